What follows belongs to an exercise in optimizing a design on an open flow for small area and few clock cycles; a production flow would make more cautious choices.
Where RTL was checked, it was by simulation tests only, not by an equivalence proof against the original.
Runs are listed by start time; runs that overlapped did not see each other's results, and the first one shown may already differ from the original design.
Some runs may be left out. An edit can pass the tests and still lose a function that they never use.
Function not checked in run 1: the RTL went through the layout flow alone.
No activity file was given, so power comes from the tool's default toggle rates.

==> design/flow/design.v <==
module framegen (
    input  wire        clk,
    input  wire        rst,           
    input  wire        bus_valid,
    input  wire        bus_we,
    input  wire [5:0]  bus_addr,
    input  wire [1:0]  bus_size,      
    input  wire [31:0] bus_wdata,
    output wire        bus_ready,
    output reg  [31:0] bus_rdata,
    output wire        bus_err,
    output wire        tx_valid,
    output wire [7:0]  tx_data,
    input  wire        tx_ready,
    output wire        irq
);
    localparam CMD_MAX   = 128;
    localparam FRAME_MAX = CMD_MAX + 17;
    localparam OP_NOP = 4'h0, OP_INIT = 4'h1, OP_CLR = 4'h2, OP_PUSH = 4'h3,
               OP_ENCODE = 4'h4, OP_ACK = 4'h5, OP_RESEND = 4'h6,
               OP_ERST = 4'h7, OP_CLREV = 4'h8, OP_RAW = 4'h9;
    localparam C_NONE = 4'd0, C_ILL_OP = 4'd1, C_ILL_RSVD = 4'd2, C_BUSY = 4'd3,
               C_RSTPEND = 4'd4, C_NOFRAME = 4'd5, C_TRUNC = 4'd6;
    reg [31:0] seq;
    reg [1:0]  streak;
    reg [7:0]  cmdlen;
    reg        cmdtrunc;
    reg [7:0]  cmdbuf [0:CMD_MAX-1];
    reg [7:0]  frame  [0:FRAME_MAX-1];
    reg [7:0]  framelen;
    reg [7:0]  txptr;
    reg        txbusy;
    reg        fvalid;
    reg [7:0]  chksum;
    reg        txdone, err_ill, err_state, seqwrap;
    reg [7:0]  ien;
    reg [3:0]  errcause;
    reg [31:0] errcmd;
    wire rstreq = (streak == 2'd3);
    wire [7:0] status_lo = {seqwrap, err_state, err_ill, txdone,
                            cmdtrunc, rstreq, fvalid, txbusy};
    assign irq = |(status_lo & ien & 8'hF4);
    wire [31:0] status = {23'd0, irq, status_lo};
    assign tx_valid = txbusy;
    assign tx_data  = frame[txptr];
    wire tx_fire = txbusy & tx_ready;
    wire tx_last = (txptr + 8'd1 == framelen);
    wire size_ok  = (bus_size == 2'd2) && (bus_addr[1:0] == 2'b00);
    wire [3:0] widx = bus_addr[5:2];
    wire rd_ok = (widx >= 4'd1) && (widx <= 4'd11);
    wire wr_ok = (widx == 4'd0) || (widx == 4'd2) || (widx == 4'd8);
    wire acc_ok = size_ok && (bus_we ? wr_ok : rd_ok);
    assign bus_err = !acc_ok;
    wire is_cmd   = bus_valid && bus_we && acc_ok && (widx == 4'd0);
    wire is_ienwr = bus_valid && bus_we && acc_ok && (widx == 4'd8);
    wire is_seqwr = bus_valid && bus_we && acc_ok && (widx == 4'd2);
    wire [31:0] w   = bus_wdata;
    wire [3:0]  op  = w[3:0];
    reg  [3:0]  cause;
    always @(*) begin
        cause = C_NONE;
        if (op >= 4'hA)
            cause = C_ILL_OP;
        else if (w[7:4] != 4'd0 || w[31:16] != 16'd0 || (op != OP_PUSH && w[15:8] != 8'd0))
            cause = C_ILL_RSVD;
        else begin
            case (op)
                OP_ENCODE: begin
                    if (txbusy)        cause = C_BUSY;
                    else if (rstreq)   cause = C_RSTPEND;
                    else if (cmdtrunc) cause = C_TRUNC;
                end
                OP_RAW: begin
                    if (txbusy)        cause = C_BUSY;
                    else if (cmdtrunc) cause = C_TRUNC;
                end
                OP_ACK, OP_RESEND: begin
                    if (txbusy)        cause = C_BUSY;
                    else if (rstreq)   cause = C_RSTPEND;
                    else if (!fvalid)  cause = C_NOFRAME;
                end
                OP_ERST: begin
                    if (txbusy)        cause = C_BUSY;
                end
                default: ;
            endcase
        end
    end
    wire refused = (cause != C_NONE);
    localparam E_IDLE = 3'd0, E_CONV = 3'd1, E_HDR = 3'd2, E_BODY = 3'd3,
               E_CS = 3'd4, E_LF = 3'd5, E_DONE = 3'd6;
    reg [2:0]  est;
    reg        e_raw;
    reg [31:0] dd_bin;       
    reg [39:0] dd_bcd;       
    reg [5:0]  dd_cnt;
    reg [3:0]  hdr_i;        
    reg [3:0]  ndig;
    reg [7:0]  rd_i;         
    reg [7:0]  wp;           
    reg [7:0]  xacc;         
    reg [1:0]  cs_i;
    wire start_build = is_cmd && !refused && (op == OP_ENCODE || op == OP_RAW)
                       && (est == E_IDLE);
    wire build_done  = (est == E_DONE);
    assign bus_ready = bus_valid && !start_build && !(est != E_IDLE && !build_done);
    wire cmd_fire    = is_cmd && bus_ready;
    reg [39:0] dd_adj;
    integer k;
    always @(*) begin
        for (k = 0; k < 10; k = k + 1)
            dd_adj[4*k +: 4] = (dd_bcd[4*k +: 4] >= 4'd5) ? dd_bcd[4*k +: 4] + 4'd3
                                                          : dd_bcd[4*k +: 4];
    end
    reg [3:0] nd;
    always @(*) begin
        nd = 4'd1;
        for (k = 1; k < 10; k = k + 1)
            if (dd_bcd[4*k +: 4] != 4'd0) nd = k[3:0] + 4'd1;
    end
    reg [7:0] hdr_byte;
    reg [3:0] dsel;
    always @(*) begin
        dsel = ndig - hdr_i;      
        if (hdr_i == 4'd0)       hdr_byte = 8'h4E;
        else if (hdr_i > ndig)   hdr_byte = 8'h20;
        else                     hdr_byte = 8'h30 + {4'd0, dd_bcd[4*dsel +: 4]};
    end
    wire [7:0] cs_h = xacc / 8'd100;
    wire [7:0] cs_t = (xacc / 8'd10) % 8'd10;
    wire [7:0] cs_o = xacc % 8'd10;
    wire [1:0] cs_n = (xacc >= 8'd100) ? 2'd3 : (xacc >= 8'd10) ? 2'd2 : 2'd1;
    reg  [7:0] cs_byte;
    always @(*) begin
        if (cs_i == 2'd0) cs_byte = 8'h2A;
        else if (cs_i == 2'd1) cs_byte = 8'h30 + ((cs_n == 2'd3) ? cs_h : (cs_n == 2'd2) ? cs_t : cs_o);
        else if (cs_i == 2'd2) cs_byte = 8'h30 + ((cs_n == 2'd3) ? cs_t : cs_o);
        else                   cs_byte = 8'h30 + cs_o;
    end
    reg        fw_en;
    reg [7:0]  fw_data;
    always @(*) begin
        fw_en = 1'b0;
        fw_data = 8'h00;
        case (est)
            E_HDR:  begin fw_en = 1'b1; fw_data = hdr_byte; end
            E_BODY: begin fw_en = (rd_i < cmdlen); fw_data = cmdbuf[rd_i]; end
            E_CS:   begin fw_en = 1'b1; fw_data = cs_byte; end
            E_LF:   begin fw_en = 1'b1; fw_data = 8'h0A; end
            default: ;
        endcase
    end
    always @(posedge clk) begin
        if (rst) begin
            est <= E_IDLE;
        end else begin
            case (est)
                E_IDLE: if (start_build) begin
                    e_raw  <= (op == OP_RAW);
                    rd_i   <= 8'd0;
                    wp     <= 8'd0;
                    xacc   <= 8'd0;
                    hdr_i  <= 4'd0;
                    cs_i   <= 2'd0;
                    dd_bin <= seq;
                    dd_bcd <= 40'd0;
                    dd_cnt <= 6'd0;
                    est    <= (op == OP_RAW) ? E_BODY : E_CONV;
                end
                E_CONV: begin
                    dd_bcd <= {dd_adj[38:0], dd_bin[31]};
                    dd_bin <= {dd_bin[30:0], 1'b0};
                    dd_cnt <= dd_cnt + 6'd1;
                    if (dd_cnt == 6'd31) est <= E_HDR;
                end
                E_HDR: begin
                    if (hdr_i == 4'd0) ndig <= nd;
                    wp    <= wp + 8'd1;
                    xacc  <= xacc ^ hdr_byte;
                    hdr_i <= hdr_i + 4'd1;
                    if (hdr_i != 4'd0 && hdr_i > ndig) est <= E_BODY;
                end
                E_BODY: begin
                    if (rd_i < cmdlen) begin
                        wp   <= wp + 8'd1;
                        rd_i <= rd_i + 8'd1;
                        xacc <= xacc ^ cmdbuf[rd_i];
                    end else begin
                        est <= e_raw ? E_LF : E_CS;
                    end
                end
                E_CS: begin
                    wp   <= wp + 8'd1;
                    cs_i <= cs_i + 2'd1;
                    if (cs_i == cs_n)
                        est <= E_LF;
                end
                E_LF: begin
                    wp  <= wp + 8'd1;
                    est <= E_DONE;
                end
                E_DONE: if (bus_valid) est <= E_IDLE;
                default: est <= E_IDLE;
            endcase
        end
    end
    wire push_ok = cmd_fire && !refused && op == OP_PUSH && cmdlen < CMD_MAX;
    integer i;
    always @(posedge clk) begin
        for (i = 0; i < CMD_MAX; i = i + 1)
            if (push_ok && cmdlen == i) cmdbuf[i] <= w[15:8];
        for (i = 0; i < FRAME_MAX; i = i + 1)
            if (fw_en && wp == i) frame[i] <= fw_data;
    end
    always @(posedge clk) begin
        if (rst) begin
            seq <= 32'd1; streak <= 2'd0;
            cmdlen <= 8'd0; cmdtrunc <= 1'b0;
            framelen <= 8'd0; txptr <= 8'd0; txbusy <= 1'b0;
            fvalid <= 1'b0; chksum <= 8'd0;
            txdone <= 1'b0; err_ill <= 1'b0; err_state <= 1'b0; seqwrap <= 1'b0;
            ien <= 8'd0; errcause <= 4'd0; errcmd <= 32'd0;
        end else begin
            if (tx_fire) begin
                txptr <= txptr + 8'd1;
                if (tx_last) begin
                    txbusy <= 1'b0;
                    txdone <= 1'b1;
                end
            end
            if (bus_ready && is_ienwr)
                ien <= bus_wdata[7:0] & 8'hF4;
            if (bus_ready && is_seqwr) begin
                seq    <= bus_wdata;
                streak <= 2'd0;
                fvalid <= 1'b0;
            end
            if (cmd_fire) begin
                if (refused) begin
                    if (cause == C_ILL_OP || cause == C_ILL_RSVD) err_ill <= 1'b1;
                    else                                        err_state <= 1'b1;
                    if (errcause == C_NONE) begin
                        errcause <= cause;
                        errcmd   <= w;
                    end
                end else begin
                    case (op)
                        OP_INIT: begin
                            seq <= 32'd1; streak <= 2'd0;
                            cmdlen <= 8'd0; cmdtrunc <= 1'b0;
                            framelen <= 8'd0; txptr <= 8'd0; txbusy <= 1'b0;
                            fvalid <= 1'b0; chksum <= 8'd0;
                            txdone <= 1'b0; err_ill <= 1'b0; err_state <= 1'b0;
                            seqwrap <= 1'b0; errcause <= 4'd0; errcmd <= 32'd0;
                        end
                        OP_CLR: begin
                            cmdlen <= 8'd0; cmdtrunc <= 1'b0;
                        end
                        OP_PUSH: begin
                            if (cmdlen < CMD_MAX) cmdlen <= cmdlen + 8'd1;
                            else                  cmdtrunc <= 1'b1;
                        end
                        OP_ENCODE, OP_RAW: begin
                            framelen <= wp;
                            txptr    <= 8'd0;
                            txbusy   <= 1'b1;
                            txdone   <= 1'b0;
                            fvalid   <= !e_raw;
                            if (!e_raw) chksum <= xacc;
                        end
                        OP_ACK: begin
                            if (seq == 32'hFFFFFFFF) seqwrap <= 1'b1;
                            seq <= seq + 32'd1;
                            streak <= 2'd0;
                            fvalid <= 1'b0;
                        end
                        OP_RESEND: begin
                            streak <= streak + 2'd1;
                            if (streak != 2'd2) begin
                                txptr  <= 8'd0;
                                txbusy <= 1'b1;
                                txdone <= 1'b0;
                            end
                        end
                        OP_ERST: begin
                            seq <= 32'd1; streak <= 2'd0; fvalid <= 1'b0;
                        end
                        OP_CLREV: begin
                            txdone <= tx_fire && tx_last;
                            err_ill <= 1'b0; err_state <= 1'b0; seqwrap <= 1'b0;
                            errcause <= 4'd0; errcmd <= 32'd0;
                        end
                        default: ;
                    endcase
                end
            end
        end
    end
    always @(*) begin
        case (widx)
            4'd1:  bus_rdata = status;
            4'd2:  bus_rdata = seq;
            4'd3:  bus_rdata = {30'd0, streak};
            4'd4:  bus_rdata = {24'd0, chksum};
            4'd5:  bus_rdata = {24'd0, cmdlen};
            4'd6:  bus_rdata = {24'd0, framelen};
            4'd7:  bus_rdata = {24'd0, txptr};
            4'd8:  bus_rdata = {24'd0, ien};
            4'd9:  bus_rdata = {28'd0, errcause};
            4'd10: bus_rdata = errcmd;
            4'd11: bus_rdata = 32'h01030080;
            default: bus_rdata = 32'd0;
        endcase
    end
endmodule
==> design/flow/run.sh <==
#!/bin/bash
# synth_recipe.tcl (not shown) runs the flow's synth.tcl, then flattens the netlist and writes it again
# the make line also repeats each setting of config.mk as NAME=value (left out here)
make -C /OpenROAD-flow-scripts/flow DESIGN_CONFIG=/design/flow/config.mk WORK_HOME=/design/flow/orfs CLKGATE_MAP_FILE= SYNTH_SCRIPT=/design/flow/synth_recipe.tcl finish
==> design/flow/config.mk <==
export PLATFORM = sky130hd
export DESIGN_NAME = framegen
export DESIGN_NICKNAME = framegen
export VERILOG_FILES = /design/flow/design.v
export SDC_FILE = /design/flow/constraint.sdc
export NUM_CORES = 4
export LEC_CHECK = 0
export CAP_MARGIN = 20
export CORE_MARGIN = 2
export CORE_UTILIZATION = 40
export SLEW_MARGIN = 20
==> design/flow/constraint.sdc <==
create_clock -name core_clock -period 10.0 [get_ports {clk}]
set_input_delay 2.0000 -clock core_clock [delete_from_list [all_inputs] [get_ports {clk}]]
set_output_delay 2.0000 -clock core_clock [all_outputs]
set_load 0.01 [all_outputs]
==> summary.md, run 1 <==
| Metric | Value |
|---|---|
| DP HPWL | `377,000 µm` |
| Final cell count without fillers | `10,419` |
| Max Fclk | `114 MHz` |
| Sequential share of the synthesized area | `0.748` |
| Die Ht | `492 µm` |
| Mapped Nets | `6,502` |
| R2r endpoint | `frame[90][5]` |
| Grt total ovfl | `0` |
| Main combinational cell family by area after synthesis | `compound AO/OA/AOI/OAI gates` |
| Final GP Congestion | `1.15` |
| Routed vias/inst | `7.07` |
| First drt pass iteration count | `10` |
| Tot GR Track Use | `0.425` |
| CP arrival | `6750 ps` |
| Initial antenna violation count | `53` |
| Drc violations | `0` |
| Yosys reg bits | `2,413` |
| Worst-path fanout max | `16` |
| CP startpoint | `txptr[7]` |
| P&R area growth vs syn | `18.1%` |
| Clock Skew | `110 ps` |
| Worst-margin pin slew | `1410 ps` |
| Clock buffer count from CTS | `280` |
| Most used flip-flop cell after synthesis | `edfxtp_1` |
| Fin nets | `7,168` |
| Reg2Reg Setup Slack | `2060 ps` |
| Rel. slew slack | `0.0603` |
| Synth cell types | `97` |
| Cts repair resizes | `0` |
| Storage cell area | `71,300 µm²` |
| Die ar. | `242,000 µm²` |
| Largest net degree at the start of global routing | `146` |
| # Post-CTS Setup Buffers | `0` |
| Detail Route Antenna Nets | `0` |
| WP data required | `8000 ps` |
| Crit Reg-Reg Startpoint | `rd_i[5]` |
| DRT iter0 DRCs | `15,524` |
| Mux contribution to synthesized area | `0.00566` |
| Ys async rst share | `0` |
| Clock buffer depth | `4` |
| Syn Inst Count | `6,378` |
| Endpoints failing hold | `0` |
| RSZ-0062 raised after global routing | `false` |
| Most frequent cells after synthesis | `edfxtp_1 (2,297), nor2_1 (848), a22oi_1 (732), nand2_1 (363), a221oi_1 (202)` |
| Cts hold-fix bufs | `0` |
| Fill cells | `20,667` |
| Adder-Cell Fraction of Synth Area | `0.0106` |
| CTS tree | `done` |
| Max H-tree Level | `5` |
| Count leader, synth | `edfxtp_1` |
| Critical Path End Type | `output port` |
| Final setup vio count | `0` |
| Final Cell Area | `113,000 µm²` |
| Top cells by area, synth | `edfxtp_1 (72%), a22oi_1 (5.8%), nor2_1 (3.3%)` |
| Area leader, netlist | `edfxtp_1` |
| Vias in the first global route | `65,925` |
| Simple-gate share of the synthesized area | `0.0931` |
| Critical Path Start Type | `register` |
| Status | `no timing/DRC/antenna violations` |
| Xor and xnor area share after synthesis | `0.00781` |
| Wire per inst | `50.8 µm` |
| Yosys warnings | `3` |
| Post-synth EDFFs | `2,297` |
| Area of the multi-input gates | `23,900 µm²` |
| Reg2Reg Depth | `13` |
| DIE WIDTH | `492 µm` |
| Root Driver | `clkbuf_16` |
| Reg clk slew, reported paths | `60 ps` |
| Cell Rows | `179` |
| Pins Over Slew Limit | `0` |
| Hold Crit Class | `register to register` |
| Initial Utilization | `0.402` |
| Period utilization | `0.875` |
| Minimum clock period | `8750 ps` |
| Max-Cap Viols | `0` |
| Placed Area | `104,000 µm²` |
| Post-Syn Area | `95,300 µm²` |
| Drt total wl | `529,000 µm` |
| Compound-Gate Fraction of Synth Area | `0.125` |
| Total negative slack | `0 ps` |
| Cells after DPL | `9,917` |
| Share of post-route cells with drive strength above 1 | `0.161` |
| I/O pin cnt | `89` |
| Avg Synthesized Cell Area | `14.9 µm²` |
| Port Buf Inserts | `88` |
| First-pass GRT wire length | `672,000 µm` |
| CTS sink cnt | `2,413` |
| Total core area | `237,000 µm²` |
| Setup CP Type | `register to output port` |
| Clock Latency Late Sink | `980 ps` |
| Area fraction of the dominant cell type after synthesis | `0.724` |
| Via count | `73,636` |
| Worst Setup EP | `tx_data[7]` |
-- state kept, by name (all words and copies together), names as in the netlist, 32 cells and up --
signal  flops
frame    1160
cmdbuf   1024
dd_bcd     40
dd_bin     32
errcmd     32
seq        32
-- cells in the final DEF, fill, tap and decap left out, types with 11 or more instances in the layout --
| cell | netlist | routed |
|---|---|---|
| inv_1 | 76 | 76 |
| nand4_1 | 166 | 166 |
| clkdlybuf4s50_1 | 0 | 79 |
| a22oi_1 | 732 | 732 |
| o21ai_0 | 73 | 70 |
| and3_1 | 37 | 37 |
| clkinv_2 | 0 | 45 |
| a21oi_1 | 160 | 160 |
| nor2b_1 | 30 | 29 |
| nor2_4 | 1 | 15 |
| clkbuf_16 | 0 | 283 |
| nand2_1 | 363 | 356 |
| clkinv_1 | 1 | 48 |
| xor2_1 | 27 | 27 |
| and2_1 | 20 | 20 |
| dfxtp_1 | 116 | 116 |
| bufinv_16 | 0 | 20 |
| a41oi_1 | 13 | 13 |
| clkbuf_1 | 160 | 47 |
| nor4_1 | 105 | 100 |
| edfxtp_1 | 2297 | 2297 |
| a211oi_1 | 13 | 13 |
| nor2_1 | 848 | 628 |
| a31oi_1 | 16 | 16 |
| o22ai_1 | 12 | 12 |
| nand3_1 | 184 | 180 |
| nand2b_1 | 27 | 27 |
| a222oi_1 | 37 | 37 |
| a221oi_1 | 202 | 202 |
| buf_4 | 1 | 456 |
| clkinvlp_4 | 0 | 11 |
| ha_1 | 78 | 78 |
| a22o_1 | 196 | 196 |
| nor2_2 | 1 | 207 |
| diode_2 | 0 | 21 |
| a21o_1 | 17 | 16 |
| xnor2_1 | 58 | 58 |
| nor3b_1 | 11 | 11 |
| nor3_1 | 84 | 73 |
| mux2i_1 | 28 | 28 |
-- cell type report --
class                   instances  share of cell area
multi-input cells            3710               0.213
inverters                      80             0.00267
well taps                    3167              0.0352
repair buffers                559              0.0400
clock inverters               134              0.0108
diodes                         21            0.000467
clock buffers                 335              0.0651
flip-flops and latches       2413               0.633
-- worst max-delay path: stages (launching register included) --
cell and delay (ps):
dfxtp_1 670, nor2_1 190, nand2_1 730, nor2_1 530, buf_4 340, a22o_1 300, a221oi_1 760, nand4_1 380
or4_1 650, nor3_1 570, a31oi_1 180, clkdlybuf4s50_1 520
-- metal layers --
metal | part of all wire | up-vias | track usage
li1 | - | 27152 | -
met1 | 0.37 | 37744 | 0.555
met2 | 0.39 | 7226 | 0.565
met3 | 0.17 | 1468 | 0.223
met4 | 0.068 | 46 | 0.226
met5 | 0.0019 | - | 0.0186
-- worst min path at each step --
| stage | depth (start not counted) | slack (ps) | end | startpoint |
|---|---|---|---|---|
| CTS | 2 | 460 | chksum[7] | chksum[7] |
| global placement | 2 | 440 | chksum[4] | chksum[4] |
| finish | 2 | 450 | chksum[4] | chksum[4] |
| global route | 2 | 480 | chksum[0] | chksum[0] |
| detailed placement | 2 | 450 | chksum[7] | chksum[7] |
| floorplan | 2 | 430 | chksum[4] | chksum[4] |
-- stage by stage --
stage	util	worst slack, ps	hold slack [ps]
floorplan	-	576	429
global placement	0.436	2020	440
detailed placement	0.437	2100	450
CTS	0.473	1770	459
global route	0.474	1530	477
finish	0.474	1250	454
-- cell families (layout without fill, tap and decap cells) --
kind of cell    Yosys count  in the layout
simple gates           1936           1936
xor+xnor                 85             85
flops                  2413           2413
fa+ha+maj                80             80
buf+inv                 255           1108
other cells               0             21
compound gates         1566           1566
mux                      43             43
Power of run 1 is not shown: the default activity estimate is doubtful for this run.
==> run 2, diff against run 1 <==
==> design/flow/design.v (replaced) <==
module framegen (
    input  wire        clk,
    input  wire        rst,           
    input  wire        bus_valid,
    input  wire        bus_we,
    input  wire [5:0]  bus_addr,
    input  wire [1:0]  bus_size,      
    input  wire [31:0] bus_wdata,
    output wire        bus_ready,
    output reg  [31:0] bus_rdata,
    output wire        bus_err,
    output wire        tx_valid,
    output reg  [7:0]  tx_data,
    input  wire        tx_ready,
    output wire        irq
);
    localparam CMD_MAX = 128;
    localparam OP_NOP = 4'h0, OP_INIT = 4'h1, OP_CLR = 4'h2, OP_PUSH = 4'h3,
               OP_ENCODE = 4'h4, OP_ACK = 4'h5, OP_RESEND = 4'h6,
               OP_ERST = 4'h7, OP_CLREV = 4'h8, OP_RAW = 4'h9;
    localparam C_NONE = 4'd0, C_ILL_OP = 4'd1, C_ILL_RSVD = 4'd2, C_BUSY = 4'd3,
               C_RSTPEND = 4'd4, C_NOFRAME = 4'd5, C_TRUNC = 4'd6;
    localparam PH_N = 3'd0, PH_DIG = 3'd1, PH_SP = 3'd2, PH_BODY = 3'd3,
               PH_STAR = 3'd4, PH_CS = 3'd5, PH_LF = 3'd6;
    reg [31:0] seq;
    reg [39:0] sbcd;         
    reg        bcd_ok;
    reg [4:0]  bcnt;         
    reg [1:0]  streak;
    reg [7:0]  cmdlen;
    reg        cmdtrunc;
    reg [7:0]  cx;           
    reg [7:0]  framelen;
    reg [7:0]  txptr;
    reg        txbusy;
    reg        fvalid;
    reg [7:0]  chksum;
    reg        txdone, err_ill, err_state, seqwrap;
    reg [4:0]  ien_r;        
    reg [3:0]  errcause;
    reg [31:0] errcmd;
    wire [7:0] ien = {ien_r[4:1], 1'b0, ien_r[0], 2'b00};
    reg [2047:0] ring;
    reg [7:0]  rot;
    reg [7:0]  cb;           
    reg [7:0]  fb;           
    reg [7:0]  fe;           
    reg [7:0]  fa;           
    reg        f_raw;        
    reg [2:0]  ph;
    reg [1:0]  ci;           
    reg [7:0]  fq0, fq1, fq2, fq3;
    reg [1:0]  fwp, frp;
    reg [2:0]  fcnt;
    wire rstreq = (streak == 2'd3);
    wire [7:0] status_lo = {seqwrap, err_state, err_ill, txdone,
                            cmdtrunc, rstreq, fvalid, txbusy};
    assign irq = |(status_lo & ien);
    wire [31:0] status = {23'd0, irq, status_lo};
    integer k;
    reg [3:0] nd;            
    reg [3:0] dx;            
    always @(*) begin
        nd = 4'd1;
        dx = 4'd0;
        for (k = 0; k < 10; k = k + 1) begin
            dx = dx ^ sbcd[4*k +: 4];
            if (k > 0 && sbcd[4*k +: 4] != 4'd0) nd = k[3:0] + 4'd1;
        end
    end
    wire [7:0] hdr_x  = 8'h6E ^ (nd[0] ? 8'h30 : 8'h00) ^ {4'd0, dx};
    wire [7:0] chk_new = hdr_x ^ cx;
    wire [1:0] csn_new = (chk_new >= 8'd100) ? 2'd3 : (chk_new >= 8'd10) ? 2'd2 : 2'd1;
    wire [1:0] csn     = (chksum >= 8'd100) ? 2'd3 : (chksum >= 8'd10) ? 2'd2 : 2'd1;
    reg [39:0] sbcd_inc;
    reg        bc;
    always @(*) begin
        bc = 1'b1;
        for (k = 0; k < 10; k = k + 1) begin
            if (bc && sbcd[4*k +: 4] == 4'd9) begin
                sbcd_inc[4*k +: 4] = 4'd0;
            end else begin
                sbcd_inc[4*k +: 4] = sbcd[4*k +: 4] + {3'd0, bc};
                bc = 1'b0;
            end
        end
    end
    reg [39:0] dd_adj;
    always @(*) begin
        for (k = 0; k < 10; k = k + 1)
            dd_adj[4*k +: 4] = (bcnt != 5'd0 && sbcd[4*k +: 4] >= 4'd5) ? sbcd[4*k +: 4] + 4'd3
                             : (bcnt != 5'd0) ? sbcd[4*k +: 4] : 4'd0;
    end
    wire dd_bit = seq[~bcnt];
    wire [39:0] dd_next = {dd_adj[38:0], dd_bit};
    wire size_ok  = (bus_size == 2'd2) && (bus_addr[1:0] == 2'b00);
    wire [3:0] widx = bus_addr[5:2];
    wire rd_ok = (widx >= 4'd1) && (widx <= 4'd11);
    wire wr_ok = (widx == 4'd0) || (widx == 4'd2) || (widx == 4'd8);
    wire acc_ok = size_ok && (bus_we ? wr_ok : rd_ok);
    assign bus_err = !acc_ok;
    wire is_cmd   = bus_valid && bus_we && acc_ok && (widx == 4'd0);
    wire is_ienwr = bus_valid && bus_we && acc_ok && (widx == 4'd8);
    wire is_seqwr = bus_valid && bus_we && acc_ok && (widx == 4'd2);
    wire [31:0] w   = bus_wdata;
    wire [3:0]  op  = w[3:0];
    reg  [3:0]  cause;
    always @(*) begin
        cause = C_NONE;
        if (op >= 4'hA)
            cause = C_ILL_OP;
        else if (w[7:4] != 4'd0 || w[31:16] != 16'd0 || (op != OP_PUSH && w[15:8] != 8'd0))
            cause = C_ILL_RSVD;
        else begin
            case (op)
                OP_ENCODE: begin
                    if (txbusy)        cause = C_BUSY;
                    else if (rstreq)   cause = C_RSTPEND;
                    else if (cmdtrunc) cause = C_TRUNC;
                end
                OP_RAW: begin
                    if (txbusy)        cause = C_BUSY;
                    else if (cmdtrunc) cause = C_TRUNC;
                end
                OP_ACK, OP_RESEND: begin
                    if (txbusy)        cause = C_BUSY;
                    else if (rstreq)   cause = C_RSTPEND;
                    else if (!fvalid)  cause = C_NOFRAME;
                end
                OP_ERST: begin
                    if (txbusy)        cause = C_BUSY;
                end
                default: ;
            endcase
        end
    end
    wire refused = (cause != C_NONE);
    wire go      = is_cmd && !refused;
    wire [7:0] cwa      = cb + cmdlen;
    wire [7:0] rot1     = rot + 8'd1;
    wire push_align = (cwa == rot1);
    wire cmd_full   = cmdlen[7];
    wire raw_align  = (rot[1:0] == cb[1:0]) || (cmdlen == 8'd0);
    wire stall = go && (
                 (op == OP_PUSH   && !cmd_full && !push_align) ||
                 (op == OP_RAW    && !raw_align) ||
                 ((op == OP_ENCODE || op == OP_ACK) && !bcd_ok));
    assign bus_ready = bus_valid && !stall;
    wire cmd_fire = is_cmd && bus_ready;
    wire ok       = cmd_fire && !refused;
    wire do_init   = ok && op == OP_INIT;
    wire do_push   = ok && op == OP_PUSH && !cmd_full;
    wire do_enc    = ok && op == OP_ENCODE;
    wire do_raw    = ok && op == OP_RAW;
    wire do_resend = ok && op == OP_RESEND && streak != 2'd2;
    wire start     = do_enc || do_raw || do_resend;
    assign tx_valid = txbusy;
    wire tx_fire = txbusy & tx_ready;
    wire [7:0] fa_c  = (do_enc || do_raw) ? cb : do_resend ? fb : fa;
    wire [7:0] fe_c  = (do_enc || do_raw) ? cwa : fe;
    wire [2:0] fcnt_c = start ? 3'd0 : fcnt;
    wire [1:0] fwp_c  = start ? 2'd0 : fwp;
    wire       pop   = tx_fire && ph == PH_BODY;
    wire [7:0] tpos  = rot - fa_c;
    wire       fetch = (start || txbusy) && !do_init && (fa_c != fe_c) &&
                       (tpos[1:0] == 2'd0) && (!fcnt_c[2] || pop);
    reg  [7:0] tap;
    always @(*) begin
        tap = 8'd0;
        for (k = 0; k < 64; k = k + 1)
            tap = tap | (ring[32*k +: 8] & {8{tpos[7:2] == k[5:0]}});
    end
    reg [7:0] fhead;
    always @(*) begin
        case (frp)
            2'd0: fhead = fq0;
            2'd1: fhead = fq1;
            2'd2: fhead = fq2;
            default: fhead = fq3;
        endcase
    end
    wire [3:0] didx = nd - txptr[3:0];
    wire [3:0] hdig = sbcd[4*didx +: 4];
    wire [7:0] cs_h = chksum / 8'd100;
    wire [7:0] cs_t = (chksum / 8'd10) % 8'd10;
    wire [7:0] cs_o = chksum % 8'd10;
    wire [7:0] cdig = (ci == 2'd2) ? cs_h : (ci == 2'd1) ? cs_t : cs_o;
    always @(*) begin
        case (ph)
            PH_N:    tx_data = 8'h4E;
            PH_DIG:  tx_data = {4'h3, hdig};
            PH_SP:   tx_data = 8'h20;
            PH_BODY: tx_data = fhead;
            PH_STAR: tx_data = 8'h2A;
            PH_CS:   tx_data = 8'h30 + cdig;
            default: tx_data = 8'h0A;
        endcase
    end
    wire body_left = (fcnt != 3'd0) || (fa != fe);
    wire body_last = (fcnt == 3'd1) && (fa == fe);
    always @(posedge clk)
        ring <= {ring[2039:0], do_push ? w[15:8] : ring[2047:2040]};
    wire fneed = txbusy || (fvalid && !rstreq);
    wire hdr_busy = txbusy && !f_raw && (ph == PH_N || ph == PH_DIG);
    always @(posedge clk) begin
        if (rst) begin
            seq <= 32'd1; sbcd <= 40'd1; bcd_ok <= 1'b1; bcnt <= 5'd0;
            streak <= 2'd0;
            cmdlen <= 8'd0; cmdtrunc <= 1'b0; cx <= 8'd0;
            framelen <= 8'd0; txptr <= 8'd0; txbusy <= 1'b0;
            fvalid <= 1'b0; chksum <= 8'd0;
            txdone <= 1'b0; err_ill <= 1'b0; err_state <= 1'b0; seqwrap <= 1'b0;
            ien_r <= 5'd0; errcause <= 4'd0; errcmd <= 32'd0;
            rot <= 8'd0; cb <= 8'd1;
            fcnt <= 3'd0;
        end else begin
            rot <= rot1;
            if (fetch) begin
                case (fwp_c)
                    2'd0: fq0 <= tap;
                    2'd1: fq1 <= tap;
                    2'd2: fq2 <= tap;
                    default: fq3 <= tap;
                endcase
            end
            fwp  <= fwp_c + {1'b0, fetch};
            frp  <= (start ? 2'd0 : frp) + {1'b0, pop};
            fcnt <= fcnt_c + {2'd0, fetch} - {2'd0, pop};
            fa   <= fa_c + {7'd0, fetch};
            fe   <= fe_c;
            if (!bcd_ok && !hdr_busy) begin
                sbcd <= dd_next;
                bcnt <= bcnt + 5'd1;
                if (bcnt == 5'd31) bcd_ok <= 1'b1;
            end
            if (tx_fire) begin
                txptr <= txptr + 8'd1;
                case (ph)
                    PH_N:    ph <= PH_DIG;
                    PH_DIG:  if (txptr[3:0] == nd) ph <= PH_SP;
                    PH_SP:   ph <= body_left ? PH_BODY : PH_STAR;
                    PH_BODY: if (body_last) ph <= f_raw ? PH_LF : PH_STAR;
                    PH_STAR: begin ph <= PH_CS; ci <= csn - 2'd1; end
                    PH_CS:   begin ci <= ci - 2'd1; if (ci == 2'd0) ph <= PH_LF; end
                    default: begin
                        txbusy <= 1'b0;
                        txdone <= 1'b1;
                    end
                endcase
            end
            if (bus_ready && is_ienwr)
                ien_r <= {bus_wdata[7:4], bus_wdata[2]};
            if (bus_ready && is_seqwr) begin
                seq    <= bus_wdata;
                streak <= 2'd0;
                fvalid <= 1'b0;
                bcd_ok <= 1'b0;
                bcnt   <= 5'd0;
            end
            if (cmd_fire) begin
                if (refused) begin
                    if (cause == C_ILL_OP || cause == C_ILL_RSVD) err_ill <= 1'b1;
                    else                                        err_state <= 1'b1;
                    if (errcause == C_NONE) begin
                        errcause <= cause;
                        errcmd   <= w;
                    end
                end else begin
                    case (op)
                        OP_INIT: begin
                            seq <= 32'd1; sbcd <= 40'd1; bcd_ok <= 1'b1; bcnt <= 5'd0;
                            streak <= 2'd0;
                            cmdlen <= 8'd0; cmdtrunc <= 1'b0; cx <= 8'd0;
                            framelen <= 8'd0; txptr <= 8'd0; txbusy <= 1'b0;
                            fvalid <= 1'b0; chksum <= 8'd0;
                            txdone <= 1'b0; err_ill <= 1'b0; err_state <= 1'b0;
                            seqwrap <= 1'b0; errcause <= 4'd0; errcmd <= 32'd0;
                            cb <= rot + 8'd2;
                            fcnt <= 3'd0;
                        end
                        OP_CLR: begin
                            cmdlen <= 8'd0; cmdtrunc <= 1'b0; cx <= 8'd0;
                            cb <= fneed ? fe : rot + 8'd2;
                        end
                        OP_PUSH: begin
                            if (!cmd_full) begin
                                cmdlen <= cmdlen + 8'd1;
                                cx <= cx ^ w[15:8];
                            end else
                                cmdtrunc <= 1'b1;
                        end
                        OP_ENCODE: begin
                            framelen <= cmdlen + {4'd0, nd} + {6'd0, csn_new} + 8'd4;
                            chksum   <= chk_new;
                            fb       <= cb;
                            f_raw    <= 1'b0;
                            ph       <= PH_N;
                            txptr    <= 8'd0;
                            txbusy   <= 1'b1;
                            txdone   <= 1'b0;
                            fvalid   <= 1'b1;
                        end
                        OP_RAW: begin
                            framelen <= cmdlen + 8'd1;
                            fb       <= cb;
                            f_raw    <= 1'b1;
                            ph       <= (cmdlen == 8'd0) ? PH_LF : PH_BODY;
                            txptr    <= 8'd0;
                            txbusy   <= 1'b1;
                            txdone   <= 1'b0;
                            fvalid   <= 1'b0;
                        end
                        OP_ACK: begin
                            if (seq == 32'hFFFFFFFF) begin
                                seqwrap <= 1'b1;
                                sbcd <= 40'd0;
                            end else
                                sbcd <= sbcd_inc;
                            seq <= seq + 32'd1;
                            streak <= 2'd0;
                            fvalid <= 1'b0;
                        end
                        OP_RESEND: begin
                            streak <= streak + 2'd1;
                            if (streak != 2'd2) begin
                                ph     <= PH_N;
                                txptr  <= 8'd0;
                                txbusy <= 1'b1;
                                txdone <= 1'b0;
                            end
                        end
                        OP_ERST: begin
                            seq <= 32'd1; sbcd <= 40'd1; bcd_ok <= 1'b1; bcnt <= 5'd0;
                            streak <= 2'd0; fvalid <= 1'b0;
                        end
                        OP_CLREV: begin
                            txdone <= tx_fire && ph == PH_LF;
                            err_ill <= 1'b0; err_state <= 1'b0; seqwrap <= 1'b0;
                            errcause <= 4'd0; errcmd <= 32'd0;
                        end
                        default: ;
                    endcase
                end
            end
        end
    end
    always @(*) begin
        case (widx)
            4'd1:  bus_rdata = status;
            4'd2:  bus_rdata = seq;
            4'd3:  bus_rdata = {30'd0, streak};
            4'd4:  bus_rdata = {24'd0, chksum};
            4'd5:  bus_rdata = {24'd0, cmdlen};
            4'd6:  bus_rdata = {24'd0, framelen};
            4'd7:  bus_rdata = {24'd0, txptr};
            4'd8:  bus_rdata = {24'd0, ien};
            4'd9:  bus_rdata = {28'd0, errcause};
            4'd10: bus_rdata = errcmd;
            4'd11: bus_rdata = 32'h01030080;
            default: bus_rdata = 32'd0;
        endcase
    end
endmodule
==> summary.md, run 2 <==
| Metric | Value |
|---|---|
| Area leader, netlist | `dfxtp_1` |
| VDD IR max | `201 µV` |
| P_leak | `28.3 nW` |
| Worst-margin pin slew | `1240 ps` |
| Tot GR Track Use | `0.221` |
| Clock buffer count from CTS | `202` |
| Port Buf Inserts | `88` |
| DRT iter0 DRCs | `3,901` |
| CTS sink cnt | `2,300` |
| Initial Utilization | `0.403` |
| Cts hold-fix bufs | `0` |
| Cells after DPL | `7,045` |
| Root Driver | `clkbuf_16` |
| Detail Route Antenna Nets | `0` |
| Hold_ws | `276 ps` |
| Max H-tree Level | `4` |
| Total negative slack | `0 ps` |
| Most used flip-flop cell after synthesis | `dfxtp_1` |
| P&R area growth vs syn | `16.6%` |
| Top cells by area, synth | `dfxtp_1 (70%), edfxtp_1 (3.1%), nor2_1 (1.9%)` |
| Most frequent cells in the layout | `dfxtp_1 (2,234), nor2_1 (316), nand2_1 (248), a21oi_1 (231), clkbuf_16 (207)` |
| CTS tree | `done` |
| Sequential share of the synthesized area | `0.730` |
| Initial antenna violation count | `11` |
| Period utilization | `0.930` |
| Wire per inst | `24.8 µm` |
| Hold Crit Class | `register to register` |
| Area of the multi-input gates | `16,300 µm²` |
| Grt total ovfl | `0` |
| Minimum clock period | `9300 ps` |
| Synth cell types | `101` |
| Most frequent cells after synthesis | `dfxtp_1 (2,234), nor2_1 (323), nand2_1 (248), a21oi_1 (236), clkbuf_1 (169)` |
| Syn Inst Count | `5,010` |
| # Post-CTS Setup Buffers | `0` |
| Yosys warnings | `1` |
| Pins Over Slew Limit | `0` |
| WP data required | `8000 ps` |
| Yosys reg bits | `2,300` |
| I/O pin cnt | `89` |
| Share of post-route cells with drive strength above 1 | `0.104` |
| Die Ht | `404 µm` |
| First-pass GRT wire length | `262,000 µm` |
| Ys async rst share | `0` |
| Drc violations | `0` |
| Reg clk slew, reported paths | `70 ps` |
| Largest Register | `ring` |
| Final setup vio count | `0` |
| Final GP Congestion | `0.960` |
| RSZ-0062 raised after global routing | `false` |
| Total power | `0.0177 W` |
| Status | `no timing/DRC/antenna violations` |
| Post-synth EDFFs | `66` |
| Setup CP Type | `register to output port` |
| Critical Path Start Type | `register` |
| Final cell count without fillers | `7,425` |
| DP HPWL | `132,000 µm` |
| Largest net degree at the start of global routing | `66` |
| Count leader, synth | `dfxtp_1` |
| Most common cell after layout, fill and taps aside | `dfxtp_1` |
| Routed vias/inst | `5.26` |
| CP arrival | `7300 ps` |
| Critical Path End Type | `output port` |
| Cell Rows | `146` |
| Area fraction of the dominant cell type after synthesis | `0.699` |
| Drt total wl | `184,000 µm` |
| Rel. slew slack | `0.171` |
| Post-Syn Area | `64,000 µm²` |
| Clock Latency Late Sink | `860 ps` |
| Cts repair resizes | `0` |
| Clock buffer depth | `3` |
| Max Fclk | `107 MHz` |
| Worst-path fanout max | `20` |
| Max-Cap Viols | `0` |
| Fin nets | `5,321` |
| Post-layout util | `0.471` |
| Vias in the first global route | `37,125` |
| DIE WIDTH | `404 µm` |
| Die ar. | `163,000 µm²` |
| Clock Skew | `84.7 ps` |
| Fill cells | `14,037` |
| Via count | `39,072` |
| Endpoints failing hold | `0` |
| Storage cell area | `46,700 µm²` |
| First drt pass iteration count | `7` |
| Total core area | `159,000 µm²` |
| Largest registers | `ring: 2048 flops, sbcd: 40 flops` |
| Avg Synthesized Cell Area | `12.8 µm²` |
| Mapped Nets | `5,154` |
| Largest register FFs | `2,048` |
| Pwr Density | `237 nW/µm²` |
run 2: final cells by class:
type,count,area share
multi-input cells,2414,0.218
diodes,5,0.000168
well taps,2072,0.0347
flip-flops and latches,2300,0.626
clock buffers,282,0.0782
clock inverters,93,0.0176
inverters,78,0.00392
repair buffers,181,0.0213
run 2: worst paths after layout:
kind,from,end,slack [ps],cells after the start
worst max-delay path,ci[0],tx_data[5],700,24
worst min-delay path,ring[382],ring[390],280,0
worst max register to register,cmdlen[0],fq0[5],2510,25
worst min register to register,ring[382],ring[390],280,0
run 2: per-stage QoR:
stage | setup slack [ps] | cell area [µm²]
final | 695 | 74600
after global routing | 150 | 74600
after global placement | 267 | 67400
after CTS | 307 | 74600
after detailed placement | 496 | 67400
after floorplan | 2550 | 64000
run 2: metal layers:
metal | up-vias | part of all wire | track usage
met1 | 18940 | 0.43 | 0.295
met4 | 2 | 0.053 | 0.108
li1 | 17929 | - | -
met5 | - | 0.000076 | 0
met2 | 1741 | 0.44 | 0.342
met3 | 460 | 0.076 | 0.0453
run 2: power by group:
part / total (W) / switching, W / internal (W)
clock network: 0.00806 / 0.00350 / 0.00456
registers: 0.00922 / 0.0000134 / 0.00921
logic: 0.000425 / 0.000313 / 0.000112
total: 0.0177 / 0.00383 / 0.0139
run 2: kinds of logic after synthesis:
kind of cell | count (synthesis) | share of synthesized area
AO/OA/AOI/OAI | 936 | 0.102
adder cells (fa/ha/maj) | 99 | 0.0201
buffers and inverters | 296 | 0.0182
AND/OR/NAND/NOR | 1084 | 0.0815
multiplexers | 110 | 0.0229
flip-flops | 2300 | 0.730
XOR/XNOR | 185 | 0.0257
run 2: worst max-delay path, cell delays in order (launching register included):
cell and delay [ps]:
edfxtp_1 410, ha_1 220, buf_4 200, nand2b_1 160, ha_1 310, nor2b_1 60, nor3_1 650, nand2_1 130
nand3_1 110, o21ai_0 90, a21oi_1 320, ha_1 240, nand2_1 80, o311ai_1 650, xnor2_1 250, ha_1 250
or2_2 300, and2_1 160, o211a_1 200, o21ai_1 200, ha_1 260, nand2_1 60, nand2_1 60, a211oi_1 480
clkdlybuf4s50_1 640
Testbench counts for the RTL of run 2, summed over its fixed seeds: cycles 41,068.
==> run 3, diff against run 2 <==
--- a/design/flow/design.v
+++ b/design/flow/design.v
@@ -18,8 +18,8 @@
     localparam OP_NOP = 4'h0, OP_INIT = 4'h1, OP_CLR = 4'h2, OP_PUSH = 4'h3,
                OP_ENCODE = 4'h4, OP_ACK = 4'h5, OP_RESEND = 4'h6,
                OP_ERST = 4'h7, OP_CLREV = 4'h8, OP_RAW = 4'h9;
-    localparam C_NONE = 4'd0, C_ILL_OP = 4'd1, C_ILL_RSVD = 4'd2, C_BUSY = 4'd3,
-               C_RSTPEND = 4'd4, C_NOFRAME = 4'd5, C_TRUNC = 4'd6;
+    localparam C_NONE = 3'd0, C_ILL_OP = 3'd1, C_ILL_RSVD = 3'd2, C_BUSY = 3'd3,
+               C_RSTPEND = 3'd4, C_NOFRAME = 3'd5, C_TRUNC = 3'd6;
     localparam PH_N = 3'd0, PH_DIG = 3'd1, PH_SP = 3'd2, PH_BODY = 3'd3,
                PH_STAR = 3'd4, PH_CS = 3'd5, PH_LF = 3'd6;
     reg [31:0] seq;
@@ -37,18 +37,15 @@
     reg [7:0]  chksum;
     reg        txdone, err_ill, err_state, seqwrap;
     reg [4:0]  ien_r;        
-    reg [3:0]  errcause;
+    reg [2:0]  errcause;
     reg [31:0] errcmd;
     wire [7:0] ien = {ien_r[4:1], 1'b0, ien_r[0], 2'b00};
     reg [2047:0] ring;
-    reg [7:0]  rot;
-    reg [7:0]  cb;           
-    reg [7:0]  fb;           
-    reg [7:0]  fe;           
-    reg [7:0]  fa;           
+    reg [7:0]  cd;           
+    reg [7:0]  fbp;          
+    reg [7:0]  fd;           
     reg        f_raw;        
     reg [2:0]  ph;
-    reg [1:0]  ci;           
     reg [7:0]  fq0, fq1, fq2, fq3;
     reg [1:0]  fwp, frp;
     reg [2:0]  fcnt;
@@ -104,7 +101,7 @@
     wire is_seqwr = bus_valid && bus_we && acc_ok && (widx == 4'd2);
     wire [31:0] w   = bus_wdata;
     wire [3:0]  op  = w[3:0];
-    reg  [3:0]  cause;
+    reg  [2:0]  cause;
     always @(*) begin
         cause = C_NONE;
         if (op >= 4'hA)
@@ -136,11 +133,10 @@
     end
     wire refused = (cause != C_NONE);
     wire go      = is_cmd && !refused;
-    wire [7:0] cwa      = cb + cmdlen;
-    wire [7:0] rot1     = rot + 8'd1;
-    wire push_align = (cwa == rot1);
+    wire [7:0] c0p  = cmdlen + ~cd;      
+    wire push_align = (cd == 8'd0);
     wire cmd_full   = cmdlen[7];
-    wire raw_align  = (rot[1:0] == cb[1:0]) || (cmdlen == 8'd0);
+    wire raw_align  = (c0p[1:0] == 2'd0) || (cmdlen == 8'd0);
     wire stall = go && (
                  (op == OP_PUSH   && !cmd_full && !push_align) ||
                  (op == OP_RAW    && !raw_align) ||
@@ -156,19 +152,16 @@
     wire start     = do_enc || do_raw || do_resend;
     assign tx_valid = txbusy;
     wire tx_fire = txbusy & tx_ready;
-    wire [7:0] fa_c  = (do_enc || do_raw) ? cb : do_resend ? fb : fa;
-    wire [7:0] fe_c  = (do_enc || do_raw) ? cwa : fe;
+    wire [7:0] fd_c  = (do_enc || do_raw) ? c0p : do_resend ? fbp : fd;
     wire [2:0] fcnt_c = start ? 3'd0 : fcnt;
     wire [1:0] fwp_c  = start ? 2'd0 : fwp;
     wire       pop   = tx_fire && ph == PH_BODY;
-    wire [7:0] tpos  = rot - fa_c;
-    wire       fetch = (start || txbusy) && !do_init && (fa_c != fe_c) &&
-                       (tpos[1:0] == 2'd0) && (!fcnt_c[2] || pop);
+    wire       fetch = (start || txbusy) && (fd_c[1:0] == 2'd0) && (!fcnt_c[2] || pop);
     reg  [7:0] tap;
     always @(*) begin
         tap = 8'd0;
         for (k = 0; k < 64; k = k + 1)
-            tap = tap | (ring[32*k +: 8] & {8{tpos[7:2] == k[5:0]}});
+            tap = tap | (ring[32*k +: 8] & {8{fd_c[7:2] == k[5:0]}});
     end
     reg [7:0] fhead;
     always @(*) begin
@@ -184,6 +177,8 @@
     wire [7:0] cs_h = chksum / 8'd100;
     wire [7:0] cs_t = (chksum / 8'd10) % 8'd10;
     wire [7:0] cs_o = chksum % 8'd10;
+    wire [7:0] rem  = framelen - txptr;      
+    wire [1:0] ci   = rem[1:0] - 2'd2;       
     wire [7:0] cdig = (ci == 2'd2) ? cs_h : (ci == 2'd1) ? cs_t : cs_o;
     always @(*) begin
         case (ph)
@@ -196,8 +191,7 @@
             default: tx_data = 8'h0A;
         endcase
     end
-    wire body_left = (fcnt != 3'd0) || (fa != fe);
-    wire body_last = (fcnt == 3'd1) && (fa == fe);
+    wire body_end = f_raw ? (rem == 8'd2) : (rem == {6'd0, csn} + 8'd3);
     always @(posedge clk)
         ring <= {ring[2039:0], do_push ? w[15:8] : ring[2047:2040]};
     wire fneed = txbusy || (fvalid && !rstreq);
@@ -210,11 +204,12 @@
             framelen <= 8'd0; txptr <= 8'd0; txbusy <= 1'b0;
             fvalid <= 1'b0; chksum <= 8'd0;
             txdone <= 1'b0; err_ill <= 1'b0; err_state <= 1'b0; seqwrap <= 1'b0;
-            ien_r <= 5'd0; errcause <= 4'd0; errcmd <= 32'd0;
-            rot <= 8'd0; cb <= 8'd1;
+            ien_r <= 5'd0; errcause <= 3'd0; errcmd <= 32'd0;
+            cd <= 8'd0;
             fcnt <= 3'd0;
         end else begin
-            rot <= rot1;
+            cd  <= cd - {7'd0, !do_push};
+            fbp <= ((do_enc || do_raw) ? c0p : fbp) + 8'd1;
             if (fetch) begin
                 case (fwp_c)
                     2'd0: fq0 <= tap;
@@ -226,8 +221,7 @@
             fwp  <= fwp_c + {1'b0, fetch};
             frp  <= (start ? 2'd0 : frp) + {1'b0, pop};
             fcnt <= fcnt_c + {2'd0, fetch} - {2'd0, pop};
-            fa   <= fa_c + {7'd0, fetch};
-            fe   <= fe_c;
+            fd   <= fd_c + {7'd0, !fetch};
             if (!bcd_ok && !hdr_busy) begin
                 sbcd <= dd_next;
                 bcnt <= bcnt + 5'd1;
@@ -238,10 +232,10 @@
                 case (ph)
                     PH_N:    ph <= PH_DIG;
                     PH_DIG:  if (txptr[3:0] == nd) ph <= PH_SP;
-                    PH_SP:   ph <= body_left ? PH_BODY : PH_STAR;
-                    PH_BODY: if (body_last) ph <= f_raw ? PH_LF : PH_STAR;
-                    PH_STAR: begin ph <= PH_CS; ci <= csn - 2'd1; end
-                    PH_CS:   begin ci <= ci - 2'd1; if (ci == 2'd0) ph <= PH_LF; end
+                    PH_SP:   ph <= body_end ? PH_STAR : PH_BODY;
+                    PH_BODY: if (body_end) ph <= f_raw ? PH_LF : PH_STAR;
+                    PH_STAR: ph <= PH_CS;
+                    PH_CS:   if (ci == 2'd0) ph <= PH_LF;
                     default: begin
                         txbusy <= 1'b0;
                         txdone <= 1'b1;
@@ -274,13 +268,13 @@
                             framelen <= 8'd0; txptr <= 8'd0; txbusy <= 1'b0;
                             fvalid <= 1'b0; chksum <= 8'd0;
                             txdone <= 1'b0; err_ill <= 1'b0; err_state <= 1'b0;
-                            seqwrap <= 1'b0; errcause <= 4'd0; errcmd <= 32'd0;
-                            cb <= rot + 8'd2;
+                            seqwrap <= 1'b0; errcause <= 3'd0; errcmd <= 32'd0;
+                            cd <= 8'd0;
                             fcnt <= 3'd0;
                         end
                         OP_CLR: begin
                             cmdlen <= 8'd0; cmdtrunc <= 1'b0; cx <= 8'd0;
-                            cb <= fneed ? fe : rot + 8'd2;
+                            cd <= fneed ? 8'd126 - fbp : 8'd0;
                         end
                         OP_PUSH: begin
                             if (!cmd_full) begin
@@ -292,7 +286,6 @@
                         OP_ENCODE: begin
                             framelen <= cmdlen + {4'd0, nd} + {6'd0, csn_new} + 8'd4;
                             chksum   <= chk_new;
-                            fb       <= cb;
                             f_raw    <= 1'b0;
                             ph       <= PH_N;
                             txptr    <= 8'd0;
@@ -302,7 +295,6 @@
                         end
                         OP_RAW: begin
                             framelen <= cmdlen + 8'd1;
-                            fb       <= cb;
                             f_raw    <= 1'b1;
                             ph       <= (cmdlen == 8'd0) ? PH_LF : PH_BODY;
                             txptr    <= 8'd0;
@@ -336,7 +328,7 @@
                         OP_CLREV: begin
                             txdone <= tx_fire && ph == PH_LF;
                             err_ill <= 1'b0; err_state <= 1'b0; seqwrap <= 1'b0;
-                            errcause <= 4'd0; errcmd <= 32'd0;
+                            errcause <= 3'd0; errcmd <= 32'd0;
                         end
                         default: ;
                     endcase
@@ -354,7 +346,7 @@
             4'd6:  bus_rdata = {24'd0, framelen};
             4'd7:  bus_rdata = {24'd0, txptr};
             4'd8:  bus_rdata = {24'd0, ien};
-            4'd9:  bus_rdata = {28'd0, errcause};
+            4'd9:  bus_rdata = {29'd0, errcause};
             4'd10: bus_rdata = errcmd;
             4'd11: bus_rdata = 32'h01030080;
             default: bus_rdata = 32'd0;
--- a/design/flow/config.mk
+++ b/design/flow/config.mk
@@ -7,5 +7,7 @@
 export LEC_CHECK = 0
 export CAP_MARGIN = 20
 export CORE_MARGIN = 2
-export CORE_UTILIZATION = 40
+export CORE_UTILIZATION = 65
+export CTS_CLUSTER_DIAMETER = 100
+export CTS_CLUSTER_SIZE = 30
 export SLEW_MARGIN = 20
==> summary.md, run 3 <==
| Metric | Value |
|---|---|
| Adder-Cell Fraction of Synth Area | `0.0207` |
| DIE WIDTH | `315 µm` |
| Clock buffer count from CTS | `89` |
| WP data required | `8000 ps` |
| Avg Synthesized Cell Area | `12.8 µm²` |
| Post-synth EDFFs | `56` |
| Worst-margin pin slew | `1260 ps` |
| Die ar. | `99,200 µm²` |
| Main combinational cell family by area after synthesis | `compound AO/OA/AOI/OAI gates` |
| Total power | `0.0140 W` |
| Max H-tree Level | `3` |
| Max stage delay on crit path | `670 ps` |
| Largest Register | `ring` |
| Setup WS pre-CTS | `1050 ps` |
| CP max stage cell | `fa_1` |
| Initial Utilization | `0.653` |
| Drc violations | `0` |
| Placed Area | `65,300 µm²` |
| Routed vias/inst | `6.08` |
| Simple-gate share of the synthesized area | `0.0853` |
| Crit Reg-Reg Startpoint | `cmdlen[0]` |
| Vias in the first global route | `35,682` |
| Max-Cap Viols | `0` |
| Setup ws final | `610 ps` |
| DRT iter0 DRCs | `5,055` |
| VDD IR max | `205 µV` |
| Mapped Nets | `5,038` |
| Cell Rows | `114` |
| Hold path endpoint | `ring[1825]` |
| Status | `no timing/DRC/antenna violations` |
| Area leader, netlist | `dfxtp_1` |
| First-pass GRT wire length | `244,000 µm` |
| Count leader, synth | `dfxtp_1` |
| Mux contribution to synthesized area | `0.0173` |
| Total negative slack | `0 ps` |
| RSZ-0062 raised after global routing | `false` |
| CTS sink cnt | `2,282` |
| Most frequent cells after synthesis | `dfxtp_1 (2,226), nor2_1 (353), nand2_1 (230), a22oi_1 (185), a21oi_1 (171)` |
| I/O pin cnt | `89` |
| Clock Skew | `39.1 ps` |
| Endpoints failing hold | `0` |
| DP HPWL | `120,000 µm` |
| Reg2Reg Depth | `15` |
| P_leak | `25.9 nW` |
| Most common cell after layout, fill and taps aside | `dfxtp_1` |
| Critical Path Start Type | `register` |
| Worst-path fanout max | `13` |
| Minimum clock period | `9390 ps` |
| Pwr Density | `206 nW/µm²` |
| Syn Inst Count | `4,893` |
| Wire per inst | `27.2 µm` |
| Setup CP Type | `register to output port` |
| Largest net degree at the start of global routing | `87` |
| Hold depth | `0` |
| Final GP Congestion | `1.10` |
| CTS tree | `done` |
| Largest registers | `ring: 2048 flops, sbcd: 40 flops` |
| Most frequent cells in the layout | `dfxtp_1 (2,226), nor2_1 (348), nand2_1 (229), a22oi_1 (185), a21oi_1 (171)` |
| R2r endpoint | `fq1[1]` |
| Reg clk slew, reported paths | `110 ps` |
| Largest register FFs | `2,048` |
| Post-Syn Area | `62,900 µm²` |
| Reg2Reg Setup Slack | `3540 ps` |
| Rel. slew slack | `0.157` |
| Hold path startpoint | `ring[1817]` |
| Final setup vio count | `0` |
| Fin nets | `5,097` |
| Port Buf Inserts | `88` |
| Compound-Gate Fraction of Synth Area | `0.0981` |
| Synth cell types | `97` |
| Grt total ovfl | `0` |
| Initial antenna violation count | `9` |
| Clock buffer depth | `3` |
| Top cells by area, synth | `dfxtp_1 (71%), edfxtp_1 (2.7%), a22oi_1 (2.2%)` |
| Via count | `38,054` |
| Final Cell Area | `68,000 µm²` |
| Critical Path End Type | `output port` |
| Xor and xnor area share after synthesis | `0.0235` |
| Share of post-route cells with drive strength above 1 | `0.0637` |
| CP arrival | `7390 ps` |
| Clock Latency Late Sink | `730 ps` |
| Drt total wl | `170,000 µm` |
| Yosys warnings | `1` |
| P&R area growth vs syn | `8.12%` |
| Yosys reg bits | `2,282` |
| Area fraction of the dominant cell type after synthesis | `0.709` |
| Sequential share of the synthesized area | `0.736` |
| Hold_ws | `318 ps` |
| Die Ht | `315 µm` |
| Root Driver | `clkbuf_16` |
| Total core area | `96,300 µm²` |
| Ys async rst share | `0` |
| Max Fclk | `106 MHz` |
| Period utilization | `0.939` |
| Hold Crit Class | `register to register` |
| Detail Route Antenna Nets | `0` |
| Tot GR Track Use | `0.340` |
| First drt pass iteration count | `13` |
| Most used flip-flop cell after synthesis | `dfxtp_1` |
| Pins Over Slew Limit | `0` |
## run 3: cell count changes in the layout (fill, tap and decap cells not counted), moves of 20 or more
cell,change
o21ai_0,-20
nand3_1,-47
nand4_1,-20
clkbuf_16,-115
a21oi_1,-60
clkbuf_1,-25
mux2i_1,-22
a22o_1,-31
a22oi_1,+41
clkinv_2,-39
clkbuf_8,-37
nor2_1,+32
## run 3: timing repair
item | CTS | global route
setup endpoints to repair | 0 | 2
resized for setup | 0 | 3
hold buffers | 0 | 0
hold endpoints to repair | 0 | 0
setup buffers | 0 | 0
## run 3: logic make-up after synthesis
| kind of cell | Yosys count |
|---|---|
| AO/OA/AOI/OAI | 874 |
| AND/OR/NAND/NOR | 1088 |
| XOR/XNOR | 169 |
| buffers and inverters | 307 |
| adder cells (fa/ha/maj) | 100 |
| multiplexers | 73 |
| flip-flops | 2282 |
## run 3: worst max path at each step
stage                       endpoint  slack [ps]      from  cells past startpoint
after floorplan           tx_data[5]        2300  txptr[0]                     26
after global placement    tx_data[5]        1140  txptr[0]                     26
after detailed placement  tx_data[5]        1050  txptr[0]                     26
after CTS                 tx_data[5]         240  txptr[0]                     26
after global routing      tx_data[5]         140  txptr[0]                     26
final                     tx_data[5]         610  txptr[0]                     25
## run 3: report_power, final
part / switching [W] / internal (W) / total, W
Sequential: 0.0000200 / 0.00913 / 0.00915
Combinational: 0.000278 / 0.000112 / 0.000389
Clock: 0.00271 / 0.00173 / 0.00444
## run 3: final cells by class
type / instances / area [µm²]
antenna: 4 / 10.0
sequential: 2282 / 46200
clock inverter: 14 / 245
inverter: 91 / 342
tap: 1276 / 1600
timing repair buffer: 184 / 1600
fill: 6507 / 28300
clock buffer: 105 / 2350
multi-input combinational: 2304 / 15600
## run 3: layer usage
metal / vias to the layer above / wire length (µm) / track usage
met4: 4 / 11800 / 0.189
met1: 18162 / 67000 / 0.441
met5: - / 103 / 0.00193
li1: 17124 / - / -
met3: 669 / 16200 / 0.0853
met2: 2095 / 74900 / 0.524
## run 3: worst max-delay path, delay by kind of cell, from the launching register on
family	cells	cell delay [ps]
AOI/OAI and AO/OA	6	1660
and+or+nand+nor	11	2100
adders and majority gates	5	1710
xor gates and xnor gates	1	150
DFF	1	470
buffers and inverters	2	580
## run 3: stage by stage
stage / util / instances
2_1_floorplan: - / 4893
3_3_place_gp: 0.679 / 6137
3_5_place_dp: 0.679 / 6137
4_1_cts: 0.706 / 6256
5_1_grt: 0.706 / 6256
6_report: 0.706 / 6260
Testbench counts for the RTL of run 3, summed over its fixed seeds: cycles 41,068.
==> run 4, diff against run 3 <==
--- a/design/flow/design.v
+++ b/design/flow/design.v
@@ -174,9 +174,19 @@
     end
     wire [3:0] didx = nd - txptr[3:0];
     wire [3:0] hdig = sbcd[4*didx +: 4];
-    wire [7:0] cs_h = chksum / 8'd100;
-    wire [7:0] cs_t = (chksum / 8'd10) % 8'd10;
-    wire [7:0] cs_o = chksum % 8'd10;
+    reg [11:0] csb;
+    integer j;
+    always @(*) begin
+        csb = 12'd0;
+        for (j = 7; j >= 0; j = j - 1) begin
+            if (csb[3:0] >= 4'd5) csb[3:0] = csb[3:0] + 4'd3;
+            if (csb[7:4] >= 4'd5) csb[7:4] = csb[7:4] + 4'd3;
+            csb = {csb[10:0], chksum[j]};
+        end
+    end
+    wire [7:0] cs_h = {4'd0, csb[11:8]};
+    wire [7:0] cs_t = {4'd0, csb[7:4]};
+    wire [7:0] cs_o = {4'd0, csb[3:0]};
     wire [7:0] rem  = framelen - txptr;      
     wire [1:0] ci   = rem[1:0] - 2'd2;       
     wire [7:0] cdig = (ci == 2'd2) ? cs_h : (ci == 2'd1) ? cs_t : cs_o;
==> design/flow/flow/run.sh (new file) <==
#!/bin/bash
# The standard layout (standard.sh) with three changes:
#  - synthesis: abc maps for area (see flow/abc.tcl);
#  - clock tree synthesis: sink clusters of 24 within 80 um, no dummy loads;
#  - the ports are buffered with the smallest buffer.
# Each tool's full output stays in ORFS's step logs under orfs/logs/; the
# make output goes to standard.log.
set -euo pipefail
W=$PWD
cat flow/abc.tcl synth_recipe.tcl > own_synth.tcl
sed "s|SYNTH_SCRIPT=[^ ']*|SYNTH_SCRIPT=$W/own_synth.tcl|" standard.sh > own_standard.sh
grep -q "SYNTH_SCRIPT=$W/own_synth.tcl" own_standard.sh
export CTS_ARGS="-sink_clustering_enable -repair_clock_nets -sink_clustering_size 24 -sink_clustering_max_diameter 80 -dont_use_dummy_load"
export BUFFER_PORTS_ARGS="-buffer_cell sky130_fd_sc_hd__buf_1"
bash own_standard.sh > standard.log 2>&1
==> design/flow/flow/abc.tcl (new file) <==
# Prepended to the standard flow's synthesis script: abc maps with its default script
# for the 10 ns clock period in ps (the standard flow's passes the period in ns, which
# abc reads as ps), so it maps for area and inserts no buffers. Everything
# else, flip-flop mapping and register names included, is the standard flow's.
proc abc {args} {
  set i [lsearch -exact $args -script]
  if {$i >= 0} { set args [lreplace $args $i [expr {$i + 1}]] }
  set i [lsearch -exact $args -D]
  if {$i >= 0} { set args [lreplace $args $i [expr {$i + 1}] -D 10000] }
  yosys abc {*}$args
}
==> design/flow/standard.sh (new file) <==
#!/bin/bash
# synth_recipe.tcl (not shown) runs the flow's synth.tcl, then flattens the netlist and writes it again
# the make line also repeats each setting of config.mk as NAME=value (left out here)
make -C /OpenROAD-flow-scripts/flow DESIGN_CONFIG=/design/flow/config.mk WORK_HOME=/design/flow/orfs CLKGATE_MAP_FILE= SYNTH_SCRIPT=/design/flow/synth_recipe.tcl "${@:-finish}"
--- a/design/flow/config.mk
+++ b/design/flow/config.mk
@@ -8,6 +8,4 @@
 export CAP_MARGIN = 20
 export CORE_MARGIN = 2
 export CORE_UTILIZATION = 65
-export CTS_CLUSTER_DIAMETER = 100
-export CTS_CLUSTER_SIZE = 30
 export SLEW_MARGIN = 20
removed: design/flow/run.sh
==> summary.md, run 4 <==
| Metric | Value |
|---|---|
| Clock buffer depth | `3` |
| Mapped Nets | `4,641` |
| Switch share | `0.204` |
| Total negative slack | `0 ps` |
| DR WL met3 | `18,200 µm` |
| Vias in the first global route | `33,795` |
| Most common cell after layout, fill and taps aside | `dfxtp_1` |
| CTS tree | `done` |
| Top cell family by delay on the critical path | `compound AO/OA/AOI/OAI gates` |
| Pwr Density | `215 nW/µm²` |
| Cts repair resizes | `0` |
| Max H-tree Level | `3` |
| First drt pass iteration count | `19` |
| CP startpoint | `chksum[6]` |
| Final GP Congestion | `1.04` |
| Die Ht | `309 µm` |
| Initial Utilization | `0.657` |
| Met1 wire length | `69,800 µm` |
| RSZ-0062 raised after global routing | `false` |
| Fin nets | `4,755` |
| DRT iter0 DRCs | `5,671` |
| Clock power frac | `0.331` |
| Hold_ws | `267 ps` |
| Cell Rows | `111` |
| Syn Inst Count | `4,487` |
| Die ar. | `95,300 µm²` |
| CP max stage cell | `dfxtp_1` |
| Sequential share of power | `0.654` |
| Initial antenna violation count | `26` |
| WP data required | `8000 ps` |
| Max-Cap Viols | `0` |
| Total core area | `91,800 µm²` |
| DIE WIDTH | `309 µm` |
| Largest register FFs | `2,048` |
| DP HPWL | `124,000 µm` |
| Buf/Inv on CP | `5` |
| Yosys reg bits | `2,282` |
| Endpoints failing hold | `0` |
| Avg Synthesized Cell Area | `13.4 µm²` |
| Routed met2 length | `74,300 µm` |
| Via count | `35,466` |
| Post-synth EDFFs | `56` |
| Combinational share of power | `0.015` |
| Area leader, netlist | `dfxtp_1` |
| P&R area growth vs syn | `7.52%` |
| Sw Pwr | `0.00285 W` |
| VDD IR max | `183 µV` |
| Drt total wl | `173,000 µm` |
| CP arrival | `6940 ps` |
| Worst-path fanout max | `8` |
| CTS sink cnt | `2,282` |
| First-pass GRT wire length | `243,000 µm` |
| Tot GR Track Use | `0.362` |
| Area fraction of the dominant cell type after synthesis | `0.739` |
| Setup CP Type | `register to output port` |
| Status | `no timing/DRC/antenna violations` |
| Sequential share of the synthesized area | `0.767` |
| Post-Syn Area | `60,300 µm²` |
| Minimum clock period | `8940 ps` |
| I/O pin cnt | `89` |
| Max layer used | `met5` |
| Clock Latency Late Sink | `750 ps` |
| Worst-margin pin slew | `1300 ps` |
| Reg clk slew, reported paths | `100 ps` |
| Period utilization | `0.894` |
| Fill cells | `5,935` |
| Crit Reg-Reg Startpoint | `streak[0]` |
| Share of post-route cells with drive strength above 1 | `0.0465` |
| Cts hold-fix bufs | `0` |
| Detail Route Antenna Nets | `0` |
| Grt total ovfl | `0` |
| Critical Path End Type | `output port` |
| Largest Register | `ring` |
| Storage cell area | `46,200 µm²` |
| Hold path startpoint | `ring[141]` |
| Port Buf Inserts | `88` |
| Power Internal | `0.0111 W` |
| Final setup vio count | `0` |
| Clock buffer count from CTS | `109` |
| Routed vias/inst | `6.06` |
| Largest net degree at the start of global routing | `89` |
| Synth cell types | `66` |
| Max stage delay on crit path | `600 ps` |
| Most used cell, CP | `ha_1` |
| Rel. slew slack | `0.130` |
| Most used flip-flop cell after synthesis | `dfxtp_1` |
| Clock Skew | `94.1 ps` |
| Wire per inst | `29.6 µm` |
| Largest registers | `ring: 2048 flops, sbcd: 40 flops` |
| Max Fclk | `112 MHz` |
| Most frequent cells in the layout | `dfxtp_1 (2,226), nor2_1 (370), a21oi_1 (166), nand2_1 (156), a22oi_1 (146)` |
| Drc violations | `0` |
| P_leak | `25.3 nW` |
| Count leader, synth | `dfxtp_1` |
| Area of the multi-input gates | `13,300 µm²` |
| Top cells by area, synth | `dfxtp_1 (74%), edfxtp_1 (2.8%), nor2_1 (2.3%)` |
| Pins Over Slew Limit | `0` |
| Root Driver | `clkbuf_16` |
| Ys async rst share | `0` |
| Critical Path Start Type | `register` |
| # Post-CTS Setup Buffers | `0` |
| Yosys warnings | `1` |
| Hold Crit Class | `register to register` |
| Most frequent cells after synthesis | `dfxtp_1 (2,226), nor2_1 (370), a21oi_1 (167), nand2_1 (156), a22oi_1 (146)` |
-- run 4: changes by cell type after synthesis, moves of 22 or more --
| cell | delta |
|---|---|
| a222oi_1 | +116 |
| nand2_1 | -74 |
| a32oi_1 | -53 |
| a22oi_1 | -39 |
| clkbuf_1 | -37 |
| a31oi_1 | -32 |
| o21ai_0 | -30 |
| nor3_1 | -25 |
| a221oi_1 | -23 |
| buf_1 | -22 |
-- run 4: area by class of cell --
class | instances | area share
multi-input combinational | 1976 | 0.205
tap | 1243 | 0.0240
antenna | 8 | 0.000309
clock buffer | 109 | 0.0421
sequential | 2282 | 0.713
inverter | 99 | 0.00573
timing repair buffer | 133 | 0.0104
-- run 4: cells by family (layout without fill, tap and decap cells) --
logic type,after synthesis,after routing,synth area share
adder cells (fa/ha/maj),109,109,0.0235
AO/OA/AOI/OAI,718,718,0.0846
buffers and inverters,229,341,0.0142
XOR/XNOR,151,151,0.0219
flip-flops,2282,2282,0.767
multiplexers,83,83,0.0176
AND/OR/NAND/NOR,915,915,0.0716
other,0,8,0
-- run 4: power groups by stage --
stage	Combinational, W	Sequential [W]	Clock, W
2_1_floorplan	0.000128	0.00935	0
3_3_place_gp	0.000197	0.00936	0
3_5_place_dp	0.000199	0.00936	0
4_1_cts	0.000201	0.00915	0.00464
5_1_grt	0.000220	0.00915	0.00493
6_report	0.000207	0.00915	0.00462
-- run 4: per-layer routing --
| layer | vias up | track usage |
|---|---|---|
| li1 | 15720 | - |
| met1 | 17232 | 0.487 |
| met2 | 2018 | 0.543 |
| met3 | 480 | 0.0980 |
| met4 | 16 | 0.181 |
| met5 | - | 0.00556 |
-- run 4: worst paths after layout --
| path | to | slack (ps) | depth (start not counted) |
|---|---|---|---|
| min reg2reg | ring[149] | 270 | 0 |
| max | tx_data[0] | 1060 | 26 |
| max reg2reg | fq0[1] | 3080 | 15 |
| min | ring[149] | 270 | 0 |
-- run 4: per-stage QoR --
step | util | total power (W) | worst slack [ps] | instance area, µm² | std cells
global route | 0.706 | 0.0143 | 659 | 64800 | 5844
floorplan | - | 0.00948 | 3220 | 60300 | 4487
finish | 0.707 | 0.0140 | 1060 | 64900 | 5850
global placement | 0.676 | 0.00956 | 1350 | 62100 | 5732
CTS | 0.706 | 0.0140 | 1130 | 64800 | 5841
detailed placement | 0.676 | 0.00956 | 1090 | 62100 | 5732
-- run 4: worst reg2reg max path: cells and delay by family, from the launching register on --
kind                     cells  cell delay [ps]
flip-flops                   1              410
AO/OA/AOI/OAI                3             2160
adder cells (fa/ha/maj)      1              340
AND/OR/NAND/NOR             11             3650
Testbench counts for the RTL of run 4, summed over its fixed seeds: cycles 41,068.
==> run 5, diff against run 4 <==
==> design/flow/flow/run.sh (replaced) <==
#!/bin/bash
# The standard layout (standard.sh) with three changes:
#  - synthesis: abc maps for area (see flow/abc.tcl);
#  - clock tree synthesis: sink clusters of 16 within 60 um, clkbuf_8 only, no dummy loads;
#  - the ports are buffered with the smallest buffer.
# Each tool's full output stays in ORFS's step logs under orfs/logs/; the
# make output goes to standard.log.
set -euo pipefail
W=$PWD
cat flow/abc.tcl synth_recipe.tcl > own_synth.tcl
sed "s|SYNTH_SCRIPT=[^ ']*|SYNTH_SCRIPT=$W/own_synth.tcl|" standard.sh > own_standard.sh
grep -q "SYNTH_SCRIPT=$W/own_synth.tcl" own_standard.sh
export CTS_ARGS="-sink_clustering_enable -repair_clock_nets -sink_clustering_size 16 -sink_clustering_max_diameter 60 -dont_use_dummy_load -buf_list sky130_fd_sc_hd__clkbuf_8"
export BUFFER_PORTS_ARGS="-buffer_cell sky130_fd_sc_hd__buf_1"
bash own_standard.sh > standard.log 2>&1
--- a/design/flow/config.mk
+++ b/design/flow/config.mk
@@ -7,5 +7,5 @@
 export LEC_CHECK = 0
 export CAP_MARGIN = 20
 export CORE_MARGIN = 2
-export CORE_UTILIZATION = 65
+export CORE_UTILIZATION = 60
 export SLEW_MARGIN = 20
==> summary.md, run 5 <==
| Metric | Value |
|---|---|
| Status | `no timing/DRC/antenna violations` |
| DRT iter0 DRCs | `4,517` |
| Yosys warnings | `1` |
| Via count | `34,411` |
| Vias in the first global route | `31,695` |
| Yosys reg bits | `2,282` |
| Drc violations | `0` |
| Area leader, netlist | `dfxtp_1` |
| P&R area growth vs syn | `7.02%` |
| Reg2Reg Setup Slack | `3240 ps` |
| Post-Syn Area | `60,300 µm²` |
| Hold depth | `0` |
| Rel. slew slack | `0.161` |
| Detail Route Antenna Nets | `0` |
| Worst-path fanout max | `8` |
| Tot GR Track Use | `0.314` |
| Mapped Nets | `4,641` |
| Avg Synthesized Cell Area | `13.4 µm²` |
| Ys async rst share | `0` |
| Max Fclk | `112 MHz` |
| Share of post-route cells with drive strength above 1 | `0.0602` |
| Sequential share of the synthesized area | `0.767` |
| Critical Path Start Type | `register` |
| Grt total ovfl | `0` |
| Initial Utilization | `0.604` |
| Final GP Congestion | `0.995` |
| Setup CP Type | `register to output port` |
| Drt total wl | `163,000 µm` |
| Initial antenna violation count | `16` |
| Largest registers | `ring: 2048 flops, sbcd: 40 flops` |
| I/O pin cnt | `89` |
| Clock buffer depth | `3` |
| Max-Cap Viols | `0` |
| Cell Rows | `116` |
| Clock buffer count from CTS | `171` |
| Max stage delay on crit path | `580 ps` |
| Cts hold-fix bufs | `0` |
| Die Ht | `321 µm` |
| Area fraction of the dominant cell type after synthesis | `0.739` |
| Most frequent cells in the layout | `dfxtp_1 (2,226), nor2_1 (370), clkbuf_8 (171), a21oi_1 (165), nand2_1 (156)` |
| Buf/Inv on CP | `5` |
| Routed vias/inst | `5.77` |
| Top cell family by delay on the critical path | `compound AO/OA/AOI/OAI gates` |
| Fill cells | `7,453` |
| Pins Over Slew Limit | `0` |
| Largest register FFs | `2,048` |
| Most common cell after layout, fill and taps aside | `dfxtp_1` |
| First drt pass iteration count | `10` |
| Pwr Density | `209 nW/µm²` |
| Clock Latency Late Sink | `920 ps` |
| Clock Skew | `95.8 ps` |
| Minimum clock period | `8960 ps` |
| Final setup vio count | `0` |
| First-pass GRT wire length | `229,000 µm` |
| Hold path endpoint | `ring[1815]` |
| Synth cell types | `66` |
| DIE WIDTH | `321 µm` |
| Wire per inst | `27.4 µm` |
| Critical Path End Type | `output port` |
| Root Driver | `clkbuf_8` |
| Port Buf Inserts | `88` |
| Storage cell area | `46,200 µm²` |
| Area of the multi-input gates | `13,300 µm²` |
| Reg2Reg Depth | `15` |
| Syn Inst Count | `4,487` |
| Largest net degree at the start of global routing | `74` |
| Endpoints failing hold | `0` |
| Fin nets | `4,820` |
| Period utilization | `0.896` |
| Hold path startpoint | `ring[1807]` |
| Total negative slack | `0 ps` |
| R2r endpoint | `fq2[5]` |
| Cts repair resizes | `0` |
| WP data required | `8000 ps` |
| Reg clk slew, reported paths | `100 ps` |
| Post-synth EDFFs | `56` |
| Hold Crit Class | `register to register` |
| CTS tree | `done` |
| Largest Register | `ring` |
| CP arrival | `6960 ps` |
| Worst-margin pin slew | `1250 ps` |
| Final Cell Area | `64,600 µm²` |
| CTS sink cnt | `2,282` |
| Max H-tree Level | `4` |
| CP max stage cell | `dfxtp_1` |
| Top cells by area, synth | `dfxtp_1 (74%), edfxtp_1 (2.8%), nor2_1 (2.3%)` |
| Placed Area | `62,200 µm²` |
| Most used cell, CP | `ha_1` |
| P_leak | `25.2 nW` |
| Crit Reg-Reg Startpoint | `cmdlen[0]` |
| Total core area | `99,900 µm²` |
| Count leader, synth | `dfxtp_1` |
| VDD IR max | `174 µV` |
| # Post-CTS Setup Buffers | `0` |
| DP HPWL | `124,000 µm` |
| RSZ-0062 raised after global routing | `false` |
| Most used flip-flop cell after synthesis | `dfxtp_1` |
| Die ar. | `103,000 µm²` |
| Most frequent cells after synthesis | `dfxtp_1 (2,226), nor2_1 (370), a21oi_1 (167), nand2_1 (156), a22oi_1 (146)` |
==> run 5: cells by family (layout without fill, tap and decap cells) <==
family | after synthesis | in the layout | share of synthesized area
DFF | 2282 | 2282 | 0.767
and+or+nand+nor | 915 | 915 | 0.0716
AOI/OAI and AO/OA | 718 | 718 | 0.0846
buffers and inverters | 229 | 406 | 0.0142
xor gates and xnor gates | 151 | 151 | 0.0219
adders and majority gates | 109 | 109 | 0.0235
muxes | 83 | 83 | 0.0176
other | 0 | 2 | 0
==> run 5: how the worst max path moves through the flow <==
stage / startpoint / end / depth (start not counted)
2_1_floorplan: chksum[6] / tx_data[0] / 25
3_3_place_gp: bus_wdata[0] / fq0[3] / 17
3_5_place_dp: bus_wdata[1] / fq1[2] / 18
4_1_cts: chksum[6] / tx_data[0] / 26
5_1_grt: chksum[6] / tx_data[0] / 26
6_report: chksum[6] / tx_data[0] / 26
==> run 5: final cells by class <==
class / instances / share of cell area
Antenna cell: 2 / 0.0000775
Clock buffer: 171 / 0.0365
Inverter: 99 / 0.00576
Multi-Input combinational cell: 1976 / 0.206
Sequential cell: 2282 / 0.716
Tap cell: 1298 / 0.0252
Timing Repair Buffer: 136 / 0.0108
==> run 5: power by group <==
| group | switching (W) | total (W) | leakage (nW) | internal [W] |
|---|---|---|---|---|
| clock | 0.00258 | 0.00411 | 1.23 | 0.00153 |
| combinational | 0.000148 | 0.000208 | 5.47 | 0.0000599 |
| sequential | 0.0000178 | 0.00915 | 18.5 | 0.00913 |
| total | 0.00275 | 0.0135 | 25.2 | 0.0107 |
==> run 5: per-layer routing <==
| layer | vias up | wire length, µm | global-route usage |
|---|---|---|---|
| li1 | 15825 | - | - |
| met1 | 16763 | 71600 | 0.445 |
| met4 | 0 | 9070 | 0.156 |
| met2 | 1449 | 70300 | 0.471 |
| met3 | 374 | 12200 | 0.0523 |
| met5 | - | 0 | 0 |
==> run 5: worst register-to-register path, stage by stage, from the launching register on <==
cell	delay, ps
dfxtp_1	560
ha_1	240
inv_1	60
fa_1	540
a21oi_1	100
o31ai_1	250
o41a_1	380
nand4_1	520
o21ai_0	570
o211ai_1	410
nand3_1	660
nor2_1	400
a222oi_1	1030
nand2_1	100
nor4_1	280
nand3_1	330
==> run 5: through the flow <==
step                      instances  setup slack (ps)  hold WS (ps)  total power [W]  utilization
after floorplan                4487              3220           310          0.00948            -
after global routing           5963               378           248           0.0139        0.647
final                          5964              1040           248           0.0135        0.647
after detailed placement       5791              1070           312          0.00956        0.623
after global placement         5791              1370           310          0.00956        0.623
after CTS                      5962               964           240           0.0135        0.646
==> run 6, diff against run 5 <==
==> design/flow/flow/run.sh (replaced) <==
#!/bin/bash
# The standard layout (standard.sh) with three changes:
#  - synthesis: abc maps for area (see flow/abc.tcl);
#  - clock tree synthesis: sink clusters of 20 within 70 um, clkbuf_8 only, no dummy loads;
#  - the ports are buffered with the smallest buffer.
# Each tool's full output stays in ORFS's step logs under orfs/logs/; the
# make output goes to standard.log.
set -euo pipefail
W=$PWD
cat flow/abc.tcl synth_recipe.tcl > own_synth.tcl
sed "s|SYNTH_SCRIPT=[^ ']*|SYNTH_SCRIPT=$W/own_synth.tcl|" standard.sh > own_standard.sh
grep -q "SYNTH_SCRIPT=$W/own_synth.tcl" own_standard.sh
export CTS_ARGS="-sink_clustering_enable -repair_clock_nets -sink_clustering_size 20 -sink_clustering_max_diameter 70 -dont_use_dummy_load -buf_list sky130_fd_sc_hd__clkbuf_8"
export BUFFER_PORTS_ARGS="-buffer_cell sky130_fd_sc_hd__buf_1"
bash own_standard.sh > standard.log 2>&1
==> summary.md, run 6 <==
| Metric | Value |
|---|---|
| CP max stage cell | `dfxtp_1` |
| VDD IR max | `193 µV` |
| Most common cell after layout, fill and taps aside | `dfxtp_1` |
| Root Driver | `clkbuf_8` |
| Die Ht | `321 µm` |
| Die ar. | `103,000 µm²` |
| P_leak | `25.0 nW` |
| Reg2Reg Depth | `15` |
| Synth cell types | `66` |
| Hold depth | `0` |
| Total negative slack | `0 ps` |
| Drt total wl | `163,000 µm` |
| Clock power frac | `0.286` |
| Max Fclk | `111 MHz` |
| Critical Path End Type | `output port` |
| Status | `no timing/DRC/antenna violations` |
| Most frequent cells after synthesis | `dfxtp_1 (2,226), nor2_1 (370), a21oi_1 (167), nand2_1 (156), a22oi_1 (146)` |
| CTS tree | `done` |
| RSZ-0062 raised after global routing | `false` |
| Area fraction of the dominant cell type after synthesis | `0.739` |
| Post-Syn Area | `60,300 µm²` |
| Cts hold-fix bufs | `0` |
| Combinational share of power | `0.016` |
| Final GP Congestion | `0.995` |
| Syn Inst Count | `4,487` |
| DRT iter0 DRCs | `4,669` |
| Fin nets | `4,787` |
| Most frequent cells in the layout | `dfxtp_1 (2,226), nor2_1 (370), a21oi_1 (165), nand2_1 (156), a22oi_1 (145)` |
| CTS sink cnt | `2,282` |
| Avg Synthesized Cell Area | `13.4 µm²` |
| Crit Reg-Reg Startpoint | `cmdlen[0]` |
| Post-synth EDFFs | `56` |
| Mapped Nets | `4,641` |
| Hold path endpoint | `ring[404]` |
| Yosys reg bits | `2,282` |
| Port Buf Inserts | `88` |
| Max-Cap Viols | `0` |
| Max H-tree Level | `4` |
| P&R area growth vs syn | `6.29%` |
| Sw Pwr | `0.00267 W` |
| Power Internal | `0.0104 W` |
| Via count | `34,391` |
| Clock Skew | `107 ps` |
| Setup CP Type | `register to output port` |
| Sequential share of the synthesized area | `0.767` |
| Largest Register | `ring` |
| # Post-CTS Setup Buffers | `0` |
| Clock buffer count from CTS | `138` |
| Tot GR Track Use | `0.313` |
| Detail Route Antenna Nets | `0` |
| Largest registers | `ring: 2048 flops, sbcd: 40 flops` |
| Post-layout util | `0.642` |
| Most used flip-flop cell after synthesis | `dfxtp_1` |
| Wire per inst | `27.4 µm` |
| Reg2Reg Setup Slack | `3290 ps` |
| Fill cells | `7,476` |
| Largest net degree at the start of global routing | `74` |
| Final Cell Area | `64,100 µm²` |
| Largest register FFs | `2,048` |
| Ys async rst share | `0` |
| WP data required | `8000 ps` |
| Max stage delay on crit path | `590 ps` |
| Cell Rows | `116` |
| Period utilization | `0.900` |
| Critical Path Start Type | `register` |
| Final setup vio count | `0` |
| Count leader, synth | `dfxtp_1` |
| Initial Utilization | `0.604` |
| Pins Over Slew Limit | `0` |
| Worst-margin pin slew | `1290 ps` |
| Switch share | `0.204` |
| Worst-path fanout max | `8` |
| Top cell family by delay on the critical path | `compound AO/OA/AOI/OAI gates` |
| Most used cell, CP | `ha_1` |
| Reg clk slew, reported paths | `120 ps` |
| I/O pin cnt | `89` |
| First-pass GRT wire length | `228,000 µm` |
| Clock buffer depth | `3` |
| DP HPWL | `124,000 µm` |
| Share of post-route cells with drive strength above 1 | `0.0536` |
| CP arrival | `7000 ps` |
| Top cells by area, synth | `dfxtp_1 (74%), edfxtp_1 (2.8%), nor2_1 (2.3%)` |
| Yosys warnings | `1` |
| First drt pass iteration count | `10` |
| Hold Crit Class | `register to register` |
| Hold path startpoint | `ring[396]` |
| Rel. slew slack | `0.134` |
| Area leader, netlist | `dfxtp_1` |
| Endpoints failing hold | `0` |
| Sequential share of power | `0.698` |
| Routed vias/inst | `5.79` |
| DIE WIDTH | `321 µm` |
| R2r endpoint | `fq2[0]` |
| Buf/Inv on CP | `5` |
| Pwr Density | `205 nW/µm²` |
| Grt total ovfl | `0` |
| Placed Area | `62,200 µm²` |
| Total core area | `99,900 µm²` |
| Initial antenna violation count | `15` |
| Cts repair resizes | `0` |
| Drc violations | `0` |
| Minimum clock period | `9000 ps` |
| Clock Latency Late Sink | `880 ps` |
| Vias in the first global route | `31,332` |
run 6: how the worst max path moves through the flow:
stage	slack, ps	start	cells after the start	endpoint
2_1_floorplan	3220	chksum[6]	25	tx_data[0]
3_3_place_gp	1370	bus_wdata[0]	17	fq0[3]
3_5_place_dp	1070	bus_wdata[1]	18	fq1[2]
4_1_cts	950	chksum[6]	26	tx_data[0]
5_1_grt	370	chksum[6]	26	tx_data[0]
6_report	1000	chksum[6]	26	tx_data[0]
run 6: kinds of logic after synthesis:
kind of cell               synth area share
and+or+nand+nor                      0.0716
DFF                                   0.767
adders and majority gates            0.0235
buffers and inverters                0.0142
muxes                                0.0176
AOI/OAI and AO/OA                    0.0846
xor gates and xnor gates             0.0219
run 6: per-layer routing:
layer  GRT usage  share of wire  up-vias
met3      0.0545          0.078      345
met1       0.443           0.44    16787
met2       0.471           0.43     1493
met4       0.147          0.052        2
li1            -              -    15764
met5           0       0.000086        -
run 6: power groups by stage:
stage	clock [W]	combinational [W]	sequential [W]
after floorplan	0	0.000128	0.00935
after global placement	0	0.000200	0.00936
after detailed placement	0	0.000202	0.00936
after CTS	0.00383	0.000203	0.00915
after global routing	0.00414	0.000223	0.00916
final	0.00376	0.000208	0.00915
run 6: area by class of cell:
cell class	instances	area, µm²	area share
well taps	1298	1620	0.0253
repair buffers	136	694	0.0108
clock buffers	138	1900	0.0296
inverters	99	372	0.00580
diodes	7	17.5	0.000273
flip-flops and latches	2282	46200	0.721
multi-input cells	1976	13300	0.207
run 6: worst register-to-register path: stages, from the launching register on:
cell	delay (ps)
dfxtp_1	540
ha_1	240
inv_1	60
fa_1	540
a21oi_1	100
o31ai_1	250
o41a_1	370
nand4_1	510
o21ai_0	550
o211ai_1	410
nand3_1	650
nor2_1	500
a222oi_1	540
nand4_1	250
a2111oi_0	580
nand4_1	300
run 6: through the flow:
stage | setup WS (ps) | hold WS, ps | std cells | power, W
after floorplan | 3220 | 310 | 4487 | 0.00948
after global placement | 1370 | 310 | 5791 | 0.00956
after detailed placement | 1070 | 312 | 5791 | 0.00956
after CTS | 954 | 273 | 5929 | 0.0132
after global routing | 368 | 269 | 5930 | 0.0135
final | 1000 | 280 | 5936 | 0.0131
==> run 7, diff against run 6 <==
==> design/flow/flow/run.sh (replaced) <==
#!/bin/bash
# The standard layout (standard.sh) with three changes:
#  - synthesis: abc maps for area (see flow/abc.tcl);
#  - clock tree synthesis: sink clusters of 10 within 50 um, clkbuf_4 only, no dummy loads;
#  - the ports are buffered with the smallest buffer.
# Each tool's full output stays in ORFS's step logs under orfs/logs/; the
# make output goes to standard.log.
set -euo pipefail
W=$PWD
cat flow/abc.tcl synth_recipe.tcl > own_synth.tcl
sed "s|SYNTH_SCRIPT=[^ ']*|SYNTH_SCRIPT=$W/own_synth.tcl|" standard.sh > own_standard.sh
grep -q "SYNTH_SCRIPT=$W/own_synth.tcl" own_standard.sh
export CTS_ARGS="-sink_clustering_enable -repair_clock_nets -sink_clustering_size 10 -sink_clustering_max_diameter 50 -dont_use_dummy_load -buf_list sky130_fd_sc_hd__clkbuf_4"
export BUFFER_PORTS_ARGS="-buffer_cell sky130_fd_sc_hd__buf_1"
bash own_standard.sh > standard.log 2>&1
==> summary.md, run 7 <==
| Metric | Value |
|---|---|
| Max H-tree Level | `5` |
| Reg clk slew, reported paths | `110 ps` |
| VDD IR max | `164 µV` |
| Final GP Congestion | `0.995` |
| Worst-path fanout max | `8` |
| Sequential share of the synthesized area | `0.767` |
| DIE WIDTH | `321 µm` |
| Drc violations | `0` |
| Top cells by area, synth | `dfxtp_1 (74%), edfxtp_1 (2.8%), nor2_1 (2.3%)` |
| Tot GR Track Use | `0.317` |
| Die ar. | `103,000 µm²` |
| Worst-margin pin slew | `1290 ps` |
| Port Buf Inserts | `88` |
| Post-layout util | `0.645` |
| Clock Skew | `112 ps` |
| Initial Utilization | `0.604` |
| Post-Syn Area | `60,300 µm²` |
| Largest net degree at the start of global routing | `74` |
| Critical Path End Type | `output port` |
| Hold Crit Class | `register to register` |
| Drt total wl | `164,000 µm` |
| Setup CP Type | `register to output port` |
| Max stage delay on crit path | `580 ps` |
| Largest registers | `ring: 2048 flops, sbcd: 40 flops` |
| First-pass GRT wire length | `231,000 µm` |
| Vias in the first global route | `32,884` |
| Clock Latency Late Sink | `1190 ps` |
| # Post-CTS Setup Buffers | `0` |
| Syn Inst Count | `4,487` |
| Status | `no timing/DRC/antenna violations` |
| Rel. slew slack | `0.140` |
| Root Driver | `clkbuf_4` |
| RSZ-0062 raised after global routing | `false` |
| Final setup vio count | `0` |
| Count leader, synth | `dfxtp_1` |
| Most frequent cells in the layout | `dfxtp_1 (2,226), nor2_1 (370), clkbuf_4 (290), a21oi_1 (165), nand2_1 (156)` |
| Minimum clock period | `9280 ps` |
| Hold path startpoint | `ring[1807]` |
| DRT iter0 DRCs | `4,686` |
| Avg Synthesized Cell Area | `13.4 µm²` |
| Post-synth EDFFs | `56` |
| P_leak | `25.3 nW` |
| CTS tree | `done` |
| Via count | `35,330` |
| Endpoints failing hold | `0` |
| Total core area | `99,900 µm²` |
| CP arrival | `7280 ps` |
| Largest register FFs | `2,048` |
| I/O pin cnt | `89` |
| Fin nets | `4,938` |
| Detail Route Antenna Nets | `0` |
| Reg2Reg Setup Slack | `3230 ps` |
| Routed vias/inst | `5.80` |
| Clock buffer depth | `4` |
| Cell Rows | `116` |
| Pwr Density | `207 nW/µm²` |
| WP data required | `8000 ps` |
| Pins Over Slew Limit | `0` |
| Area fraction of the dominant cell type after synthesis | `0.739` |
| Most frequent cells after synthesis | `dfxtp_1 (2,226), nor2_1 (370), a21oi_1 (167), nand2_1 (156), a22oi_1 (146)` |
| Grt total ovfl | `0` |
| DP HPWL | `124,000 µm` |
| P&R area growth vs syn | `6.75%` |
| R2r endpoint | `fq3[1]` |
| Reg2Reg Depth | `15` |
| CP max stage cell | `dfxtp_1` |
| Fill cells | `7,505` |
| Cts repair resizes | `0` |
| Hold path endpoint | `ring[1815]` |
| Clock buffer count from CTS | `289` |
| First drt pass iteration count | `10` |
| Synth cell types | `66` |
| Cts hold-fix bufs | `0` |
| Share of post-route cells with drive strength above 1 | `0.0834` |
| Critical Path Start Type | `register` |
| Ys async rst share | `0` |
| Largest Register | `ring` |
| Top cell family by delay on the critical path | `compound AO/OA/AOI/OAI gates` |
| Total negative slack | `0 ps` |
| Initial antenna violation count | `22` |
| Buf/Inv on CP | `5` |
| Most used flip-flop cell after synthesis | `dfxtp_1` |
| Crit Reg-Reg Startpoint | `cmdlen[0]` |
| Hold depth | `0` |
| Yosys reg bits | `2,282` |
| Period utilization | `0.928` |
| Die Ht | `321 µm` |
| Wire per inst | `26.9 µm` |
| Max-Cap Viols | `0` |
| Mapped Nets | `4,641` |
| Max Fclk | `108 MHz` |
| Area leader, netlist | `dfxtp_1` |
| Most common cell after layout, fill and taps aside | `dfxtp_1` |
| Yosys warnings | `1` |
| Most used cell, CP | `ha_1` |
| CTS sink cnt | `2,282` |
==> run 7: cell counts after synthesis <==
No cell type changed its count.
==> run 7: final cells by class <==
cell class,count,area [µm²],area share
antenna,12,30.0,0.000466
inverter,99,372,0.00577
sequential,2282,46200,0.718
multi-input combinational,1976,13300,0.206
tap,1298,1620,0.0252
clock buffer,289,2170,0.0337
timing repair buffer,136,694,0.0108
==> run 7: where the power goes <==
group,switching [W],internal (W),total (W)
registers,0.0000178,0.00913,0.00915
logic,0.000147,0.0000599,0.000207
clock network,0.00261,0.00134,0.00394
==> run 7: routing by layer <==
metal / vias up / part of all wire / global-route usage
met2: 1717 / 0.44 / 0.479
li1: 16159 / - / -
met5: - / 0.00054 / 0
met4: 6 / 0.050 / 0.152
met3: 401 / 0.084 / 0.0598
met1: 17047 / 0.43 / 0.442
==> run 7: how the worst max path moves through the flow <==
stage | startpoint | to | cells after the start
final | chksum[6] | tx_data[0] | 26
after global routing | chksum[6] | tx_data[0] | 26
after CTS | chksum[6] | tx_data[0] | 26
after detailed placement | bus_wdata[1] | fq1[2] | 18
after global placement | bus_wdata[0] | fq0[3] | 17
after floorplan | chksum[6] | tx_data[0] | 25
==> run 7: stage by stage <==
step	std cells	power [W]	hold WS (ps)	area (µm²)	setup WS [ps]
final	6092	0.0133	216	64400	721
after global routing	6087	0.0138	220	64400	43.3
after CTS	6080	0.0134	222	64400	619
after detailed placement	5791	0.00956	312	62200	1070
after global placement	5791	0.00956	310	62200	1370
after floorplan	4487	0.00948	310	60300	3220
==> run 7: cell families after synthesis <==
kind of cell / count (synthesis) / synth area share
mux: 83 / 0.0176
simple gates: 915 / 0.0716
buf+inv: 229 / 0.0142
xor+xnor: 151 / 0.0219
fa+ha+maj: 109 / 0.0235
compound gates: 718 / 0.0846
flops: 2282 / 0.767
==> run 8, diff against run 7 <==
==> design/flow/flow/run.sh (replaced) <==
#!/bin/bash
# The standard layout (standard.sh) with three changes:
#  - synthesis: abc maps for area (see flow/abc.tcl);
#  - clock tree synthesis: sink clusters of 18 within 65 um, clkbuf_8 only, no dummy loads;
#  - the ports are buffered with the smallest buffer.
# Each tool's full output stays in ORFS's step logs under orfs/logs/; the
# make output goes to standard.log.
set -euo pipefail
W=$PWD
cat flow/abc.tcl synth_recipe.tcl > own_synth.tcl
sed "s|SYNTH_SCRIPT=[^ ']*|SYNTH_SCRIPT=$W/own_synth.tcl|" standard.sh > own_standard.sh
grep -q "SYNTH_SCRIPT=$W/own_synth.tcl" own_standard.sh
export CTS_ARGS="-sink_clustering_enable -repair_clock_nets -sink_clustering_size 18 -sink_clustering_max_diameter 65 -dont_use_dummy_load -buf_list sky130_fd_sc_hd__clkbuf_8"
export BUFFER_PORTS_ARGS="-buffer_cell sky130_fd_sc_hd__buf_1"
bash own_standard.sh > standard.log 2>&1
==> summary.md, run 8 <==
| Metric | Value |
|---|---|
| Status | `no timing/DRC/antenna violations` |
| Drt total wl | `163,000 µm` |
| Clock buffer depth | `3` |
| Yosys warnings | `1` |
| P&R area growth vs syn | `6.58%` |
| P_leak | `25.1 nW` |
| # Post-CTS Setup Buffers | `0` |
| CP arrival | `7040 ps` |
| Critical Path Start Type | `register` |
| Largest register FFs | `2,048` |
| Critical Path End Type | `output port` |
| WP data required | `8000 ps` |
| I/O pin cnt | `89` |
| Top cells by area, synth | `dfxtp_1 (74%), edfxtp_1 (2.8%), nor2_1 (2.3%)` |
| Count leader, synth | `dfxtp_1` |
| Met1 wire length | `71,700 µm` |
| Vias in the first global route | `31,459` |
| Die ar. | `103,000 µm²` |
| Routed met2 length | `69,900 µm` |
| Placed Area | `62,200 µm²` |
| Max Fclk | `111 MHz` |
| Final Cell Area | `64,300 µm²` |
| Area of the multi-input gates | `13,300 µm²` |
| Reg clk slew, reported paths | `110 ps` |
| Post-synth EDFFs | `56` |
| Share of post-route cells with drive strength above 1 | `0.0564` |
| DR WL met3 | `12,500 µm` |
| Cts repair resizes | `0` |
| Max-Cap Viols | `0` |
| Pins Over Slew Limit | `0` |
| Period utilization | `0.904` |
| Most used flip-flop cell after synthesis | `dfxtp_1` |
| Detail Route Antenna Nets | `0` |
| Root Driver | `clkbuf_8` |
| Max H-tree Level | `4` |
| VDD IR max | `199 µV` |
| CTS sink cnt | `2,282` |
| Largest net degree at the start of global routing | `74` |
| Final setup vio count | `0` |
| Max layer used | `met4` |
| Wire per inst | `27.5 µm` |
| Most frequent cells in the layout | `dfxtp_1 (2,226), nor2_1 (369), a21oi_1 (165), nand2_1 (156), clkbuf_8 (151)` |
| RSZ-0062 raised after global routing | `false` |
| Worst-margin pin slew | `1230 ps` |
| Rel. slew slack | `0.178` |
| Endpoints failing hold | `0` |
| Ys async rst share | `0` |
| Total negative slack | `0 ps` |
| Cell Rows | `116` |
| Clock Latency Late Sink | `900 ps` |
| Total core area | `99,900 µm²` |
| Most common cell after layout, fill and taps aside | `dfxtp_1` |
| Port Buf Inserts | `88` |
| Largest registers | `ring: 2048 flops, sbcd: 40 flops` |
| Fin nets | `4,800` |
| Final GP Congestion | `0.995` |
| Tot GR Track Use | `0.314` |
| First drt pass iteration count | `11` |
| First-pass GRT wire length | `229,000 µm` |
| Minimum clock period | `9040 ps` |
| Clock buffer count from CTS | `151` |
| Avg Synthesized Cell Area | `13.4 µm²` |
| Yosys reg bits | `2,282` |
| DP HPWL | `124,000 µm` |
| Storage cell area | `46,200 µm²` |
| Fill cells | `7,463` |
| Cells after DPL | `5,791` |
| Initial Utilization | `0.604` |
| Setup CP Type | `register to output port` |
| Grt total ovfl | `0` |
| Most frequent cells after synthesis | `dfxtp_1 (2,226), nor2_1 (370), a21oi_1 (167), nand2_1 (156), a22oi_1 (146)` |
| Mapped Nets | `4,641` |
| Hold Crit Class | `register to register` |
| Sequential share of the synthesized area | `0.767` |
| Worst-path fanout max | `8` |
| Routed vias/inst | `5.80` |
| Cts hold-fix bufs | `0` |
| DRT iter0 DRCs | `4,626` |
| Synth cell types | `66` |
| Post-Syn Area | `60,300 µm²` |
| Initial antenna violation count | `19` |
| Area fraction of the dominant cell type after synthesis | `0.739` |
| CTS tree | `done` |
| Via count | `34,518` |
| Syn Inst Count | `4,487` |
| Drc violations | `0` |
| Pwr Density | `206 nW/µm²` |
| Largest Register | `ring` |
| DIE WIDTH | `321 µm` |
| Clock Skew | `109 ps` |
| Die Ht | `321 µm` |
| Area leader, netlist | `dfxtp_1` |
| Final cell count without fillers | `5,947` |
-- run 8: cell count changes in the layout (fill, tap and decap cells not counted) --
cell and delta:
nor2_1 -1, clkbuf_8 +151, diode_2 -7, clkbuf_4 -289, nor2_2 +1
-- run 8: final timing paths --
kind | startpoint | slack (ps) | cells past startpoint | endpoint
worst max register to register | cmdlen[0] | 3200 | 15 | fq1[1]
worst min-delay path | ring[1807] | 260 | 0 | ring[1815]
worst min register to register | ring[1807] | 260 | 0 | ring[1815]
worst max-delay path | chksum[6] | 960 | 26 | tx_data[0]
-- run 8: where the power goes --
group	internal (W)	switching, W
logic	0.0000599	0.000149
registers	0.00913	0.0000178
clock network	0.00136	0.00254
-- run 8: cells by family (layout without fill, tap and decap cells) --
kind of cell / after synthesis / after routing / share of synthesized area
simple gates: 915 / 915 / 0.0716
other cells: 0 / 5 / 0
compound gates: 718 / 718 / 0.0846
xor+xnor: 151 / 151 / 0.0219
mux: 83 / 83 / 0.0176
buf+inv: 229 / 386 / 0.0142
fa+ha+maj: 109 / 109 / 0.0235
flops: 2282 / 2282 / 0.767
-- run 8: final cells by class --
| type | count | share of cell area |
|---|---|---|
| diodes | 5 | 0.000195 |
| clock buffers | 151 | 0.0323 |
| inverters | 99 | 0.00578 |
| multi-input cells | 1976 | 0.206 |
| well taps | 1298 | 0.0253 |
| repair buffers | 136 | 0.0108 |
| flip-flops and latches | 2282 | 0.719 |
-- run 8: per-stage QoR --
stage | hold WS, ps | power (W) | setup slack, ps | utilization
after floorplan | 310 | 0.00948 | 3220 | -
after global placement | 310 | 0.00956 | 1370 | 0.623
after detailed placement | 312 | 0.00956 | 1070 | 0.623
after CTS | 262 | 0.0133 | 927 | 0.644
after global routing | 249 | 0.0137 | 356 | 0.644
final | 261 | 0.0133 | 961 | 0.644
-- run 8: worst max-delay path, stage by stage (launching register included) --
cell       delay, ps
dfxtp_1          580
inv_1            160
ha_1             220
o21ai_0          260
xnor2_1          200
ha_1             230
nor2b_1          130
o21ai_0          370
xnor2_1          250
ha_1             200
nand2b_1          90
a21boi_0         160
a211oi_1         530
inv_1             90
ha_1             190
inv_1             50
ha_1             200
a21oi_1          100
xnor2_1          290
inv_1            110
ha_1             210
nor2b_1          130
o21a_1           210
a2111oi_0        420
a31oi_1           80
o211ai_1         450
buf_1            210
-- run 8: metal layers --
metal | track usage | up-vias
met5 | 0 | -
met3 | 0.0548 | 394
met1 | 0.446 | 16787
met4 | 0.151 | 0
li1 | - | 15793
met2 | 0.469 | 1544

==> what the ideal ports hide <==
In the flow no input, the clock included, has a driving cell. The finished layouts below were timed again as built, in two steps.
Step 1: set_driving_cell puts a clkbuf_16 on clk and a buf_2 on each other input, an assumption about the parent block.
Step 2, shift: input delay + t, output delay - t, t = (earliest + latest rising clock arrival at the registers) / 2. This alone moves slack from input paths to output paths.
a / b / c = no drivers / after step 1 / after step 2; a / b = the first two.
run | shift t [ns] | setup slack, ns | hold slack, ns | worst setup path after step 2 | pins driven straight from the clock port
run 1 | 1.028 | 1.251 / 1.152 / 1.768 | 0.454 / 0.454 / 0.454 | input to register | 1
run 2 | 0.900 | 0.695 / 0.618 / 0.256 | 0.276 / 0.276 / 0.276 | input to register | 1
run 3 | 0.790 | 0.610 / 0.534 / 0.922 | 0.318 / 0.318 / 0.318 | input to register | 1
run 4 | 0.783 | 1.058 / 0.981 / 0.587 | 0.267 / 0.267 / 0.267 | input to register | 1
run 5 | 0.907 | 1.036 / 0.970 / 0.963 | 0.248 / 0.248 / 0.248 | input to register | 1
run 6 | 0.892 | 1.002 / 0.931 / 1.013 | 0.280 / 0.280 / 0.280 | input to register | 1
run 7 | 1.214 | 0.721 / 0.648 / 0.990 | 0.216 / 0.216 / 0.216 | input to register | 1
run 8 | 0.915 | 0.961 / 0.887 / 1.006 | 0.261 / 0.261 / 0.261 | input to register | 1
After both steps setup and hold are still met in every run listed. For run 4, which loses most, drivers alone change the setup slack by -0.077 ns; drivers and shift together by -0.471 ns.
